Source: an optimization exercise on an open RTL-to-GDS flow (aim: small area, a short achievable clock period and few clock cycles per item). Production flows keep margins and buffers that such runs may drop.
At most, simulation tests tie the RTL to the original design; equivalence was not proved.
Runs are listed by start time; runs that overlapped did not see each other's results, and the first one shown may already differ from the original design.
Not every run is shown, and edits may drop behaviour that the tests do not exercise.
For runs 1 to 3, only the layout was checked, not whether the RTL still works.
Power and IR drop assume default switching activity.

--- run.sh ---
#!/bin/bash
# synth_recipe.tcl (not shown) runs the flow's synth.tcl, then flattens the netlist and writes it again
# the make line also repeats each setting of config.mk as NAME=value (left out here)
make -C /OpenROAD-flow-scripts/flow DESIGN_CONFIG=/design/flow/config.mk WORK_HOME=/design/flow/orfs CLKGATE_MAP_FILE= SYNTH_SCRIPT=/design/flow/synth_recipe.tcl finish
--- config.mk ---
export PLATFORM = sky130hd
export DESIGN_NAME = agc4_cpu
export DESIGN_NICKNAME = agc4_cpu
export VERILOG_FILES = /design/flow/design.v
export SDC_FILE = /design/flow/constraint.sdc
export NUM_CORES = 4
export LEC_CHECK = 0
export CAP_MARGIN = 20
export CORE_MARGIN = 2
export CORE_UTILIZATION = 40
export PLACE_DENSITY = 0.6
export SLEW_MARGIN = 20
--- constraint.sdc ---
create_clock -name core_clock -period 8.0 [get_ports {clk}]
set_input_delay 1.6000 -clock core_clock [delete_from_list [all_inputs] [get_ports {clk}]]
set_output_delay 1.6000 -clock core_clock [all_outputs]
set_load 0.01 [all_outputs]
--- design.v ---
module agc4_cpu (
    input  wire        clk,
    input  wire        rst,            
    output wire        mem_req,
    output wire        mem_we,
    output wire [14:0] mem_addr,
    output wire [14:0] mem_wdata,
    input  wire        mem_ack,
    input  wire [14:0] mem_rdata,
    input  wire [63:0] in_regs,
    output wire        boundary,
    output wire        fault,
    output reg  [15:0] reg_a,
    output reg  [15:0] reg_q,
    output reg  [11:0] reg_z,
    output reg  [15:0] reg_lp,
    output reg  [15:0] reg_b,
    output reg  [4:0]  reg_bank,
    output wire [79:0] out_regs        
);
    localparam [11:0] START_ADDR  = 12'o2000;
    localparam [4:0]  FIXED_BANKS = 5'd24;
    localparam [3:0] S_DECODE = 4'd0;    
    localparam [3:0] S_READ   = 4'd1;    
    localparam [3:0] S_EXEC   = 4'd2;
    localparam [3:0] S_MULDIV = 4'd3;
    localparam [3:0] S_WRITE  = 4'd4;    
    localparam [3:0] S_NEXT   = 4'd5;    
    localparam [3:0] S_FETCH  = 4'd6;    
    localparam [3:0] S_RSM    = 4'd7;    
    localparam [3:0] S_FAULT  = 4'd8;
    localparam [3:0] I_TC    = 4'd0;
    localparam [3:0] I_CCS   = 4'd1;
    localparam [3:0] I_INDEX = 4'd2;
    localparam [3:0] I_XCH   = 4'd3;
    localparam [3:0] I_CS    = 4'd4;
    localparam [3:0] I_TS    = 4'd5;
    localparam [3:0] I_AD    = 4'd6;
    localparam [3:0] I_MASK  = 4'd7;
    localparam [3:0] I_MP    = 4'd8;
    localparam [3:0] I_DV    = 4'd9;
    localparam [3:0] I_SU    = 4'd10;
    localparam [3:0] I_NOP   = 4'd11;    
    localparam [3:0] I_RSM   = 4'd12;
    function [15:0] add16;
        input [15:0] x;
        input [15:0] y;
        reg   [16:0] s;
        begin
            s     = {1'b0, x} + {1'b0, y};
            add16 = s[15:0] + {15'd0, s[16]};
        end
    endfunction
    function [15:0] abs16;
        input [15:0] x;
        begin
            abs16 = x[15] ? ~x : x;
        end
    endfunction
    function ovf;
        input [15:0] x;
        begin
            ovf = x[15] ^ x[14];
        end
    endfunction
    function [15:0] sx;
        input [14:0] d;
        begin
            sx = {d[14], d};
        end
    endfunction
    function [14:0] sc;
        input [15:0] w;
        begin
            sc = {w[15], w[13:0]};
        end
    endfunction
    reg [3:0]  st;
    reg [3:0]  ins;
    reg [11:0] s_addr;       
    reg [15:0] kval;         
    reg [15:0] wval;         
    reg [15:0] idx;          
    reg        idx_pend;
    reg        fetch_tc;     
    reg [1:0]  skipn;        
    reg [1:0]  rsm_cnt;
    reg [15:0] rsm_z, rsm_b, rsm_a;
    reg [15:0] out0, out1, out2, out3, out4;
    reg [3:0]  md_cnt;
    reg        md_sign;
    reg        md_bad;
    reg [27:0] mcand;
    reg [13:0] mplier;
    reg [27:0] prod;
    reg [14:0] rem;
    reg [13:0] divisor;
    reg [13:0] quot;
    assign out_regs = {out4, out3, out2, out1, out0};
    assign boundary = (st == S_DECODE);
    assign fault    = (st == S_FAULT);
    wire        is_reg     = (s_addr < 12'o20);
    wire        unassigned = (s_addr == 12'o15) || (s_addr == 12'o16);
    wire        banked     = (s_addr[11:10] == 2'b11);
    wire        bad_bank   = banked && (reg_bank == 5'd0 || reg_bank > FIXED_BANKS);
    wire [14:0] cadr       = banked ? {reg_bank, s_addr[9:0]} : {3'b000, s_addr};
    wire        access_bad = is_reg ? unassigned : bad_bank;
    wire        is_fixed   = (cadr >= 15'o2000);
    reg [15:0] reg_rd;
    always @(*) begin
        case (s_addr[3:0])
            4'o00: reg_rd = reg_a;
            4'o01: reg_rd = reg_q;
            4'o02: reg_rd = {4'd0, reg_z};
            4'o03: reg_rd = reg_lp;
            4'o04: reg_rd = in_regs[15:0];
            4'o05: reg_rd = in_regs[31:16];
            4'o06: reg_rd = in_regs[47:32];
            4'o07: reg_rd = in_regs[63:48];
            4'o10: reg_rd = out0;
            4'o11: reg_rd = out1;
            4'o12: reg_rd = out2;
            4'o13: reg_rd = out3;
            4'o14: reg_rd = out4;
            4'o17: reg_rd = {11'd0, reg_bank};
            default: reg_rd = 16'd0;
        endcase
    end
    wire [14:0] wd = sc(wval);
    reg  [14:0] wd_edit;
    always @(*) begin
        case (s_addr)
            12'o20:  wd_edit = {wd[0], wd[14:1]};                   
            12'o21:  wd_edit = {wd[14], wd[14:1]};                  
            12'o22:  wd_edit = {wd[13:0], wd[14]};                  
            12'o23:  wd_edit = {wd[14], wd[12:0], 1'b0};            
            default: wd_edit = wd;
        endcase
    end
    wire rd_access = (st == S_READ || st == S_FETCH || st == S_RSM) && !is_reg && !bad_bank;
    wire wr_access = (st == S_WRITE) && !is_reg && !bad_bank && !is_fixed;
    assign mem_req   = rd_access || wr_access;
    assign mem_we    = (st == S_WRITE);
    assign mem_addr  = cadr;
    assign mem_wdata = wd_edit;
    wire [15:0] mem_word = sx(mem_rdata);
    wire        b_ext = ovf(reg_b);
    wire [2:0]  b_op  = reg_b[14:12];
    wire [11:0] b_k   = reg_b[11:0];
    reg [3:0] dec_ins;
    reg       dec_bad;
    always @(*) begin
        dec_bad = 1'b0;
        dec_ins = I_NOP;
        if (b_ext) begin
            case (b_op)
                3'd1:    dec_ins = I_MP;
                3'd2:    dec_ins = I_DV;
                3'd3:    dec_ins = I_SU;
                default: dec_bad = 1'b1;
            endcase
        end else begin
            case (b_op)
                3'd0: dec_ins = I_TC;
                3'd1: dec_ins = I_CCS;
                3'd2: begin
                    if (b_k == 12'o16 || b_k == 12'o17) dec_ins = I_NOP;
                    else if (b_k == 12'o25)             dec_ins = I_RSM;
                    else                                dec_ins = I_INDEX;
                end
                3'd3: dec_ins = I_XCH;
                3'd4: dec_ins = I_CS;
                3'd5: dec_ins = I_TS;
                3'd6: dec_ins = I_AD;
                default: dec_ins = I_MASK;
            endcase
        end
    end
    reg [15:0] ccs_a;
    reg [1:0]  ccs_skip;
    always @(*) begin
        if (kval == 16'o000000) begin
            ccs_a = 16'd0;  ccs_skip = 2'd1;
        end else if (kval == 16'o177777) begin
            ccs_a = 16'd0;  ccs_skip = 2'd3;
        end else if (!kval[15]) begin
            ccs_a = kval - 16'd1;  ccs_skip = 2'd0;
        end else begin
            ccs_a = ~kval - 16'd1; ccs_skip = 2'd2;
        end
    end
    wire [15:0] abs_a = abs16(reg_a);
    wire [15:0] abs_k = abs16(kval);
    wire [27:0] prod_next = mplier[0] ? prod + mcand : prod;
    wire [15:0] rem_shift = {rem, 1'b0};
    wire        rem_ge    = rem_shift >= {2'b00, divisor};
    wire [15:0] rem_sub   = rem_shift - {2'b00, divisor};
    wire [13:0] quot_next = {quot[12:0], rem_ge};
    wire [13:0] dv_q      = md_bad ? 14'h3fff : quot_next;
    wire [15:0] fetch_word = is_reg ? reg_rd : mem_word;
    always @(posedge clk) begin
        if (rst) begin
            st       <= S_FETCH;        
            s_addr   <= START_ADDR;
            ins      <= I_NOP;
            fetch_tc <= 1'b0;
            idx_pend <= 1'b0;
            skipn    <= 2'd0;
            reg_a    <= 16'd0;
            reg_q    <= 16'd0;
            reg_z    <= 12'd0;
            reg_lp   <= 16'd0;
            reg_b    <= 16'd0;
            reg_bank <= 5'd0;
            out0     <= 16'd0;
            out1     <= 16'd0;
            out2     <= 16'd0;
            out3     <= 16'd0;
            out4     <= 16'd0;
        end else begin
            case (st)
                S_DECODE: begin
                    ins      <= dec_ins;
                    fetch_tc <= 1'b0;
                    idx_pend <= 1'b0;
                    skipn    <= 2'd0;
                    if (dec_bad) begin
                        st <= S_FAULT;
                    end else begin
                        case (dec_ins)
                            I_TC: begin
                                s_addr   <= b_k;
                                fetch_tc <= 1'b1;
                                st       <= S_FETCH;
                            end
                            I_NOP: begin
                                s_addr <= reg_z;
                                st     <= S_FETCH;
                            end
                            I_RSM: begin
                                s_addr  <= 12'o24;
                                rsm_cnt <= 2'd0;
                                st      <= S_RSM;
                            end
                            I_TS: begin
                                s_addr <= b_k;
                                wval   <= reg_a;
                                st     <= S_WRITE;
                            end
                            default: begin
                                s_addr <= b_k;
                                st     <= S_READ;
                            end
                        endcase
                    end
                end
                S_READ: begin
                    if (access_bad) begin
                        st <= S_FAULT;
                    end else if (is_reg) begin
                        kval <= reg_rd;
                        st   <= S_EXEC;
                    end else if (mem_ack) begin
                        kval <= mem_word;
                        st   <= S_EXEC;
                    end
                end
                S_EXEC: begin
                    st <= S_NEXT;
                    case (ins)
                        I_CCS: begin
                            reg_a <= ccs_a;
                            skipn <= ccs_skip;
                        end
                        I_INDEX: begin
                            idx      <= kval;
                            idx_pend <= 1'b1;
                        end
                        I_XCH: begin
                            wval  <= reg_a;
                            reg_a <= kval;
                            st    <= S_WRITE;
                        end
                        I_CS:   reg_a <= ~kval;
                        I_AD:   reg_a <= add16(reg_a, kval);
                        I_SU:   reg_a <= add16(reg_a, ~kval);
                        I_MASK: reg_a <= reg_a & kval;
                        I_MP, I_DV: begin
                            md_cnt  <= 4'd13;
                            md_sign <= reg_a[15] ^ kval[15];
                            md_bad  <= ovf(reg_a) || ovf(kval) ||
                                       !(abs_a[13:0] < abs_k[13:0]);
                            mcand   <= {14'd0, abs_a[13:0]};
                            mplier  <= abs_k[13:0];
                            prod    <= 28'd0;
                            rem     <= {1'b0, abs_a[13:0]};
                            divisor <= abs_k[13:0];
                            quot    <= 14'd0;
                            st      <= S_MULDIV;
                        end
                        default: ;
                    endcase
                end
                S_MULDIV: begin
                    mcand  <= {mcand[26:0], 1'b0};
                    mplier <= {1'b0, mplier[13:1]};
                    prod   <= prod_next;
                    rem    <= rem_ge ? rem_sub[14:0] : rem_shift[14:0];
                    quot   <= quot_next;
                    md_cnt <= md_cnt - 4'd1;
                    if (md_cnt == 4'd0) begin
                        st <= S_NEXT;
                        if (ins == I_DV) begin
                            reg_a <= md_sign ? ~{2'b00, dv_q} : {2'b00, dv_q};
                        end else begin
                            reg_a  <= md_sign ? ~{2'b00, prod_next[27:14]} : {2'b00, prod_next[27:14]};
                            reg_lp <= md_sign ? ~{2'b00, prod_next[13:0]}  : {2'b00, prod_next[13:0]};
                        end
                    end
                end
                S_WRITE: begin
                    if (access_bad) begin
                        st <= S_FAULT;
                    end else if (is_reg) begin
                        case (s_addr[3:0])
                            4'o00: reg_a    <= wval;
                            4'o01: reg_q    <= wval;
                            4'o02: reg_z    <= wval[11:0];
                            4'o03: reg_lp   <= wval;
                            4'o10: out0     <= wval;
                            4'o11: out1     <= wval;
                            4'o12: out2     <= wval;
                            4'o13: out3     <= wval;
                            4'o14: out4     <= wval;
                            4'o17: reg_bank <= wval[4:0];
                            default: ;
                        endcase
                        st <= S_NEXT;
                    end else if (is_fixed || mem_ack) begin
                        st <= S_NEXT;
                    end
                end
                S_NEXT: begin
                    if (ins == I_TS && ovf(wval)) begin
                        reg_a  <= wval[15] ? 16'o177776 : 16'o000001;
                        s_addr <= reg_z + 12'd1;
                    end else begin
                        s_addr <= reg_z + {10'd0, skipn};
                    end
                    st <= S_FETCH;
                end
                S_FETCH: begin
                    if (access_bad) begin
                        st <= S_FAULT;
                    end else if (is_reg || mem_ack) begin
                        reg_b <= idx_pend ? add16(fetch_word, idx) : fetch_word;
                        reg_z <= s_addr + 12'd1;
                        if (fetch_tc)
                            reg_q <= {4'd0, reg_z};
                        st <= S_DECODE;
                    end
                end
                S_RSM: begin
                    if (mem_ack) begin
                        rsm_cnt <= rsm_cnt + 2'd1;
                        s_addr  <= s_addr + 12'd1;
                        case (rsm_cnt)
                            2'd0: rsm_z <= mem_word;
                            2'd1: rsm_b <= mem_word;
                            2'd2: rsm_a <= mem_word;
                            default: begin
                                reg_z <= rsm_z[11:0];
                                reg_b <= rsm_b;
                                reg_a <= rsm_a;
                                reg_q <= mem_word;
                                st    <= S_DECODE;
                            end
                        endcase
                    end
                end
                default: st <= S_FAULT;    
            endcase
        end
    end
endmodule
==> reports/qor.csv, run 1 <==
metric,value,unit
vias_per_cell,6.19,
drive_gt1_frac,0.0576,
yosysTopAreaCellShare,0.241,
synth_area_leaders,"edfxtp_1, dfxtp_1, ha_1",
hp-class,register to register,
p_per_area,296,nW/um2
dpl_cell_area,29600,um2
start_kind,register,
core_area,64600,um2
clock_sinks,395,
pin_count,277,
cts_root_buffer,clkbuf_16,
rsz0062_at_grt,no,
fmax,145,MHz
antenna_found_initial,3,
max_stage_delay,0.88,ns
port_buffers,276,
tns,0,ns
nNetsFinal,3420,
period_share,0.862,
synth_most_common_cell,nand2_1,
row_count,93,
initial_utilization,0.406,
hold_viol,0,
swShare,0.436,
grt_pass1_wl,160000,um
h-tree-depth,2,
worstMarginPinSlew,1.18,ns
path_clk_slew,0.06,ns
clock_power_share,0.240,
ys_seq_area_frac,0.382,
yosys_warnings,1,
cts_hold_buf,0,
firstDrtPassIters,6,
area_growth,18.9,%
worstPathArrival,7.39,ns
share_comb_of_total_power,0.455,
grt_max_degree,71,
die_x,260,um
antenna_left,0,
die_y,260,um
wire_per_inst,26.8,um
synthFlopType,edfxtp_1,
endpoint_kind,register,
cts_buffers,46,
reg.largest.list,"mcand: 28 flops, prod: 28 flops",
crit_fanout,16,
vdd_drop_max,0.000197,V
drtIter0Drc,3307,
ctsResizeCount,0,
clk_latency,0.59,ns
overflow,0,
period_minus_slack,6.90,ns
fin_skew,0.0300,ns
p_sw,4030,uW
critPathRequiredTime,8.49,ns
cts_setup_buffers,0,
syn_area,26200,um2
stdcell_area,31200,um2
synth_top_area_cell,edfxtp_1,
synth_cells,3052,
dieArea,67600,um2
track_usage,0.317,
ys_types,110,
slew_viol_final,0,
seqPwrFrac,0.306,
grt_pass1_vias,24100,
ys_top_cells_by_count,"nand2_1, nor2_1, a21oi_1",
setup_violations,0,
vias,25400,
cpMostUsedCell,o21ai_0,
syn_nets,3264,
fin_cells,4105,
gp_congestion,0.979,
synth_edf_count,210,
worst_path_max_delay_cell,and2_0,
p_int,5210,uW
slew_headroom,0.211,
status,timing/DRC/antenna clean,
p_leak,0.0115,uW
dp_cells,4015,
drt-total-wl,110000,um
async_reset_ff_frac,0,
clock_path_buffers,3,
critPathKind,register to register,
synth_area_per_cell,8.59,um2
route.detailed.drc,0,
dp_hpwl,82400,um
power.total,9230,uW
cts_tree,built,
synth_seq_cells,395,
max-cap-violations,0,
final cells by class:
type | count | area [um2]
well taps | 855 | 1070
inverters | 103 | 387
diodes | 4 | 10.0
multi-input cells | 2337 | 15000
flip-flops and latches | 395 | 10000
clock inverters | 23 | 249
fillers | 6130 | 33400
repair buffers | 325 | 3130
clock buffers | 63 | 1310
power groups by stage:
stage / clock [uW] / sequential (uW) / combinational [uW]
2_1_floorplan: 0 / 2630 / 2660
3_3_place_gp: 0 / 2840 / 4040
3_5_place_dp: 0 / 2840 / 4090
4_1_cts: 2240 / 2800 / 4120
5_1_grt: 2310 / 2830 / 4500
6_report: 2210 / 2820 / 4200
through the flow:
step            util  hold slack, ns  setup WS [ns]
2_1_floorplan      -           0.427           2.52
3_3_place_gp   0.458           0.446           1.01
3_5_place_dp   0.458           0.447          0.910
4_1_cts        0.483           0.455           1.29
5_1_grt        0.483           0.474          0.612
6_report       0.483           0.455           1.10
routing by layer:
layer / wire (um) / global-route usage / vias up
met5: 46 / 0 / -
li1: - / - / 11400
met3: 9580 / 0.0612 / 313
met1: 44500 / 0.415 / 12300
met4: 6330 / 0.159 / 2
met2: 49600 / 0.497 / 1326
cell families (layout without fill, tap and decap cells):
group / Yosys count / after routing / synth area share
AO/OA/AOI/OAI: 883 / 883 / 0.226
XOR/XNOR: 178 / 178 / 0.0598
adder cells (fa/ha/maj): 130 / 130 / 0.0638
buffers and inverters: 320 / 514 / 0.0489
flip-flops: 395 / 395 / 0.382
multiplexers: 70 / 70 / 0.0274
other: 0 / 4 / 0
AND/OR/NAND/NOR: 1076 / 1076 / 0.192
cell usage in the layout, fill, tap and decap left out, types with 45 or more instances in the layout:
| master | instances |
|---|---|
| nor2_1 | 299 |
| clkdlybuf4s50_1 | 275 |
| edfxtp_1 | 210 |
| a22oi_1 | 78 |
| nor3_1 | 46 |
| o21ai_0 | 135 |
| nand2_1 | 399 |
| a21oi_1 | 278 |
| buf_4 | 48 |
| a211oi_1 | 45 |
| nand3_1 | 68 |
| xnor2_1 | 103 |
| mux2i_1 | 57 |
| xor2_1 | 74 |
| clkbuf_16 | 49 |
| inv_1 | 99 |
| dfxtp_1 | 184 |
| and2_1 | 53 |
| ha_1 | 124 |
worst max-delay path, delay by kind of cell, from the launching register on:
kind	cells	cell delay [ns]
AO/OA/AOI/OAI	11	2.23
flip-flops	1	0.68
buffers and inverters	1	0.06
multiplexers	1	0.22
adder cells (fa/ha/maj)	3	0.82
AND/OR/NAND/NOR	9	2.75
path summary, 6_finish.rpt:
check | from | end | slack [ns] | cells past startpoint
setup / recovery | s_addr[2]$_SDFFE_PP0P_ | reg_b[13]$_SDFFE_PP0P_ | 1.10 | 25
hold / removal | fetch_tc$_SDFFE_PP0P_ | fetch_tc$_SDFFE_PP0P_ | 0.46 | 2
setup reg to reg | s_addr[2]$_SDFFE_PP0P_ | reg_b[13]$_SDFFE_PP0P_ | 1.10 | 25
hold reg to reg | fetch_tc$_SDFFE_PP0P_ | fetch_tc$_SDFFE_PP0P_ | 0.46 | 2
==> inputs of run 2 (changes only) <==
==> design.v (replaced) <==
module agc4_cpu (
    input  wire        clk,
    input  wire        rst,            
    output wire        mem_req,
    output wire        mem_we,
    output wire [14:0] mem_addr,
    output wire [14:0] mem_wdata,
    input  wire        mem_ack,
    input  wire [14:0] mem_rdata,
    input  wire [63:0] in_regs,
    output wire        boundary,
    output wire        fault,
    output reg  [15:0] reg_a,
    output reg  [15:0] reg_q,
    output reg  [11:0] reg_z,
    output reg  [15:0] reg_lp,
    output reg  [15:0] reg_b,
    output reg  [4:0]  reg_bank,
    output wire [79:0] out_regs        
);
    localparam [11:0] START_ADDR  = 12'o2000;
    localparam [4:0]  FIXED_BANKS = 5'd24;
    localparam [2:0] P_OP    = 3'd0;    
    localparam [2:0] P_WR    = 3'd1;    
    localparam [2:0] P_F     = 3'd2;    
    localparam [2:0] P_FA    = 3'd3;    
    localparam [2:0] P_RSM   = 3'd4;    
    localparam [2:0] P_MD    = 3'd5;    
    localparam [2:0] P_IX    = 3'd6;    
    localparam [2:0] P_FAULT = 3'd7;
    reg [2:0]  ph;
    reg        first;        
    reg        isdv;         
    reg        sgn;          
    reg        dvbad;        
    reg [3:0]  cnt;          
    reg [15:0] kval;         
    reg        f_ccs, f_cs, f_mask, f_su, f_idx, f_md;    
    reg [15:0] out0, out1, out2, out3, out4;
    assign out_regs = {out4, out3, out2, out1, out0};
    assign boundary = (ph == P_OP) && first;
    assign fault    = (ph == P_FAULT);
    wire ph_op  = (ph == P_OP);
    wire ph_wr  = (ph == P_WR);
    wire ph_f   = (ph == P_F);
    wire ph_fa  = (ph == P_FA);
    wire ph_rsm = (ph == P_RSM);
    wire ph_md  = (ph == P_MD);
    wire ph_ix  = (ph == P_IX);
    wire        b_ext = reg_b[15] ^ reg_b[14];
    wire [2:0]  b_op  = reg_b[14:12];
    wire [11:0] kk    = reg_b[11:0];
    wire d_tc    = !b_ext && b_op == 3'd0;
    wire d_ccs   = !b_ext && b_op == 3'd1;
    wire d_grp2  = !b_ext && b_op == 3'd2;
    wire d_nop   = d_grp2 && (kk == 12'o16 || kk == 12'o17);
    wire d_rsm   = d_grp2 && (kk == 12'o25);
    wire d_index = d_grp2 && !d_nop && !d_rsm;
    wire d_xch   = !b_ext && b_op == 3'd3;
    wire d_cs    = !b_ext && b_op == 3'd4;
    wire d_ts    = !b_ext && b_op == 3'd5;
    wire d_ad    = !b_ext && b_op == 3'd6;
    wire d_mask  = !b_ext && b_op == 3'd7;
    wire d_mp    = b_ext && b_op == 3'd1;
    wire d_dv    = b_ext && b_op == 3'd2;
    wire d_su    = b_ext && b_op == 3'd3;
    wire d_bad   = b_ext && (b_op == 3'd0 || b_op[2]);
    wire d_md    = d_mp || d_dv;
    wire bank_bad = (reg_bank == 5'd0) || (reg_bank > FIXED_BANKS);
    wire k_reg  = (kk[11:4] == 8'd0);
    wire k_fix  = (kk[11:10] != 2'b00);
    wire k_bad  = k_reg ? (kk[3:0] == 4'o15 || kk[3:0] == 4'o16)
                        : (kk[11:10] == 2'b11 && bank_bad);
    wire k_z    = k_reg && (kk[3:0] == 4'o02);
    wire k_zb   = k_z || (k_reg && kk[3:0] == 4'o17);    
    wire z_reg  = (reg_z[11:4] == 8'd0);
    wire z_bad  = z_reg ? (reg_z[3:0] == 4'o15 || reg_z[3:0] == 4'o16)
                        : (reg_z[11:10] == 2'b11 && bank_bad);
    wire z_memf = !z_reg && !z_bad;      
    wire a_ovf  = reg_a[15] ^ reg_a[14];
    wire w_nobus = k_fix || (k_reg && !k_zb);
    wire ts_sh   = !a_ovf && w_nobus && z_memf;
    wire wr_sh   = w_nobus && z_memf;
    wire op_k   = d_tc || (d_ts && !ts_sh) || !(d_nop || d_rsm || d_ts);
    wire at_k   = (ph_op && op_k) || (ph_wr && !wr_sh);
    wire at_r   = (ph_op && d_rsm) || ph_rsm;
    wire [11:0] sa = at_k ? kk : at_r ? {10'b0000000101, ph_rsm ? cnt[1:0] : 2'b00} : reg_z;
    wire is_wr  = (ph_op && d_ts && !ts_sh) || (ph_wr && !wr_sh);
    wire no_acc = ph_md || ph_ix || (ph == P_FAULT) || (ph_op && d_bad);
    wire        sa_reg  = (sa[11:4] == 8'd0);
    wire        sa_bank = (sa[11:10] == 2'b11);
    wire        sa_bad  = sa_reg ? (sa[3:0] == 4'o15 || sa[3:0] == 4'o16)
                                 : (sa_bank && bank_bad);
    assign mem_req   = !no_acc && !sa_reg && !sa_bad && !(is_wr && sa[11:10] != 2'b00);
    assign mem_we    = is_wr;
    assign mem_addr  = sa_bank ? {reg_bank, sa[9:0]} : {3'b000, sa};
    wire [14:0] wd = {reg_a[15], reg_a[13:0]};
    reg  [14:0] wd_edit;
    always @(*) begin
        case (kk)
            12'o20:  wd_edit = {wd[0], wd[14:1]};                   
            12'o21:  wd_edit = {wd[14], wd[14:1]};                  
            12'o22:  wd_edit = {wd[13:0], wd[14]};                  
            12'o23:  wd_edit = {wd[14], wd[12:0], 1'b0};            
            default: wd_edit = wd;
        endcase
    end
    assign mem_wdata = wd_edit;
    reg [15:0] reg_rd;
    always @(*) begin
        case (ph_op ? kk[3:0] : reg_z[3:0])
            4'o00: reg_rd = reg_a;
            4'o01: reg_rd = reg_q;
            4'o02: reg_rd = {4'd0, reg_z};
            4'o03: reg_rd = reg_lp;
            4'o04: reg_rd = in_regs[15:0];
            4'o05: reg_rd = in_regs[31:16];
            4'o06: reg_rd = in_regs[47:32];
            4'o07: reg_rd = in_regs[63:48];
            4'o10: reg_rd = out0;
            4'o11: reg_rd = out1;
            4'o12: reg_rd = out2;
            4'o13: reg_rd = out3;
            4'o14: reg_rd = out4;
            4'o17: reg_rd = {11'd0, reg_bank};
            default: reg_rd = 16'd0;
        endcase
    end
    wire [15:0] mem_word = {mem_rdata[14], mem_rdata};
    wire        rd_reg   = ph_op ? k_reg : z_reg;
    wire [15:0] rd_word  = rd_reg ? reg_rd : mem_word;
    wire        rd_done  = rd_reg || mem_ack;
    wire        kneg    = kval[15];
    wire [15:0] kabs    = kval ^ {16{kneg}};
    wire        fa_ccs  = ph_fa && f_ccs;
    wire        md_dv   = ph_md && isdv;
    wire [15:0] ax = fa_ccs ? 16'o177776 :
                     ph_ix  ? reg_b :
                     md_dv  ? {reg_a[14:0], 1'b0} : reg_a;
    wire [15:0] ay = fa_ccs ? kabs :
                     ph_md  ? (isdv ? ~kval : (reg_lp[0] ? kval : 16'd0)) :
                     (f_su  ? ~kval : kval);
    wire [15:0] ag = ax & ay;
    wire [15:0] ap = ax ^ ay;
    reg  [15:0] pg, pp, tg, tp;
    integer     li, bi;
    always @(*) begin
        pg = ag;
        pp = ap;
        for (li = 0; li < 4; li = li + 1) begin
            tg = pg;
            tp = pp;
            for (bi = 0; bi < 16; bi = bi + 1)
                if ((bi >> li) & 1) begin
                    tg[bi] = pg[bi] | (pp[bi] & pg[((bi >> li) << li) - 1]);
                    tp[bi] = pp[bi] & pp[((bi >> li) << li) - 1];
                end
            pg = tg;
            pp = tp;
        end
    end
    wire        aci  = ph_md ? isdv : pg[15];
    wire [15:0] acy  = {pg[14:0] | (pp[14:0] & {15{aci}}), aci};
    wire [16:0] sum  = {pg[15] | (pp[15] & aci), ap ^ acy};
    wire        qbit = sum[16] || dvbad;
    reg  [11:0] zb;
    reg  [1:0]  zi;
    wire [1:0]  ccs_skip = {rd_word[15], (rd_word == 16'd0) || (rd_word == 16'hffff)};
    always @(*) begin
        zb = reg_z;
        zi = 2'd1;
        if (ph_op && d_tc)
            zb = kk;
        else if (ph_op && d_ccs)
            zi = ccs_skip;
        else if (ph_op && d_ts && !ts_sh) begin
            if (k_z) zb = reg_a[11:0];
            zi = {1'b0, a_ovf};
        end else if (ph_wr && !wr_sh) begin
            zb = reg_a[11:0];     
            zi = 2'd0;
        end
    end
    wire [11:0] z_inc = zb + {10'd0, zi};
    task wr_reg;
        begin
            case (kk[3:0])
                4'o01: reg_q    <= reg_a;
                4'o03: reg_lp   <= reg_a;
                4'o10: out0     <= reg_a;
                4'o11: out1     <= reg_a;
                4'o12: out2     <= reg_a;
                4'o13: out3     <= reg_a;
                4'o14: out4     <= reg_a;
                4'o17: reg_bank <= reg_a[4:0];
                default: ;
            endcase
        end
    endtask
    always @(posedge clk) begin
        if (rst) begin
            ph       <= P_F;            
            first    <= 1'b0;
            reg_a    <= 16'd0;
            reg_q    <= 16'd0;
            reg_z    <= START_ADDR;
            reg_lp   <= 16'd0;
            reg_b    <= 16'd0;
            reg_bank <= 5'd0;
            out0     <= 16'd0;
            out1     <= 16'd0;
            out2     <= 16'd0;
            out3     <= 16'd0;
            out4     <= 16'd0;
        end else begin
            first <= 1'b0;
            if (ph_op) begin
                f_ccs  <= d_ccs;
                f_cs   <= d_cs;
                f_mask <= d_mask;
                f_su   <= d_su;
                f_idx  <= d_index;
                f_md   <= d_md;
            end
            case (ph)
                P_OP: begin
                    if (d_bad || (!(d_nop || d_rsm) && k_bad) || (d_nop && z_bad)) begin
                        ph <= P_FAULT;
                    end else if (d_tc) begin
                        if (rd_done) begin
                            reg_b <= rd_word;
                            reg_q <= {4'd0, reg_z};
                            reg_z <= z_inc;
                            first <= 1'b1;
                        end
                    end else if (d_nop) begin
                        if (z_reg) begin
                            ph <= P_F;
                        end else if (mem_ack) begin
                            reg_b <= mem_word;
                            reg_z <= z_inc;
                            first <= 1'b1;
                        end
                    end else if (d_rsm) begin
                        if (mem_ack) begin
                            reg_z <= mem_rdata[11:0];
                            cnt   <= 4'd1;
                            ph    <= P_RSM;
                        end
                    end else if (d_ts) begin
                        if (ts_sh ? mem_ack : (k_reg || k_fix || mem_ack)) begin
                            if (k_reg) wr_reg;
                            if (a_ovf)
                                reg_a <= reg_a[15] ? 16'o177776 : 16'o000001;
                            if (ts_sh) begin
                                reg_b <= mem_word;
                                reg_z <= z_inc;
                                first <= 1'b1;
                            end else begin
                                if (a_ovf || k_z) reg_z <= z_inc;
                                ph <= P_F;
                            end
                        end
                    end else if (rd_done) begin
                        kval <= rd_word;
                        if (d_ccs) reg_z <= z_inc;
                        if (d_xch) begin
                            ph <= P_WR;
                        end else if (d_md) begin
                            ph    <= P_MD;
                            cnt   <= 4'd13;
                            isdv  <= d_dv;
                            sgn   <= reg_a[15] ^ rd_word[15];
                            dvbad <= a_ovf || (rd_word[15] ^ rd_word[14]) ||
                                     !((reg_a[13:0] ^ {14{reg_a[15]}}) <
                                       (rd_word[13:0] ^ {14{rd_word[15]}}));
                            kval  <= {2'b00, rd_word[13:0] ^ {14{rd_word[15]}}};
                            reg_a <= d_dv ? {2'b00, reg_a[13:0] ^ {14{reg_a[15]}}} : 16'd0;
                            if (d_mp)
                                reg_lp <= {2'b00, reg_a[13:0] ^ {14{reg_a[15]}}};
                        end else begin
                            ph <= P_FA;
                        end
                    end
                end
                P_WR: begin
                    if (wr_sh ? mem_ack : (k_reg || k_fix || mem_ack)) begin
                        if (k_reg) wr_reg;
                        if (k_z) reg_z <= z_inc;
                        reg_a <= kval;
                        if (wr_sh) begin
                            reg_b <= mem_word;
                            reg_z <= z_inc;
                            first <= 1'b1;
                            ph    <= P_OP;
                        end else begin
                            ph <= P_F;
                        end
                    end
                end
                P_F, P_FA: begin
                    if (z_bad) begin
                        ph <= P_FAULT;
                    end else if (z_reg && ph_fa && !f_idx) begin
                        if (f_ccs)       reg_a <= (kabs == 16'd0) ? 16'd0 : sum[15:0];
                        else if (f_cs)   reg_a <= ~kval;
                        else if (f_mask) reg_a <= reg_a & kval;
                        else if (f_md) begin
                            if (sgn) begin
                                reg_a <= ~reg_a;
                                if (!isdv) reg_lp <= ~reg_lp;
                            end
                        end else         reg_a <= sum[15:0];
                        ph <= P_F;
                    end else if (rd_done) begin
                        if (ph_fa) begin
                            if (f_ccs)       reg_a <= (kabs == 16'd0) ? 16'd0 : sum[15:0];
                            else if (f_cs)   reg_a <= ~kval;
                            else if (f_mask) reg_a <= reg_a & kval;
                            else if (f_md) begin
                                if (sgn) begin
                                    reg_a <= ~reg_a;
                                    if (!isdv) reg_lp <= ~reg_lp;
                                end
                            end else if (!f_idx) reg_a <= sum[15:0];
                        end
                        reg_b <= rd_word;
                        reg_z <= z_inc;
                        if (ph_fa && f_idx) begin
                            ph <= P_IX;
                        end else begin
                            first <= 1'b1;
                            ph    <= P_OP;
                        end
                    end
                end
                P_IX: begin
                    reg_b <= sum[15:0];
                    first <= 1'b1;
                    ph    <= P_OP;
                end
                P_RSM: begin
                    if (mem_ack) begin
                        cnt <= cnt + 4'd1;
                        case (cnt[1:0])
                            2'd1: reg_b <= mem_word;
                            2'd2: reg_a <= mem_word;
                            default: begin
                                reg_q <= mem_word;
                                first <= 1'b1;
                                ph    <= P_OP;
                            end
                        endcase
                    end
                end
                P_MD: begin
                    cnt <= cnt - 4'd1;
                    if (isdv) begin
                        reg_a <= {2'b00, qbit ? sum[13:0] : ax[13:0]};
                        reg_b <= {reg_b[14:0], qbit};
                        if (cnt == 4'd0)
                            reg_a <= {2'b00, reg_b[12:0], qbit};
                    end else begin
                        reg_a  <= {2'b00, sum[14:1]};
                        reg_lp <= {2'b00, sum[0], reg_lp[13:1]};
                    end
                    if (cnt == 4'd0) ph <= P_FA;
                end
                default: ph <= P_FAULT;    
            endcase
        end
    end
endmodule
==> run 2 against run 1 <==
Worst setup slack lost 0.33 ns. Via count shrank 9.1%. Utilization grew 1.5 points. Sequential share of layout area shrank 13 points. Final area shrank 30%. Area after synthesis shrank 32%. Global-route usage grew 15 points. Highest routed layer unchanged.
==> reports/qor.csv, run 2 <==
metric,value,unit,change
status,timing/DRC/antenna clean,,unchanged
grt_pass1_vias,21400,,was 24100
worst_path_max_delay_cell,nor4bb_1,,was and2_0
overflow,0,,unchanged
syn_nets,2616,,was 3264
stdcell_area,21900,um2,was 31200 um2
critPathKind,register to output port,,was register to register
met2_usage,0.679,,was 0.497
max-cap-violations,0,,unchanged
synth_area_leaders,"dfxtp_1, mux2i_1, nand2_1",,"was edfxtp_1, dfxtp_1, ha_1"
track_usage,0.465,,was 0.317
initial_utilization,0.404,,was 0.406
area_growth,23.0,%,was 18.9%
wire_per_inst,33.8,um,was 26.8 um
cts_tree,built,,unchanged
antenna_left,0,,unchanged
vias,23100,,was 25400
clk_latency,0.53,ns,was 0.59 ns
r2r_end,reg_z[8]$_SDFFE_PP0P_,,was reg_b[13]$_SDFFE_PP0P_
crit_end,mem_req,,was reg_b[13]$_SDFFE_PP0P_
slew_viol_final,0,,unchanged
clock_path_buffers,2,,was 3
ys_types,88,,was 110
hp-class,register to register,,unchanged
drtIter0Drc,3985,,was 3307
dp_hpwl,81000,um,was 82400 um
synth_cells,2493,,was 3052
fillers,4385,,was 6130
synth_top_area_cell,dfxtp_1,,was edfxtp_1
clock_sinks,194,,was 395
row_count,77,,was 93
die_y,215,um,was 260 um
grt_max_degree,72,,was 71
synth_seq_cells,194,,was 395
fin_skew,0.0171,ns,was 0.0300 ns
power.total,8590,uW,was 9230 uW
min_path_cells,2,,unchanged
dpl_cell_area,21300,um2,was 29600 um2
period_share,0.903,,was 0.862
fmax,138,MHz,was 145 MHz
crit_fanout,28,,was 16
drive_gt1_frac,0.0791,,was 0.0576
async_reset_ff_frac,0,,unchanged
grtUsageMet1,0.583,,was 0.415
vdd_drop_max,0.000219,V,was 0.000197 V
synthFlopType,dfxtp_1,,was edfxtp_1
final_common_cell,nand2_1,,unchanged
p_per_area,392,nW/um2,was 296 nW/um2
gp_congestion,1.07,,was 0.979
worstMarginPinSlew,1.23,ns,was 1.18 ns
synth_edf_count,29,,was 210
pin_count,277,,unchanged
drt-total-wl,111000,um,was 110000 um
ys_top_cells_by_count,"nand2_1, nor2_1, a21oi_1",,unchanged
cts_hold_buf,0,,unchanged
ys_seq_area_frac,0.234,,was 0.382
cp-startpoint,reg_b[2]$_SDFFE_PP0P_,,was s_addr[2]$_SDFFE_PP0P_
grt_util_met3,0.159,,was 0.0612
start_kind,register,,unchanged
firstDrtPassIters,9,,was 6
dp_cells,3238,,was 4015
port_buffers,276,,unchanged
slew_headroom,0.170,,was 0.211
cts_setup_buffers,0,,unchanged
synth_area_per_cell,7.14,um2,was 8.59 um2
route.detailed.drc,0,,unchanged
cts_buffers,17,,was 46
endpoint_kind,output port,,was register
die_x,215,um,was 260 um
grt_pass1_wl,157000,um,was 160000 um
top_usage_layer,met2,,unchanged
ctsResizeCount,0,,unchanged
period_minus_slack,7.22,ns,was 6.90 ns
mostFrequentLayoutCells,"nand2_1, nor2_1, clkdlybuf4s50_1",,"was nand2_1, nor2_1, a21oi_1"
cts_root_buffer,clkbuf_16,,unchanged
p_leak,0.00827,uW,was 0.0115 uW
worstPathArrival,5.62,ns,was 7.39 ns
rsz0062_at_grt,no,,unchanged
h-tree-depth,4,,was 2
critPathRequiredTime,6.40,ns,was 8.49 ns
antenna_found_initial,6,,was 3
dieArea,46200,um2,was 67600 um2
yosys_warnings,1,,unchanged
path_clk_slew,0.09,ns,was 0.06 ns
worstReg2RegStart,reg_b[2]$_SDFFE_PP0P_,,was s_addr[2]$_SDFFE_PP0P_
r2r_setup_slack,0.86,ns,was 1.10 ns
yosysTopAreaCellShare,0.186,,was 0.241
nNetsFinal,2789,,was 3420
max_stage_delay,1.13,ns,was 0.88 ns
fin_cells,3273,,was 4105
synth_most_common_cell,nand2_1,,unchanged
setup_violations,0,,unchanged
core_area,44000,um2,was 64600 um2
vias_per_cell,7.06,,was 6.19
r2r_cells,19,,was 25
crit_path_cell_trace,nor4bb_1 -> nand4_1 -> nand3_1 -> o21bai_2 -> nand2_1 -> o21ai_0 -> or4_1 -> o22ai_1 -> nor2_1 -> clkdlybuf4s50_1,,
hold_viol,0,,unchanged
syn_area,17800,um2,was 26200 um2
tns,0,ns,unchanged
run 2: cell count changes in the layout (fill, tap and decap cells not counted), sizes merged, moves of 44 or more:
cell	change
a21oi	-70
buf	+65
clkbuf	-45
edfxtp	-181
ha	-86
inv	-49
mux2i	+56
nand2	-104
nand3	+44
xnor2	-71
run 2: critical path, delay by kind of cell, from the launching register on:
kind / cells / cell delay (ns)
AOI/OAI and AO/OA: 3 / 0.74
and+or+nand+nor: 6 / 2.80
DFF: 1 / 1.06
buffers and inverters: 1 / 0.49
run 2: final cells by class:
class,count,area [um2],area share
Antenna cell,2,5.00,0.000229
Tap cell,592,741,0.0338
Clock inverter,14,160,0.00731
Clock buffer,18,439,0.0201
Inverter,44,165,0.00754
Multi-Input combinational cell,2018,12600,0.574
Sequential cell,194,4180,0.191
Timing Repair Buffer,391,3630,0.166
run 2: how the worst min path moves through the flow:
stage | start | endpoint | slack (ns)
after global placement | out0[0]$_SDFFE_PP0P_ | out0[0]$_SDFFE_PP0P_ | 0.48
after detailed placement | out0[15]$_SDFFE_PP0P_ | out0[15]$_SDFFE_PP0P_ | 0.48
after global routing | out2[8]$_SDFFE_PP0P_ | out2[8]$_SDFFE_PP0P_ | 0.52
final | out2[7]$_SDFFE_PP0P_ | out2[7]$_SDFFE_PP0P_ | 0.50
after CTS | out2[7]$_SDFFE_PP0P_ | out2[7]$_SDFFE_PP0P_ | 0.50
after floorplan | out0[12]$_SDFFE_PP0P_ | out0[12]$_SDFFE_PP0P_ | 0.49
run 2: logic make-up (layout without fill, tap and decap cells):
group	count (synthesis)	after routing	share of synthesized area
DFF	194	194	0.234
AOI/OAI and AO/OA	809	809	0.305
xor gates and xnor gates	71	71	0.0349
adders and majority gates	41	41	0.0301
muxes	136	136	0.0781
and+or+nand+nor	961	961	0.255
other	0	2	0
buffers and inverters	281	467	0.0622
run 2: stage by stage:
step / hold slack, ns / utilization / worst slack, ns
CTS: 0.495 / 0.497 / 1.11
detailed placement: 0.477 / 0.483 / 1.33
global route: 0.519 / 0.497 / 0.707
global placement: 0.476 / 0.483 / 1.35
finish: 0.501 / 0.497 / 0.779
floorplan: 0.492 / - / 2.45
run 2: per-layer routing:
| metal | wire length, um | vias to the layer above |
|---|---|---|
| met1 | 41400 | 11000 |
| met4 | 8370 | 8 |
| met3 | 15400 | 448 |
| met5 | 56 | - |
| met2 | 45400 | 1965 |
| li1 | - | 9631 |
run 2: power by group:
part	total (uW)	switching [uW]	internal [uW]
Clock	936	507	429
Sequential	1420	289	1130
Combinational	6240	4230	2010
Total	8590	5030	3560
==> inputs of run 3 (changes only) <==
--- a/config.mk
+++ b/config.mk
@@ -9,4 +9,5 @@
 export CORE_MARGIN = 2
 export CORE_UTILIZATION = 40
 export PLACE_DENSITY = 0.6
+export SETUP_SLACK_MARGIN = 4
 export SLEW_MARGIN = 20
==> run 3 against run 2 <==
Global-route usage is 2.0 points higher. Utilization is 9.8 points higher. Worst setup slack better by 2.1 ns. Non-clock buffer count is 222 higher. Sequential power hardly changed. Via count is 7.7% higher. Critical path depth is 2 higher. First-iteration DRC count is 8.2% higher. Register-to-register slack better by 2.0 ns. Final area is 20% higher. Flip-flop and latch count stayed put. Critical endpoint unchanged.
==> reports/qor.csv, run 3 <==
metric,value,unit,change
nNetsFinal,3019,,was 2789
crit_path_cell_trace,clkbuf_8 -> nor4bb_4 -> nand4_1 -> nand3_4 -> o21bai_4 -> buf_6 -> nand2_2 -> o21ai_2 -> or4_4 -> o22ai_4 -> nor2_1 -> buf_2,,was nor4bb_1 -> nand4_1 -> nand3_1 -> o21bai_2 -> nand2_1 -> o21ai_0 -> or4_1 -> o22ai_1 -> nor2_1 -> clkdlybuf4s50_1
die_x,215,um,unchanged
synth_area_leaders,"dfxtp_1, mux2i_1, nand2_1",,unchanged
r2r_cells,31,,was 19
worstReg2RegStart,ph[1]$_SDFFE_PP1P_,,was reg_b[2]$_SDFFE_PP0P_
synth_edf_count,29,,unchanged
synth_seq_cells,194,,unchanged
vias_per_cell,7.10,,was 7.06
cts_buffers,17,,unchanged
initial_utilization,0.404,,unchanged
h-tree-depth,4,,unchanged
pin_count,277,,unchanged
core_area,44000,um2,unchanged
synth_comb_area_leader,compound AO/OA/AOI/OAI gates,,unchanged
critPathRequiredTime,6.40,ns,about the same
worstMarginPinSlew,1.10,ns,was 1.23 ns
die_y,215,um,unchanged
grt_max_degree,75,,was 72
track_usage,0.485,,was 0.465
start_kind,register,,unchanged
route.detailed.drc,0,,unchanged
async_reset_ff_frac,0,,unchanged
muxShareOfSynthArea,0.0781,,unchanged
antenna_left,0,,unchanged
worstPathArrival,3.56,ns,was 5.62 ns
crit_fanout,38,,was 28
synth-xor-area-share,0.0349,,unchanged
ys_top_cells_by_count,"nand2_1, nor2_1, a21oi_1",,unchanged
period_share,0.645,,was 0.903
vias,24900,,was 23100
ys_types,88,,unchanged
max-cap-violations,0,,unchanged
endpoint_kind,output port,,unchanged
grt_pass1_wl,164000,um,was 157000 um
dp_hpwl,80200,um,was 81000 um
worst_path_max_delay_cell,or4_4,,was nor4bb_1
dp_cells,3216,,was 3238
status,timing/DRC/antenna clean,,unchanged
cp.buffers_inverters,3,,was 1
slew_headroom,0.264,,was 0.170
synth_area_per_cell,7.14,um2,unchanged
gp_congestion,1.05,,was 1.07
vdd_drop_max,0.000310,V,was 0.000219 V
dieArea,46200,um2,unchanged
yosys_warnings,1,,unchanged
ys_seq_area_frac,0.234,,unchanged
syn_nets,2616,,unchanged
synthFlopType,dfxtp_1,,unchanged
synth_most_common_cell,nand2_1,,unchanged
critPathKind,register to output port,,unchanged
min_path_cells,2,,unchanged
final_common_cell,nor2_1,,was nand2_1
drt-total-wl,118000,um,was 111000 um
p_leak,0.0101,uW,was 0.00827 uW
cts_hold_buf,0,,unchanged
mostFrequentLayoutCells,"nor2_1, nand2_1, buf_4",,"was nand2_1, nor2_1, clkdlybuf4s50_1"
setup_violations,0,,unchanged
max_stage_delay,0.52,ns,was 1.13 ns
syn_area,17800,um2,unchanged
fmax,194,MHz,was 138 MHz
area_growth,47.3,%,was 23.0%
row_count,77,,unchanged
clk_latency,0.51,ns,was 0.53 ns
period_minus_slack,5.16,ns,was 7.22 ns
path_clk_slew,0.09,ns,about the same
clock_path_buffers,2,,unchanged
synth_cells,2493,,unchanged
cts_tree,built,,unchanged
clock_sinks,194,,unchanged
min_from,out0[8]$_SDFFE_PP0P_,,was out2[7]$_SDFFE_PP0P_
fin_cells,3504,,was 3273
hp-class,register to register,,unchanged
p_per_area,422,nW/um2,was 392 nW/um2
r2r_end,reg_a[1]$_SDFFE_PP0P_,,was reg_z[8]$_SDFFE_PP0P_
drive_gt1_frac,0.263,,was 0.0791
path_depth,12,,was 10
r2r_setup_slack,2.86,ns,was 0.86 ns
whs_endpoint,out0[8]$_SDFFE_PP0P_,,was out2[7]$_SDFFE_PP0P_
hold_viol,0,,unchanged
fillers,4015,,was 4385
drtIter0Drc,4311,,was 3985
overflow,0,,unchanged
synth_compound_area_frac,0.305,,unchanged
firstDrtPassIters,9,,unchanged
tns,0,ns,unchanged
critPathTopFamily,simple AND/OR/NAND/NOR gates,,unchanged
rsz0062_at_grt,yes,,was no
fin_skew,0.0135,ns,was 0.0171 ns
antenna_found_initial,3,,was 6
synth_fa_ha_area_frac,0.0301,,unchanged
grt_pass1_vias,23100,,was 21400
cts_root_buffer,clkbuf_16,,unchanged
yosysTopAreaCellShare,0.186,,unchanged
port_buffers,276,,unchanged
wire_per_inst,33.6,um,was 33.8 um
synth_top_area_cell,dfxtp_1,,unchanged
synth_simple_gate_area_frac,0.255,,unchanged
slew_viol_final,0,,unchanged
## run 3: cell counts after synthesis
No cell type changed its count.
## run 3: power breakdown
part	internal [uW]	switching [uW]	total, uW
clock network	421	494	915
logic	3440	5300	8750
registers	1140	277	1410
## run 3: layout make-up
class / count / area, um2 / area share
multi-input combinational: 2026 / 14700 / 0.562
clock inverter: 14 / 160 / 0.00611
antenna: 3 / 7.51 / 0.000286
inverter: 44 / 184 / 0.00701
sequential: 194 / 4240 / 0.161
timing repair buffer: 613 / 5730 / 0.219
clock buffer: 18 / 429 / 0.0164
tap: 592 / 741 / 0.0282
## run 3: cells by family (layout without fill, tap and decap cells)
group,after synthesis,count (layout)
flops,194,194
other cells,0,3
mux,136,138
simple gates,961,963
xor+xnor,71,71
buf+inv,281,689
compound gates,809,813
fa+ha+maj,41,41
## run 3: layer usage
layer	part of all wire	track usage	vias up
li1	-	-	10100
met1	0.36	0.605	11700
met2	0.40	0.701	2383
met3	0.15	0.163	632
met4	0.087	0.338	4
met5	0.00088	0.00208	-
## run 3: tightest hold or removal path: stages, from the launching register on
cell and delay [ns]:
dfxtp_1 0.33, nand2_1 0.06, a21oi_1 0.05
## run 3: worst max path at each step
stage                          start                     to  slack, ns
3_5_place_dp   reg_b[1]$_SDFFE_PP0P_  reg_z[6]$_SDFFE_PP0P_       1.93
5_1_grt           ph[1]$_SDFFE_PP1P_  reg_a[1]$_SDFFE_PP0P_       2.73
3_3_place_gp   reg_b[1]$_SDFFE_PP0P_  reg_z[8]$_SDFFE_PP0P_       1.96
6_report       reg_b[0]$_SDFFE_PP0P_                mem_req       2.84
4_1_cts        reg_b[9]$_SDFFE_PP0P_                mem_req       2.78
2_1_floorplan     ph[0]$_SDFFE_PP0P_  reg_a[1]$_SDFFE_PP0P_       3.47
## run 3: repair_timing
| action | in CTS | in global routing |
|---|---|---|
| setup endpoints to repair | 209 | 118 |
| cloned | 9 | 1 |
| gates resized for setup | 354 | 167 |
| setup buffers | 175 | 68 |
| pin swaps | 118 | 109 |
## run 3: through the flow
| stage | hold slack [ns] | utilization | setup WS [ns] | area, um2 | power [uW] |
|---|---|---|---|---|---|
| after floorplan | 0.492 | - | 3.47 | 18500 | 5150 |
| after global placement | 0.457 | 0.491 | 1.96 | 21600 | 7530 |
| after detailed placement | 0.467 | 0.491 | 1.93 | 21600 | 7540 |
| after CTS | 0.482 | 0.571 | 2.78 | 25100 | 9930 |
| after global routing | 0.505 | 0.596 | 2.73 | 26200 | 11300 |
| final | 0.481 | 0.596 | 2.84 | 26200 | 11100 |
==> inputs of run 4 (changes only) <==
==> design.v (replaced) <==
module agc4_cpu (
    input  wire        clk,
    input  wire        rst,            
    output wire        mem_req,
    output wire        mem_we,
    output wire [14:0] mem_addr,
    output wire [14:0] mem_wdata,
    input  wire        mem_ack,
    input  wire [14:0] mem_rdata,
    input  wire [63:0] in_regs,
    output wire        boundary,
    output wire        fault,
    output reg  [15:0] reg_a,
    output reg  [15:0] reg_q,
    output reg  [11:0] reg_z,
    output reg  [15:0] reg_lp,
    output reg  [15:0] reg_b,
    output reg  [4:0]  reg_bank,
    output wire [79:0] out_regs        
);
    localparam [11:0] START_ADDR  = 12'o2000;
    localparam [4:0]  FIXED_BANKS = 5'd24;
    reg s_op;       
    reg s_wr;       
    reg s_f;        
    reg s_fa;       
    reg s_rsm;      
    reg s_md;       
    reg s_ix;       
    reg s_flt;      
    reg        first;        
    reg        isdv;         
    reg        sgn;          
    reg        dvbad;        
    reg [3:0]  cnt;          
    reg [1:0]  zsk;          
    reg [15:0] kval;         
    reg [15:0] out0, out1, out2, out3, out4;
    reg pd_tc, pd_nop, pd_rsm, pd_ts, pd_xch, pd_md, pd_dv, pd_mp;
    reg pd_ccs, pd_cs, pd_mask, pd_su, pd_idx, pd_rd;
    reg pd_kreg, pd_kfix, pd_kbank, pd_kz, pd_kers;
    reg pd_atk;              
    reg pd_rqk;              
    reg pd_tsnb;             
    reg pd_wnb;              
    reg pd_fk;               
    reg pd_fkb;              
    reg pd_e20, pd_e21, pd_e22, pd_e23;
    reg zf_reg;              
    reg zf_bank;             
    reg zf_un;               
    reg bank_bad;            
    assign out_regs = {out4, out3, out2, out1, out0};
    assign boundary = s_op && first;
    assign fault    = s_flt;
    wire [11:0] kk    = reg_b[11:0];
    wire        a_ovf = reg_a[15] ^ reg_a[14];
    wire z_mem  = !zf_reg && !(zf_bank && bank_bad);
    wire z_bad  = zf_un || (zf_bank && bank_bad);
    wire ts_sh  = pd_tsnb && z_mem && !(pd_kbank && bank_bad);    
    wire wr_sh  = pd_wnb && z_mem;         
    wire at_k   = (s_op && pd_atk && !ts_sh) || (s_wr && !wr_sh);
    wire at_r   = (s_op && pd_rsm) || s_rsm;
    wire [14:0] k_addr = pd_kbank ? {reg_bank, kk[9:0]} : {3'b000, kk};
    wire [14:0] z_addr = zf_bank  ? {reg_bank, reg_z[9:0]} : {3'b000, reg_z};
    wire [14:0] r_addr = {13'd5, s_rsm ? cnt[1:0] : 2'b00};    
    assign mem_addr = at_k ? k_addr : at_r ? r_addr : z_addr;
    assign mem_we   = (s_op && pd_ts && !ts_sh) || (s_wr && !wr_sh);
    assign mem_req  = (s_op && ((pd_nop && z_mem) || pd_rsm ||
                                (pd_ts && (ts_sh || pd_kers)) ||
                                (pd_rqk && !(pd_kbank && bank_bad)))) ||
                      (s_wr && (wr_sh || pd_kers)) ||
                      ((s_f || s_fa) && z_mem) || s_rsm;
    wire [14:0] wd = {reg_a[15], reg_a[13:0]};
    assign mem_wdata = pd_e20 ? {wd[0], wd[14:1]} :               
                       pd_e21 ? {wd[14], wd[14:1]} :              
                       pd_e22 ? {wd[13:0], wd[14]} :              
                       pd_e23 ? {wd[14], wd[12:0], 1'b0} : wd;    
    reg [15:0] reg_rd;
    always @(*) begin
        case (s_op ? kk[3:0] : reg_z[3:0])
            4'o00: reg_rd = reg_a;
            4'o01: reg_rd = reg_q;
            4'o02: reg_rd = s_op ? {4'd0, reg_z} :
                            (zsk == 2'd3) ? 16'o7777 : {14'd0, 2'd2 - zsk};
            4'o03: reg_rd = reg_lp;
            4'o04: reg_rd = in_regs[15:0];
            4'o05: reg_rd = in_regs[31:16];
            4'o06: reg_rd = in_regs[47:32];
            4'o07: reg_rd = in_regs[63:48];
            4'o10: reg_rd = out0;
            4'o11: reg_rd = out1;
            4'o12: reg_rd = out2;
            4'o13: reg_rd = out3;
            4'o14: reg_rd = out4;
            4'o17: reg_rd = {11'd0, reg_bank};
            default: reg_rd = 16'd0;
        endcase
    end
    wire [15:0] mem_word = {mem_rdata[14], mem_rdata};
    wire        rd_reg   = s_op ? pd_kreg : zf_reg;
    wire [15:0] rd_word  = rd_reg ? reg_rd : mem_word;
    wire        rd_done  = rd_reg || mem_ack;
    function [16:0] add1c;
        input [15:0] x;
        input [15:0] y;
        input        eac;
        input        c;
        reg   [15:0] g, p, tg, tp;
        reg          ci;
        integer      l, i;
        begin
            g = x & y;
            p = x ^ y;
            for (l = 0; l < 4; l = l + 1) begin
                tg = g;
                tp = p;
                for (i = 0; i < 16; i = i + 1)
                    if ((i >> l) & 1) begin
                        tg[i] = g[i] | (p[i] & g[((i >> l) << l) - 1]);
                        tp[i] = p[i] & p[((i >> l) << l) - 1];
                    end
                g = tg;
                p = tp;
            end
            ci    = eac ? g[15] : c;
            add1c = {g[15] | (p[15] & ci),
                     (x ^ y) ^ {g[14:0] | (p[14:0] & {15{ci}}), ci}};
        end
    endfunction
    function [11:0] inc12;
        input [11:0] x;
        input        c;
        reg   [11:0] t, u;
        integer      l, i;
        begin
            t = x;
            for (l = 0; l < 4; l = l + 1) begin
                u = t;
                for (i = 0; i < 12; i = i + 1)
                    if ((i >> l) & 1)
                        u[i] = t[i] & t[((i >> l) << l) - 1];
                t = u;
            end
            inc12 = x ^ ({t[10:0], 1'b1} & {12{c}});
        end
    endfunction
    wire        fa_ccs = s_fa && pd_ccs;
    wire        md_dv  = s_md && isdv;
    wire [15:0] ax  = fa_ccs ? 16'o177777 : md_dv ? {reg_a[14:0], 1'b0} : reg_a;
    wire [15:0] ay  = kval & {16{!(s_md && !isdv && !reg_lp[0])}};
    wire [16:0] sum = add1c(ax, ay, !(s_md || fa_ccs), isdv);
    wire [15:0] ix_sum = add1c(reg_b, kval, 1'b1, 1'b0);
    wire        qbit = sum[16] || dvbad;
    wire [15:0] fa_res = pd_ccs  ? ((kval == 16'd0) ? 16'd0 : sum[15:0]) :
                         pd_cs   ? kval :
                         pd_mask ? (reg_a & kval) :
                         pd_md   ? (sgn ? ~reg_a : reg_a) : sum[15:0];
    wire        zs_k  = s_op && pd_tc;                             
    wire        zs_a  = (s_op && pd_ts && pd_kz) || (s_wr && pd_kz);    
    wire [11:0] zb    = zs_k ? kk : zs_a ? reg_a[11:0] : reg_z;
    wire        zi    = !(zs_a && !(s_op && a_ovf));
    wire [11:0] z_inc = inc12(zb, zi);
    wire [11:0] z_p2  = {inc12({1'b0, reg_z[11:1]}, 1'b1), reg_z[0]};
    wire [11:0] z_p3  = {inc12({1'b0, z_inc[11:1]}, 1'b1), z_inc[0]};
    wire        k_zero = (rd_word == 16'd0);
    wire        k_ones = (rd_word == 16'hffff);
    wire [11:0] z_sk  = rd_word[15] ? (k_ones ? z_p3 : z_p2) : (k_zero ? z_inc : reg_z);
    localparam [2:0] N_OP = 3'd0, N_WR = 3'd1, N_F = 3'd2, N_FA = 3'd3,
                     N_RSM = 3'd4, N_MD = 3'd5, N_IX = 3'd6, N_FLT = 3'd7;
    reg [2:0]  nph;          
    reg        hold;         
    reg        first_n;
    reg [15:0] a_n, q_n, lp_n, b_n, kval_n;
    reg [11:0] z_n;
    reg        wreg;         
    wire [13:0] a_abs = reg_a[13:0] ^ {14{reg_a[15]}};
    wire [15:0] a_one = reg_a[15] ? 16'o177776 : 16'o000001;
    wire        k_inv  = pd_su || pd_cs || ((pd_ccs || pd_mp) && rd_word[15]) ||
                         (pd_dv && !rd_word[15]);
    wire [15:0] kv_op  = {pd_md ? {2{pd_dv}} : rd_word[15:14] ^ {2{k_inv}},
                          rd_word[13:0] ^ {14{k_inv}}};
    always @(*) begin
        nph     = N_OP;
        hold    = 1'b1;
        first_n = 1'b0;
        a_n     = reg_a;
        q_n     = reg_q;
        lp_n    = reg_lp;
        b_n     = reg_b;
        z_n     = reg_z;
        kval_n  = kval;
        wreg    = 1'b0;
        if (s_op) begin
            if (pd_fk || (pd_fkb && bank_bad) || (pd_nop && z_bad)) begin
                hold = 1'b0;
                nph  = N_FLT;
            end else if (pd_tc) begin
                if (rd_done) begin
                    hold = 1'b0;
                    b_n  = rd_word;
                    q_n  = {4'd0, reg_z};
                    z_n  = z_inc;
                    first_n = 1'b1;
                end
            end else if (pd_nop) begin
                if (zf_reg) begin
                    hold = 1'b0;
                    nph  = N_F;
                end else if (mem_ack) begin
                    hold = 1'b0;
                    b_n  = mem_word;
                    z_n  = z_inc;
                    first_n = 1'b1;
                end
            end else if (pd_rsm) begin
                if (mem_ack) begin
                    hold = 1'b0;
                    z_n  = mem_rdata[11:0];
                    nph  = N_RSM;
                end
            end else if (pd_ts) begin
                if (ts_sh ? mem_ack : (pd_kreg || pd_kfix || mem_ack)) begin
                    hold = 1'b0;
                    wreg = pd_kreg;
                    if (ts_sh && !a_ovf) begin
                        b_n = mem_word;
                        z_n = z_inc;
                        first_n = 1'b1;
                    end else begin
                        if (a_ovf) a_n = a_one;
                        if (a_ovf || pd_kz) z_n = z_inc;
                        nph = N_F;
                    end
                end
            end else if (rd_done) begin
                hold   = 1'b0;
                kval_n = kv_op;
                if (pd_xch) begin
                    nph = N_WR;
                end else if (pd_md) begin
                    nph = N_MD;
                    a_n = pd_dv ? {2'b00, a_abs} : 16'd0;
                    if (pd_mp) lp_n = {2'b00, a_abs};
                end else begin
                    if (pd_ccs) z_n = z_sk;
                    nph = N_FA;
                end
            end
        end
        if (s_wr) begin
            if (wr_sh ? mem_ack : (pd_kreg || pd_kfix || mem_ack)) begin
                hold = 1'b0;
                wreg = pd_kreg;
                a_n  = kval;
                if (wr_sh) begin
                    b_n = mem_word;
                    z_n = z_inc;
                    first_n = 1'b1;
                end else begin
                    if (pd_kz) z_n = z_inc;
                    nph = N_F;
                end
            end
        end
        if (s_f || s_fa) begin
            if (z_bad) begin
                hold = 1'b0;
                nph  = N_FLT;
            end else if (s_fa && zf_reg && !pd_idx) begin
                hold = 1'b0;
                a_n  = fa_res;
                if (pd_mp && sgn) lp_n = ~reg_lp;
                nph  = N_F;
            end else if (rd_done) begin
                hold = 1'b0;
                if (s_fa && !pd_idx) begin
                    a_n = fa_res;
                    if (pd_mp && sgn) lp_n = ~reg_lp;
                end
                b_n = rd_word;
                z_n = z_inc;
                if (s_fa && pd_idx) begin
                    nph = N_IX;
                end else begin
                    first_n = 1'b1;
                end
            end
        end
        if (s_ix) begin
            hold = 1'b0;
            b_n  = ix_sum;
            first_n = 1'b1;
        end
        if (s_rsm) begin
            if (mem_ack) begin
                hold = 1'b0;
                case (cnt[1:0])
                    2'd1: begin
                        b_n = mem_word;
                        nph = N_RSM;
                    end
                    2'd2: begin
                        a_n = mem_word;
                        nph = N_RSM;
                    end
                    default: begin
                        q_n = mem_word;
                        first_n = 1'b1;
                    end
                endcase
            end
        end
        if (s_md) begin
            hold = 1'b0;
            if (isdv) begin
                a_n = {2'b00, qbit ? sum[13:0] : ax[13:0]};
                b_n = {reg_b[14:0], qbit};
                if (cnt == 4'd0) a_n = {2'b00, reg_b[12:0], qbit};
            end else begin
                a_n  = {2'b00, sum[14:1]};
                lp_n = {2'b00, sum[0], reg_lp[13:1]};
            end
            nph = (cnt == 4'd0) ? N_FA : N_MD;
        end
        if (s_flt) begin
            hold = 1'b1;
        end
    end
    wire       w_bank = wreg && kk[3:0] == 4'o17;
    wire [4:0] bank_n = w_bank ? reg_a[4:0] : reg_bank;
    wire        w_ext  = b_n[15] ^ b_n[14];
    wire [2:0]  w_op   = b_n[14:12];
    wire [11:0] wk     = b_n[11:0];
    wire w_grp2  = !w_ext && w_op == 3'd2;
    wire w_tc    = !w_ext && w_op == 3'd0;
    wire w_ccs   = !w_ext && w_op == 3'd1;
    wire w_nop   = w_grp2 && (wk == 12'o16 || wk == 12'o17);
    wire w_rsm   = w_grp2 && (wk == 12'o25);
    wire w_idx   = w_grp2 && !w_nop && !w_rsm;
    wire w_xch   = !w_ext && w_op == 3'd3;
    wire w_cs    = !w_ext && w_op == 3'd4;
    wire w_ts    = !w_ext && w_op == 3'd5;
    wire w_ad    = !w_ext && w_op == 3'd6;
    wire w_mask  = !w_ext && w_op == 3'd7;
    wire w_mp    = w_ext && w_op == 3'd1;
    wire w_dv    = w_ext && w_op == 3'd2;
    wire w_su    = w_ext && w_op == 3'd3;
    wire w_bad   = w_ext && (w_op == 3'd0 || w_op[2]);
    wire w_kreg  = (wk[11:4] == 8'd0);
    wire w_kfix  = (wk[11:10] != 2'b00);
    wire w_kbank = (wk[11:10] == 2'b11);
    wire w_kun   = w_kreg && (wk[3:0] == 4'o15 || wk[3:0] == 4'o16);
    wire w_kz    = w_kreg && wk[3:0] == 4'o02;
    wire w_kzb   = w_kz || (w_kreg && wk[3:0] == 4'o17);
    wire w_rd    = w_ccs || w_idx || w_xch || w_cs || w_ad || w_mask ||
                   w_mp || w_dv || w_su;
    wire w_atk   = !w_nop && !w_rsm;
    wire w_wnb   = w_kfix || (w_kreg && !w_kzb);
    wire zn_reg  = (z_n[11:4] == 8'd0);
    always @(posedge clk) begin
        if (rst) begin
            s_op     <= 1'b0;
            s_wr     <= 1'b0;
            s_f      <= 1'b1;           
            s_fa     <= 1'b0;
            s_rsm    <= 1'b0;
            s_md     <= 1'b0;
            s_ix     <= 1'b0;
            s_flt    <= 1'b0;
            first    <= 1'b0;
            reg_a    <= 16'd0;
            reg_q    <= 16'd0;
            reg_z    <= START_ADDR;
            reg_lp   <= 16'd0;
            reg_b    <= 16'd0;
            reg_bank <= 5'd0;
            out0     <= 16'd0;
            out1     <= 16'd0;
            out2     <= 16'd0;
            out3     <= 16'd0;
            out4     <= 16'd0;
            zf_reg   <= 1'b0;
            zf_bank  <= 1'b0;
            zf_un    <= 1'b0;
            bank_bad <= 1'b1;
        end else begin
            if (!hold) begin
                s_op  <= nph == N_OP;
                s_wr  <= nph == N_WR;
                s_f   <= nph == N_F;
                s_fa  <= nph == N_FA;
                s_rsm <= nph == N_RSM;
                s_md  <= nph == N_MD;
                s_ix  <= nph == N_IX;
                s_flt <= nph == N_FLT;
            end
            first    <= first_n;
            reg_a    <= a_n;
            reg_q    <= q_n;
            reg_lp   <= lp_n;
            reg_b    <= b_n;
            reg_z    <= z_n;
            reg_bank <= bank_n;
            zf_reg   <= zn_reg;
            zf_bank  <= (z_n[11:10] == 2'b11);
            zf_un    <= zn_reg && (z_n[3:0] == 4'o15 || z_n[3:0] == 4'o16);
            bank_bad <= (bank_n == 5'd0) || (bank_n > FIXED_BANKS);
            if (wreg) begin
                case (kk[3:0])
                    4'o01: reg_q <= reg_a;
                    4'o03: reg_lp <= reg_a;
                    4'o10: out0 <= reg_a;
                    4'o11: out1 <= reg_a;
                    4'o12: out2 <= reg_a;
                    4'o13: out3 <= reg_a;
                    4'o14: out4 <= reg_a;
                    default: ;
                endcase
            end
        end
    end
    always @(posedge clk) begin
        kval <= kval_n;
        if (s_op) begin
            zsk   <= pd_ccs ? {rd_word[15], k_zero || k_ones} : {1'b0, pd_ts && a_ovf};
            cnt   <= pd_rsm ? 4'd1 : 4'd13;
            isdv  <= pd_dv;
            sgn   <= reg_a[15] ^ rd_word[15];
            dvbad <= a_ovf || (rd_word[15] ^ rd_word[14]) ||
                     !(a_abs < (rd_word[13:0] ^ {14{rd_word[15]}}));
        end
        if (s_md) cnt <= cnt - 4'd1;
        if (s_rsm && mem_ack) cnt <= cnt + 4'd1;
        if (!s_md && !(s_fa && isdv && hold)) begin
            pd_tc    <= w_tc;
            pd_nop   <= w_nop;
            pd_rsm   <= w_rsm;
            pd_ts    <= w_ts;
            pd_xch   <= w_xch;
            pd_md    <= w_mp || w_dv;
            pd_mp    <= w_mp;
            pd_dv    <= w_dv;
            pd_ccs   <= w_ccs;
            pd_cs    <= w_cs;
            pd_mask  <= w_mask;
            pd_su    <= w_su;
            pd_idx   <= w_idx;
            pd_rd    <= w_rd;
            pd_kreg  <= w_kreg;
            pd_kfix  <= w_kfix;
            pd_kbank <= w_kbank;
            pd_kz    <= w_kz;
            pd_kers  <= !w_kreg && !w_kfix;
            pd_atk   <= w_atk;
            pd_rqk   <= (w_tc || w_rd) && !w_kreg;
            pd_tsnb  <= w_ts && w_wnb && !w_kun;
            pd_wnb   <= w_wnb;
            pd_fk    <= w_bad || (w_atk && w_kun);
            pd_fkb   <= w_atk && w_kbank;
            pd_e20   <= (wk == 12'o20);
            pd_e21   <= (wk == 12'o21);
            pd_e22   <= (wk == 12'o22);
            pd_e23   <= (wk == 12'o23);
        end
    end
endmodule
--- a/config.mk
+++ b/config.mk
@@ -9,5 +9,5 @@
 export CORE_MARGIN = 2
 export CORE_UTILIZATION = 40
 export PLACE_DENSITY = 0.6
-export SETUP_SLACK_MARGIN = 4
+export SETUP_SLACK_MARGIN = 3.5
 export SLEW_MARGIN = 20
==> run 4 against run 3 <==
Combinational power is 34% lower. Register-to-register slack gained 0.42 ns. Maximum frequency rose by 8.7%. Highest routed layer unchanged.
==> reports/qor.csv, run 4 <==
metric,value,unit,change
die_y,232,um,was 215 um
hold_viol,0,,unchanged
port_buffers,276,,unchanged
dieArea,53900,um2,was 46200 um2
rsz0062_at_grt,yes,,unchanged
period_minus_slack,4.75,ns,was 5.16 ns
synthFlopType,dfxtp_1,,unchanged
vias_per_cell,7.09,,was 7.10
grt_pass1_vias,25600,,was 23100
p_per_area,310,nW/um2,was 422 nW/um2
final_common_cell,nand2_1,,was nor2_1
route.detailed.drc,0,,unchanged
synth_cells,2953,,was 2493
clock_sinks,227,,was 194
vias,28300,,was 24900
slew_headroom,0.176,,was 0.264
firstDrtPassIters,9,,unchanged
grtUsageMet1,0.623,,was 0.605
drive_gt1_frac,0.184,,was 0.263
synth_most_common_cell,nand2_1,,unchanged
critPathRequiredTime,8.51,ns,was 6.40 ns
synth_top_area_cell,dfxtp_1,,unchanged
yosysTopAreaCellShare,0.167,,was 0.186
p_leak,0.0109,uW,was 0.0101 uW
top_usage_layer,met2,,unchanged
worstMarginPinSlew,1.24,ns,was 1.10 ns
track_usage,0.478,,was 0.485
grt_util_met3,0.159,,was 0.163
max_stage_delay,0.55,ns,was 0.52 ns
worstPathArrival,5.25,ns,was 3.56 ns
wire_per_inst,33.9,um,was 33.6 um
worstReg2RegStart,reg_b[3]$_SDFF_PP0_,,was ph[1]$_SDFFE_PP1P_
grt_max_degree,90,,was 75
core_area,51400,um2,was 44000 um2
vdd_drop_max,0.000267,V,was 0.000310 V
min_from,out0[4]$_SDFFE_PP0P_,,was out0[8]$_SDFFE_PP0P_
setup_violations,0,,unchanged
regArea,5120,um2,was 4240 um2
gp_congestion,1.08,,was 1.05
antenna_left,0,,unchanged
syn_area,20800,um2,was 17800 um2
h-tree-depth,1,,was 4
pin_count,277,,unchanged
nNetsFinal,3427,,was 3019
drtIter0Drc,4867,,was 4311
r2r_cells,16,,was 31
crit_fanout,5,,was 38
ys_seq_area_frac,0.244,,was 0.234
drt-total-wl,135000,um,was 118000 um
start_kind,input port,,was register
fmax,211,MHz,was 194 MHz
met2_usage,0.688,,was 0.701
synth_seq_cells,227,,was 194
fin_skew,0.0323,ns,was 0.0135 ns
synth_area_leaders,"dfxtp_1, nand2_1, edfxtp_1",,"was dfxtp_1, mux2i_1, nand2_1"
overflow,0,,unchanged
clock_path_buffers,3,,was 2
grt_pass1_wl,186000,um,was 164000 um
status,timing/DRC/antenna clean,,unchanged
endpoint_kind,register,,was output port
cts_root_buffer,clkbuf_16,,unchanged
row_count,83,,was 77
syn_nets,3098,,was 2616
ys_top_cells_by_count,"nand2_1, nor2_1, a21oi_1",,unchanged
worst_path_max_delay_cell,clkdlybuf4s15_1,,was or4_4
cts_tree,built,,unchanged
r2r_end,zf_un$_SDFF_PP0_,,was reg_a[1]$_SDFFE_PP0P_
tns,0,ns,unchanged
antenna_found_initial,6,,was 3
min_path_cells,2,,unchanged
fillers,4850,,was 4015
fin_cells,3989,,was 3504
synth_area_per_cell,7.05,um2,was 7.14 um2
async_reset_ff_frac,0,,unchanged
crit_path_cell_trace,clkdlybuf4s15_1 -> inv_1 -> a21oi_1 -> o31a_2 -> buf_4 -> nand4_1 -> nor3_4 -> a211oi_2 -> o311a_1 -> or3_4 -> nor3_2 -> nor4b_4 -> nor4b_2,,was clkbuf_8 -> nor4bb_4 -> nand4_1 -> nand3_4 -> o21bai_4 -> buf_6 -> nand2_2 -> o21ai_2 -> or4_4 -> o22ai_4 -> nor2_1 -> buf_2
multiInputGateArea,16100,um2,was 14700 um2
dp_hpwl,93500,um,was 80200 um
dp_cells,3761,,was 3216
period_share,0.593,,was 0.645
hp-class,register to register,,unchanged
area_growth,36.6,%,was 47.3%
path_clk_slew,0.06,ns,was 0.09 ns
max-cap-violations,0,,unchanged
slew_viol_final,0,,unchanged
ys_types,99,,was 88
die_x,232,um,was 215 um
mostFrequentLayoutCells,"nand2_1, nor2_1, a21oi_1",,"was nor2_1, nand2_1, buf_4"
initial_utilization,0.405,,was 0.404
cts_buffers,28,,was 17
r2r_setup_slack,3.28,ns,was 2.86 ns
clk_latency,0.61,ns,was 0.51 ns
critPathKind,input port to register,,was register to output port
yosys_warnings,1,,unchanged
synth_edf_count,53,,was 29
whs_endpoint,out0[4]$_SDFFE_PP0P_,,was out0[8]$_SDFFE_PP0P_
## run 4: cell count changes in the layout (fill, tap and decap cells not counted), moves of 25 or more
cell	delta
nand3_1	-31
nor2_1	+25
mux2i_1	-53
o21ai_2	-28
buf_4	-25
buf_6	-54
a222oi_1	-32
a211oi_1	+31
ha_1	+30
nand2_1	+197
o21ai_0	+74
a21oi_1	+91
## run 4: through the flow
stage	area [um2]	utilization	hold WS, ns	worst slack (ns)	total power (uW)
final	28400	0.553	0.481	3.25	8820
after global routing	28400	0.553	0.495	3.26	9000
after CTS	27600	0.538	0.479	3.35	8230
after detailed placement	24300	0.474	0.468	1.66	6130
after global placement	24300	0.473	0.464	1.68	6110
after floorplan	20900	-	0.488	3.27	4300
## run 4: worst max path at each step
stage	from	end	slack (ns)	cells past startpoint
finish	mem_rdata[1]	zf_un$_SDFF_PP0_	3.25	13
global route	s_op$_SDFFE_PP0N_	zf_un$_SDFF_PP0_	3.26	17
CTS	mem_ack	pd_tsnb$_DFFE_PP_	3.35	14
detailed placement	mem_ack	pd_tsnb$_DFFE_PP_	1.66	15
global placement	mem_ack	pd_tsnb$_DFFE_PP_	1.68	15
floorplan	mem_ack	pd_tsnb$_DFFE_PP_	3.27	13
## run 4: final cells by class
class,count,area share
multi-input combinational,2428,0.565
timing repair buffer,545,0.183
sequential,227,0.180
tap,680,0.0299
clock buffer,36,0.0275
inverter,52,0.00713
clock inverter,16,0.00634
antenna,5,0.000440
## run 4: power breakdown
part / internal [uW] / switching (uW) / leakage (uW) / total [uW]
registers: 1370 / 276 / 0.00197 / 1650
clock network: 788 / 582 / 0.000470 / 1370
logic: 2110 / 3690 / 0.00845 / 5800
total: 4270 / 4550 / 0.0109 / 8820
## run 4: per-layer routing
metal  vias up  wire length (um)
met5         -                42
met4         6              9650
met3       631             20600
met2      2685             54800
met1     13400             50100
li1      11500                 -
## run 4: cell families after synthesis
kind of cell | after synthesis | share of synthesized area
buf+inv | 303 | 0.0582
compound gates | 1006 | 0.318
xor+xnor | 100 | 0.0421
flops | 227 | 0.244
mux | 73 | 0.0361
fa+ha+maj | 63 | 0.0386
simple gates | 1181 | 0.263
## run 4: what timing repair did
action	in CTS	in global routing
setup endpoints to repair	149	65
setup buffers	123	36
cloned	8	4
resized for setup	330	83
pin swaps	88	50
hold buffers	0	0
## run 4: worst max-delay path: cells and delay by family
family	cells	cell delay, ns
AO/OA/AOI/OAI	4	0.96
AND/OR/NAND/NOR	6	1.61
buffers and inverters	3	1.06
Testbench counts for the RTL of run 4, summed over its fixed seeds: cycles 135,286, items 53,788.
==> inputs of run 5 (changes only) <==
--- a/design.v
+++ b/design.v
@@ -32,6 +32,7 @@
     reg        isdv;         
     reg        sgn;          
     reg        dvbad;        
+    reg        mdf;          
     reg [3:0]  cnt;          
     reg [1:0]  zsk;          
     reg [15:0] kval;         
@@ -152,10 +153,11 @@
     wire [16:0] sum = add1c(ax, ay, !(s_md || fa_ccs), isdv);
     wire [15:0] ix_sum = add1c(reg_b, kval, 1'b1, 1'b0);
     wire        qbit = sum[16] || dvbad;
-    wire [15:0] fa_res = pd_ccs  ? ((kval == 16'd0) ? 16'd0 : sum[15:0]) :
+    wire [15:0] fa_res = mdf     ? (sgn ? ~reg_a : reg_a) :
+                         pd_ccs  ? ((kval == 16'd0) ? 16'd0 : sum[15:0]) :
                          pd_cs   ? kval :
-                         pd_mask ? (reg_a & kval) :
-                         pd_md   ? (sgn ? ~reg_a : reg_a) : sum[15:0];
+                         pd_mask ? (reg_a & kval) : sum[15:0];
+    wire        fa_idx = pd_idx && !mdf;
     wire        zs_k  = s_op && pd_tc;                             
     wire        zs_a  = (s_op && pd_ts && pd_kz) || (s_wr && pd_kz);    
     wire [11:0] zb    = zs_k ? kk : zs_a ? reg_a[11:0] : reg_z;
@@ -220,9 +222,9 @@
                     nph  = N_RSM;
                 end
             end else if (pd_ts) begin
+                wreg = pd_kreg;      
                 if (ts_sh ? mem_ack : (pd_kreg || pd_kfix || mem_ack)) begin
                     hold = 1'b0;
-                    wreg = pd_kreg;
                     if (ts_sh && !a_ovf) begin
                         b_n = mem_word;
                         z_n = z_inc;
@@ -249,9 +251,9 @@
             end
         end
         if (s_wr) begin
+            wreg = pd_kreg;
             if (wr_sh ? mem_ack : (pd_kreg || pd_kfix || mem_ack)) begin
                 hold = 1'b0;
-                wreg = pd_kreg;
                 a_n  = kval;
                 if (wr_sh) begin
                     b_n = mem_word;
@@ -267,20 +269,20 @@
             if (z_bad) begin
                 hold = 1'b0;
                 nph  = N_FLT;
-            end else if (s_fa && zf_reg && !pd_idx) begin
+            end else if (s_fa && zf_reg && !fa_idx) begin
                 hold = 1'b0;
                 a_n  = fa_res;
-                if (pd_mp && sgn) lp_n = ~reg_lp;
+                if (mdf && !isdv && sgn) lp_n = ~reg_lp;
                 nph  = N_F;
             end else if (rd_done) begin
                 hold = 1'b0;
-                if (s_fa && !pd_idx) begin
+                if (s_fa && !fa_idx) begin
                     a_n = fa_res;
-                    if (pd_mp && sgn) lp_n = ~reg_lp;
+                    if (mdf && !isdv && sgn) lp_n = ~reg_lp;
                 end
                 b_n = rd_word;
                 z_n = z_inc;
-                if (s_fa && pd_idx) begin
+                if (s_fa && fa_idx) begin
                     nph = N_IX;
                 end else begin
                     first_n = 1'b1;
@@ -432,7 +434,9 @@
         end
         if (s_md) cnt <= cnt - 4'd1;
         if (s_rsm && mem_ack) cnt <= cnt + 4'd1;
-        if (!s_md && !(s_fa && isdv && hold)) begin
+        if (s_md) mdf <= 1'b1;
+        else if (s_op) mdf <= 1'b0;
+        begin
             pd_tc    <= w_tc;
             pd_nop   <= w_nop;
             pd_rsm   <= w_rsm;
--- a/config.mk
+++ b/config.mk
@@ -8,6 +8,7 @@
 export CAP_MARGIN = 20
 export CORE_MARGIN = 2
 export CORE_UTILIZATION = 40
+export CTS_BUF_LIST = sky130_fd_sc_hd__clkbuf_4
 export PLACE_DENSITY = 0.6
 export SETUP_SLACK_MARGIN = 3.5
 export SLEW_MARGIN = 20
==> run 5 against run 4 <==
Still clean on timing, DRC and antenna. Flip-flop and latch count is 1 higher. Register-to-register slack better by 0.05 ns. Maximum frequency is 1.7% higher. Global-route usage is 2.5 points lower. Sequential share of layout area is 0.41 points lower. Worst setup slack better by 0.079 ns. Clock power is 5% lower. Area after synthesis is 0.20% lower. Via count is 3.2% lower. Die area is 0.20% lower. Non-clock buffer count is 17 lower. Highest routed layer unchanged.
==> reports/qor.csv, run 5 <==
metric,value,unit,change
status,timing/DRC/antenna clean,,unchanged
nNetsFinal,3384,,was 3427
yosys_warnings,1,,unchanged
hp-class,register to register,,unchanged
final_common_cell,nand2_1,,unchanged
critPathTopFamily,simple AND/OR/NAND/NOR gates,,unchanged
layout_setup_ws,3.33,ns,was 3.25 ns
synth_edf_count,25,,was 53
slew_viol_final,0,,unchanged
dieArea,53700,um2,was 53900 um2
drtIter0Drc,4688,,was 4867
antenna_found_initial,12,,was 6
dp_hpwl,90400,um,was 93500 um
route.detailed.drc,0,,unchanged
p_per_area,350,nW/um2,was 310 nW/um2
synthFlopType,dfxtp_1,,unchanged
dpl_worst_slack,2.01,ns,was 1.66 ns
row_count,83,,unchanged
clk_latency,0.87,ns,was 0.61 ns
async_reset_ff_frac,0,,unchanged
synth_area_leaders,"dfxtp_1, nand2_1, a21oi_1",,"was dfxtp_1, nand2_1, edfxtp_1"
max_stage_delay,0.41,ns,was 0.55 ns
die_x,232,um,about the same
endpoint_kind,register,,unchanged
synth_most_common_cell,nand2_1,,unchanged
core_area,51300,um2,was 51400 um2
ys_types,119,,was 99
firstDrtPassIters,7,,was 9
vias_per_cell,6.87,,was 7.09
max-cap-violations,0,,unchanged
cts_tree,built,,unchanged
grt_pass1_wl,176000,um,was 186000 um
period_minus_slack,4.67,ns,was 4.75 ns
critPathKind,register to register,,was input port to register
worst_path_max_delay_cell,dfxtp_4,,was clkdlybuf4s15_1
crit_path_cell_trace,buf_12 -> buf_4 -> nor3b_2 -> nor2_1 -> a21oi_1 -> nor4_1 -> o21a_1 -> inv_1 -> ha_4 -> o21ai_1 -> a21oi_2 -> o2111ai_2 -> nor3_4 -> and2_4 -> o31ai_2 -> a2111oi_2 -> o2111ai_2 -> nor4_4 -> and4_1,,was clkdlybuf4s15_1 -> inv_1 -> a21oi_1 -> o31a_2 -> buf_4 -> nand4_1 -> nor3_4 -> a211oi_2 -> o311a_1 -> or3_4 -> nor3_2 -> nor4b_4 -> nor4b_2
power.total,9680,uW,was 8820 uW
syn_area,20800,um2,about the same
fin_skew,0.0623,ns,was 0.0323 ns
synth_top_area_cell,dfxtp_1,,unchanged
h-tree-depth,3,,was 1
synth_seq_cells,228,,was 227
vdd_drop_max,0.000177,V,was 0.000267 V
dp_cells,3693,,was 3761
hold_viol,0,,unchanged
worstPathArrival,5.42,ns,was 5.25 ns
path_clk_slew,0.07,ns,was 0.06 ns
clock_path_buffers,3,,unchanged
port_buffers,276,,unchanged
cp.buffers_inverters,3,,unchanged
antenna_left,0,,unchanged
clock_sinks,228,,was 227
vias,27400,,was 28300
synth_area_per_cell,7.19,um2,was 7.05 um2
period_share,0.583,,was 0.593
gp_congestion,1.07,,was 1.08
mostFrequentLayoutCells,"nand2_1, nor2_1, clkdlybuf4s50_1",,"was nand2_1, nor2_1, a21oi_1"
fmax,214,MHz,was 211 MHz
fin_cells,3981,,was 3989
start_kind,register,,was input port
p_leak,0.0106,uW,was 0.0109 uW
critPathRequiredTime,8.75,ns,was 8.51 ns
drt-total-wl,130000,um,was 135000 um
yosysTopAreaCellShare,0.196,,was 0.167
grt_pass1_vias,24500,,was 25600
area_growth,33.1,%,was 36.6%
die_y,232,um,about the same
cpMostUsedCell,o2111ai_2,,
synth_cells,2887,,was 2953
track_usage,0.453,,was 0.478
cts_buffers,72,,was 28
worstMarginPinSlew,1.04,ns,was 1.24 ns
crit_fanout,7,,was 5
initial_utilization,0.405,,about the same
utilization,0.539,,was 0.553
ys_top_cells_by_count,"nand2_1, nor2_1, a21oi_1",,unchanged
cts_root_buffer,clkbuf_4,,was clkbuf_16
rsz0062_at_grt,yes,,unchanged
tns,0,ns,unchanged
pin_count,277,,unchanged
ys_seq_area_frac,0.232,,was 0.244
syn_nets,3032,,was 3098
slew_headroom,0.306,,was 0.176
drive_gt1_frac,0.188,,was 0.184
r2r_setup_slack,3.33,ns,was 3.28 ns
wire_per_inst,32.6,um,was 33.9 um
overflow,0,,unchanged
grt_max_degree,73,,was 90
setup_violations,0,,unchanged
fillers,5113,,was 4850
## run 5: metrics by stage
step | hold slack [ns] | cell area, um2
3_3_place_gp | 0.464 | 24200
2_1_floorplan | 0.489 | 20900
4_1_cts | 0.487 | 26100
6_report | 0.492 | 27600
5_1_grt | 0.510 | 27600
3_5_place_dp | 0.478 | 24200
## run 5: metal layers
| metal | part of all wire | GRT usage | routed length, um |
|---|---|---|---|
| met3 | 0.13 | 0.134 | 17400 |
| met2 | 0.41 | 0.649 | 53400 |
| met4 | 0.082 | 0.308 | 10700 |
| met1 | 0.37 | 0.582 | 48200 |
| met5 | 0.00035 | 0 | 45 |
## run 5: area by class of cell
cell class / instances / area, um2 / share of cell area
multi-input combinational: 2362 / 15800 / 0.570
antenna: 6 / 15.0 / 0.000543
timing repair buffer: 528 / 5010 / 0.181
inverter: 47 / 183 / 0.00661
sequential: 228 / 4870 / 0.176
clock buffer: 107 / 803 / 0.0291
tap: 680 / 851 / 0.0308
clock inverter: 23 / 143 / 0.00516
## run 5: final timing paths
kind	startpoint	end	depth (start not counted)
setup / recovery	s_op$_SDFFE_PP0N_	zf_un$_SDFF_PP0_	19
hold / removal	out4[9]$_SDFFE_PP0P_	out4[9]$_SDFFE_PP0P_	2
setup reg to reg	s_op$_SDFFE_PP0N_	zf_un$_SDFF_PP0_	19
hold reg to reg	out4[9]$_SDFFE_PP0P_	out4[9]$_SDFFE_PP0P_	2
## run 5: cells by family after synthesis
family	Yosys count	synth area share
AO/OA/AOI/OAI	953	0.314
buffers and inverters	301	0.0621
multiplexers	101	0.0511
adder cells (fa/ha/maj)	63	0.0387
XOR/XNOR	110	0.0468
AND/OR/NAND/NOR	1131	0.256
flip-flops	228	0.232
## run 5: worst min-delay path: stages (launching register included)
cell and delay (ns):
dfxtp_1 0.33, nand2_1 0.06, a21oi_1 0.06
## run 5: timing repair
action,in CTS,in global routing
hold endpoints to repair,0,0
pin swaps,24,49
setup buffers,56,87
endpoints found under the setup margin,178,44
gates cloned,0,9
resized for setup,144,147
hold buffers,0,0
## run 5: power breakdown
group / internal, uW / switching (uW)
Sequential: 1390 / 358
Combinational: 2450 / 4180
Clock: 650 / 652
Testbench counts for the RTL of run 5, summed over its fixed seeds: cycles 135,286, items 53,788.
==> inputs of run 6 (changes only) <==
==> flow/run.sh (new file) <==
#!/bin/bash
set -euo pipefail
export BUFFER_PORTS_ARGS="-buffer_cell sky130_fd_sc_hd__buf_1"
bash standard.sh > standard_flow.log 2>&1
==> standard.sh (new file) <==
#!/bin/bash
# synth_recipe.tcl (not shown) runs the flow's synth.tcl, then flattens the netlist and writes it again
# the make line also repeats each setting of config.mk as NAME=value (left out here)
make -C /OpenROAD-flow-scripts/flow DESIGN_CONFIG=/design/flow/config.mk WORK_HOME=/design/flow/orfs CLKGATE_MAP_FILE= SYNTH_SCRIPT=/design/flow/synth_recipe.tcl "${@:-finish}"
removed: run.sh
==> run 6 against run 5 <==
Clock power is 6% lower. Worst setup slack better by 0.11 ns. Hold slack better by 0.0029 ns. Still clean on timing, DRC and antenna. Global-route usage is 0.23 points lower. Register-to-register slack better by 0.11 ns. Critical path depth is 3 lower. First-iteration DRC count is 8.1% lower.
==> reports/qor.csv, run 6 <==
metric,value,unit,change
status,timing/DRC/antenna clean,,unchanged
grt_max_degree,69,,was 73
dp_hpwl,89900,um,was 90400 um
period_minus_slack,4.56,ns,was 4.67 ns
fin_cells,3958,,was 3981
pin_count,277,,unchanged
fillers,5298,,was 5113
ys_top_cells_by_count,"nand2_1, nor2_1, a21oi_1",,unchanged
synth_area_leaders,"dfxtp_1, nand2_1, a21oi_1",,unchanged
synth_top_area_cell,dfxtp_1,,unchanged
grt_pass1_vias,24300,,was 24500
ys_seq_area_frac,0.232,,unchanged
crit_path_cell_trace,buf_2 -> nor2b_4 -> nor3_1 -> a211o_2 -> o21ai_4 -> o22a_1 -> o32ai_2 -> a21oi_1 -> a221oi_2 -> buf_4 -> or3_1 -> a2111o_1 -> or2_1 -> buf_4 -> nand2_2 -> a211oi_2,,was buf_12 -> buf_4 -> nor3b_2 -> nor2_1 -> a21oi_1 -> nor4_1 -> o21a_1 -> inv_1 -> ha_4 -> o21ai_1 -> a21oi_2 -> o2111ai_2 -> nor3_4 -> and2_4 -> o31ai_2 -> a2111oi_2 -> o2111ai_2 -> nor4_4 -> and4_1
track_usage,0.451,,was 0.453
p_per_area,363,nW/um2,was 350 nW/um2
fmax,219,MHz,was 214 MHz
route.detailed.drc,0,,unchanged
cts_buffers,70,,was 72
grt_pass1_wl,175000,um,was 176000 um
worst_hold_slack,0.494,ns,was 0.492 ns
critPathKind,input port to register,,was register to register
clock_power_share,0.131,,was 0.134
antenna_found_initial,9,,was 12
dieArea,53700,um2,unchanged
m1WireLength,48100,um,was 48200 um
layout_setup_ws,3.44,ns,was 3.33 ns
hp-class,register to register,,unchanged
vias,27000,,was 27400
wl_met3,17500,um,was 17400 um
r2r_setup_slack,3.44,ns,was 3.33 ns
vdd_drop_max,0.000151,V,was 0.000177 V
core_area,51300,um2,unchanged
critPathRequiredTime,8.70,ns,was 8.75 ns
synth_most_common_cell,nand2_1,,unchanged
setup_violations,0,,unchanged
worst_path_max_delay_cell,a2111o_1,,was dfxtp_4
tns,0,ns,unchanged
synth_edf_count,25,,unchanged
fin_skew,0.0901,ns,was 0.0623 ns
syn_nets,3032,,unchanged
initial_utilization,0.405,,unchanged
antenna_left,0,,unchanged
port_buffers,276,,unchanged
clock_sinks,228,,unchanged
overflow,0,,unchanged
h-tree-depth,3,,unchanged
start_kind,input port,,was register
clock_path_buffers,3,,unchanged
clk_latency,0.84,ns,was 0.87 ns
final_common_cell,nand2_1,,unchanged
seqPwrFrac,0.186,,was 0.180
critPathTopFamily,compound AO/OA/AOI/OAI gates,,was simple AND/OR/NAND/NOR gates
area_growth,23.2,%,was 33.1%
gp_congestion,1.05,,was 1.07
yosys_warnings,1,,unchanged
crit_end,pd_rqk$_DFF_P_,,was zf_un$_SDFF_PP0_
synthFlopType,dfxtp_1,,unchanged
regArea,4860,um2,was 4870 um2
synth_seq_cells,228,,unchanged
r2r_end,pd_rqk$_DFF_P_,,was zf_un$_SDFF_PP0_
syn_area,20800,um2,unchanged
cp.buffers_inverters,3,,unchanged
wire_per_inst,32.1,um,was 32.6 um
max_stage_delay,0.44,ns,was 0.41 ns
min_path_cells,2,,unchanged
cts_hold_buf,0,,unchanged
r2r_cells,19,,unchanged
worstPathArrival,5.26,ns,was 5.42 ns
row_count,83,,unchanged
cts_root_buffer,clkbuf_4,,unchanged
met2WireLength,52300,um,was 53400 um
die_y,232,um,unchanged
p_leak,0.00968,uW,was 0.0106 uW
rsz0062_at_grt,yes,,unchanged
multiInputGateArea,15600,um2,was 15800 um2
share_comb_of_total_power,0.682,,was 0.685
synth_cells,2887,,unchanged
crit_fanout,10,,was 7
yosysTopAreaCellShare,0.196,,unchanged
path_clk_slew,0.07,ns,about the same
slew_viol_final,0,,unchanged
swShare,0.545,,was 0.537
drive_gt1_frac,0.179,,was 0.188
cts_tree,built,,unchanged
vias_per_cell,6.82,,was 6.87
drt-total-wl,127000,um,was 130000 um
worstMarginPinSlew,1.13,ns,was 1.04 ns
dp_cells,3692,,was 3693
max-cap-violations,0,,unchanged
ys_types,119,,unchanged
endpoint_kind,register,,unchanged
utilization,0.499,,was 0.539
cpMostUsedCell,buf_4,,was o2111ai_2
mostFrequentLayoutCells,"nand2_1, nor2_1, buf_1",,"was nand2_1, nor2_1, clkdlybuf4s50_1"
hold_viol,0,,unchanged
path_depth,16,,was 19
slew_headroom,0.246,,was 0.306
period_share,0.570,,was 0.583
firstDrtPassIters,7,,unchanged
worstReg2RegStart,kval[0]$_DFFE_PP_,,was s_op$_SDFFE_PP0N_
top_layer_used,met5,,unchanged
nNetsFinal,3373,,was 3384
p_int,4220,uW,was 4490 uW
drtIter0Drc,4307,,was 4688
dpl_worst_slack,1.77,ns,was 2.01 ns
p_sw,5060,uW,was 5190 uW
cp-startpoint,mem_ack,,was s_op$_SDFFE_PP0N_
synth_area_per_cell,7.19,um2,unchanged
die_x,232,um,unchanged
async_reset_ff_frac,0,,unchanged
run 6: changes by cell type in the layout (fill, tap and decap cells not counted), sizes merged, moves of 5 or more:
cell	delta
dlygate4sd2	-11
clkbuf	-16
clkdlybuf4s50	-254
buf	+263
bufbuf	+6
dlymetal6s2s	-9
clkinv	-5
run 6: cells by family after synthesis:
family / count (synthesis) / share of synthesized area
flops: 228 / 0.232
xor+xnor: 110 / 0.0468
compound gates: 953 / 0.314
mux: 101 / 0.0511
fa+ha+maj: 63 / 0.0387
buf+inv: 301 / 0.0621
simple gates: 1131 / 0.256
run 6: worst min-delay path, stage by stage, from the launching register on:
cell	delay, ns
dfxtp_1	0.33
nand2_1	0.06
a21oi_1	0.06
run 6: through the flow:
stage	power, uW	area (um2)
finish	9290	25600
CTS	8620	24600
floorplan	5020	20900
detailed placement	6910	22400
global placement	6890	22400
global route	9570	25600
run 6: final cells by class:
cell class                 instances  share of cell area
multi-input combinational       2361               0.608
sequential                       228               0.190
timing repair buffer             520               0.127
tap                              680              0.0333
clock buffer                      94              0.0276
inverter                          47             0.00753
clock inverter                    24             0.00626
antenna                            4            0.000391
run 6: what timing repair did:
| action | 4_1_cts | 5_1_grt |
|---|---|---|
| resized for setup | 132 | 105 |
| hold endpoints to repair | 0 | 0 |
| gates cloned | 8 | 3 |
| pin swaps | 25 | 33 |
| setup buffers | 67 | 66 |
| setup endpoints to repair | 191 | 79 |
run 6: worst min path at each step:
stage | endpoint | start
floorplan | out0[0]$_SDFFE_PP0P_ | out0[0]$_SDFFE_PP0P_
global placement | out2[9]$_SDFFE_PP0P_ | out2[9]$_SDFFE_PP0P_
detailed placement | out2[2]$_SDFFE_PP0P_ | out2[2]$_SDFFE_PP0P_
CTS | out2[2]$_SDFFE_PP0P_ | out2[2]$_SDFFE_PP0P_
global route | out4[0]$_SDFFE_PP0P_ | out4[0]$_SDFFE_PP0P_
finish | out2[9]$_SDFFE_PP0P_ | out2[9]$_SDFFE_PP0P_
run 6: routing by layer:
| metal | global-route usage | vias to the layer above |
|---|---|---|
| met4 | 0.266 | 4 |
| met1 | 0.589 | 12900 |
| met3 | 0.135 | 538 |
| met2 | 0.652 | 2218 |
| li1 | - | 11400 |
| met5 | 0 | - |
run 6: power groups by stage:
stage	logic [uW]	registers [uW]	clock network (uW)
2_1_floorplan	3450	1570	0
3_3_place_gp	5130	1760	0
3_5_place_dp	5150	1760	0
4_1_cts	5670	1730	1230
5_1_grt	6570	1720	1280
6_report	6340	1730	1220
==> inputs of run 7 (changes only) <==
--- a/design.v
+++ b/design.v
@@ -25,7 +25,8 @@
     reg s_f;        
     reg s_fa;       
     reg s_rsm;      
-    reg s_md;       
+    reg s_mp;       
+    reg s_dv;       
     reg s_ix;       
     reg s_flt;      
     reg        first;        
@@ -49,7 +50,6 @@
     reg pd_e20, pd_e21, pd_e22, pd_e23;
     reg zf_reg;              
     reg zf_bank;             
-    reg zf_un;               
     reg bank_bad;            
     assign out_regs = {out4, out3, out2, out1, out0};
     assign boundary = s_op && first;
@@ -57,7 +57,8 @@
     wire [11:0] kk    = reg_b[11:0];
     wire        a_ovf = reg_a[15] ^ reg_a[14];
     wire z_mem  = !zf_reg && !(zf_bank && bank_bad);
-    wire z_bad  = zf_un || (zf_bank && bank_bad);
+    wire z_bad  = (zf_reg && (reg_z[3:0] == 4'o15 || reg_z[3:0] == 4'o16)) ||
+                  (zf_bank && bank_bad);
     wire ts_sh  = pd_tsnb && z_mem && !(pd_kbank && bank_bad);    
     wire wr_sh  = pd_wnb && z_mem;         
     wire at_k   = (s_op && pd_atk && !ts_sh) || (s_wr && !wr_sh);
@@ -147,10 +148,11 @@
         end
     endfunction
     wire        fa_ccs = s_fa && pd_ccs;
-    wire        md_dv  = s_md && isdv;
+    wire        s_md   = s_mp || s_dv;
+    wire        md_dv  = s_dv;
     wire [15:0] ax  = fa_ccs ? 16'o177777 : md_dv ? {reg_a[14:0], 1'b0} : reg_a;
-    wire [15:0] ay  = kval & {16{!(s_md && !isdv && !reg_lp[0])}};
-    wire [16:0] sum = add1c(ax, ay, !(s_md || fa_ccs), isdv);
+    wire [15:0] ay  = kval & {16{!(s_mp && !reg_lp[0])}};
+    wire [16:0] sum = add1c(ax, ay, !(s_mp || s_dv || fa_ccs), s_dv);
     wire [15:0] ix_sum = add1c(reg_b, kval, 1'b1, 1'b0);
     wire        qbit = sum[16] || dvbad;
     wire [15:0] fa_res = mdf     ? (sgn ? ~reg_a : reg_a) :
@@ -168,14 +170,18 @@
     wire        k_zero = (rd_word == 16'd0);
     wire        k_ones = (rd_word == 16'hffff);
     wire [11:0] z_sk  = rd_word[15] ? (k_ones ? z_p3 : z_p2) : (k_zero ? z_inc : reg_z);
-    localparam [2:0] N_OP = 3'd0, N_WR = 3'd1, N_F = 3'd2, N_FA = 3'd3,
-                     N_RSM = 3'd4, N_MD = 3'd5, N_IX = 3'd6, N_FLT = 3'd7;
-    reg [2:0]  nph;          
+    localparam [3:0] N_OP = 4'd0, N_WR = 4'd1, N_F = 4'd2, N_FA = 4'd3,
+                     N_RSM = 4'd4, N_MP = 4'd5, N_IX = 4'd6, N_FLT = 4'd7,
+                     N_DV = 4'd8;
+    reg [3:0]  nph;          
     reg        hold;         
     reg        first_n;
     reg [15:0] a_n, q_n, lp_n, b_n, kval_n;
     reg [11:0] z_n;
     reg        wreg;         
+    reg        zccs;         
+    reg        zmem;         
+    reg        zinc;         
     wire [13:0] a_abs = reg_a[13:0] ^ {14{reg_a[15]}};
     wire [15:0] a_one = reg_a[15] ? 16'o177776 : 16'o000001;
     wire        k_inv  = pd_su || pd_cs || ((pd_ccs || pd_mp) && rd_word[15]) ||
@@ -193,6 +199,9 @@
         z_n     = reg_z;
         kval_n  = kval;
         wreg    = 1'b0;
+        zccs    = 1'b0;
+        zmem    = 1'b0;
+        zinc    = 1'b0;
         if (s_op) begin
             if (pd_fk || (pd_fkb && bank_bad) || (pd_nop && z_bad)) begin
                 hold = 1'b0;
@@ -203,6 +212,7 @@
                     b_n  = rd_word;
                     q_n  = {4'd0, reg_z};
                     z_n  = z_inc;
+                    zinc = 1'b1;
                     first_n = 1'b1;
                 end
             end else if (pd_nop) begin
@@ -213,12 +223,14 @@
                     hold = 1'b0;
                     b_n  = mem_word;
                     z_n  = z_inc;
+                    zinc = 1'b1;
                     first_n = 1'b1;
                 end
             end else if (pd_rsm) begin
                 if (mem_ack) begin
                     hold = 1'b0;
                     z_n  = mem_rdata[11:0];
+                    zmem = 1'b1;
                     nph  = N_RSM;
                 end
             end else if (pd_ts) begin
@@ -227,11 +239,11 @@
                     hold = 1'b0;
                     if (ts_sh && !a_ovf) begin
                         b_n = mem_word;
-                        z_n = z_inc;
+                        begin z_n = z_inc; zinc = 1'b1; end
                         first_n = 1'b1;
                     end else begin
                         if (a_ovf) a_n = a_one;
-                        if (a_ovf || pd_kz) z_n = z_inc;
+                        if (a_ovf || pd_kz) begin z_n = z_inc; zinc = 1'b1; end
                         nph = N_F;
                     end
                 end
@@ -241,11 +253,11 @@
                 if (pd_xch) begin
                     nph = N_WR;
                 end else if (pd_md) begin
-                    nph = N_MD;
+                    nph = pd_dv ? N_DV : N_MP;
                     a_n = pd_dv ? {2'b00, a_abs} : 16'd0;
                     if (pd_mp) lp_n = {2'b00, a_abs};
                 end else begin
-                    if (pd_ccs) z_n = z_sk;
+                    zccs = pd_ccs;
                     nph = N_FA;
                 end
             end
@@ -257,10 +269,10 @@
                 a_n  = kval;
                 if (wr_sh) begin
                     b_n = mem_word;
-                    z_n = z_inc;
+                    begin z_n = z_inc; zinc = 1'b1; end
                     first_n = 1'b1;
                 end else begin
-                    if (pd_kz) z_n = z_inc;
+                    if (pd_kz) begin z_n = z_inc; zinc = 1'b1; end
                     nph = N_F;
                 end
             end
@@ -281,7 +293,7 @@
                     if (mdf && !isdv && sgn) lp_n = ~reg_lp;
                 end
                 b_n = rd_word;
-                z_n = z_inc;
+                begin z_n = z_inc; zinc = 1'b1; end
                 if (s_fa && fa_idx) begin
                     nph = N_IX;
                 end else begin
@@ -315,7 +327,7 @@
         end
         if (s_md) begin
             hold = 1'b0;
-            if (isdv) begin
+            if (s_dv) begin
                 a_n = {2'b00, qbit ? sum[13:0] : ax[13:0]};
                 b_n = {reg_b[14:0], qbit};
                 if (cnt == 4'd0) a_n = {2'b00, reg_b[12:0], qbit};
@@ -323,7 +335,7 @@
                 a_n  = {2'b00, sum[14:1]};
                 lp_n = {2'b00, sum[0], reg_lp[13:1]};
             end
-            nph = (cnt == 4'd0) ? N_FA : N_MD;
+            nph = (cnt == 4'd0) ? N_FA : s_dv ? N_DV : N_MP;
         end
         if (s_flt) begin
             hold = 1'b1;
@@ -359,7 +371,20 @@
                    w_mp || w_dv || w_su;
     wire w_atk   = !w_nop && !w_rsm;
     wire w_wnb   = w_kfix || (w_kreg && !w_kzb);
-    wire zn_reg  = (z_n[11:4] == 8'd0);
+    function [1:0] zcls;
+        input [11:0] z;
+        zcls = {z[11:4] == 8'd0, z[11:10] == 2'b11};
+    endfunction
+    wire        zb_lo4  = &zb[3:0];
+    wire        zb_lo10 = &zb[9:0];
+    wire [1:0]  zc_inc  = zi ? {(zb[11:4] == 8'd0 && !zb_lo4) || (zb_lo10 && zb[11:10] == 2'b11),
+                                (zb[11:10] == 2'b11 && !zb_lo10) || (zb[11:10] == 2'b10 && zb_lo10)}
+                             : zcls(zb);
+    wire [1:0]  zc_sk = rd_word[15] ? (k_ones ? zcls(z_p3) : zcls(z_p2))
+                                    : (k_zero ? zcls(z_inc) : {zf_reg, zf_bank});
+    wire [11:0] z_fin = zccs ? z_sk : z_n;
+    wire [1:0]  zc_n  = zccs ? zc_sk : zmem ? zcls(mem_rdata[11:0]) :
+                        zinc ? zc_inc : {zf_reg, zf_bank};
     always @(posedge clk) begin
         if (rst) begin
             s_op     <= 1'b0;
@@ -367,7 +392,8 @@
             s_f      <= 1'b1;           
             s_fa     <= 1'b0;
             s_rsm    <= 1'b0;
-            s_md     <= 1'b0;
+            s_mp     <= 1'b0;
+            s_dv     <= 1'b0;
             s_ix     <= 1'b0;
             s_flt    <= 1'b0;
             first    <= 1'b0;
@@ -384,7 +410,6 @@
             out4     <= 16'd0;
             zf_reg   <= 1'b0;
             zf_bank  <= 1'b0;
-            zf_un    <= 1'b0;
             bank_bad <= 1'b1;
         end else begin
             if (!hold) begin
@@ -393,7 +418,8 @@
                 s_f   <= nph == N_F;
                 s_fa  <= nph == N_FA;
                 s_rsm <= nph == N_RSM;
-                s_md  <= nph == N_MD;
+                s_mp  <= nph == N_MP;
+                s_dv  <= nph == N_DV;
                 s_ix  <= nph == N_IX;
                 s_flt <= nph == N_FLT;
             end
@@ -402,11 +428,10 @@
             reg_q    <= q_n;
             reg_lp   <= lp_n;
             reg_b    <= b_n;
-            reg_z    <= z_n;
+            reg_z    <= z_fin;
             reg_bank <= bank_n;
-            zf_reg   <= zn_reg;
-            zf_bank  <= (z_n[11:10] == 2'b11);
-            zf_un    <= zn_reg && (z_n[3:0] == 4'o15 || z_n[3:0] == 4'o16);
+            zf_reg   <= zc_n[1];
+            zf_bank  <= zc_n[0];
             bank_bad <= (bank_n == 5'd0) || (bank_n > FIXED_BANKS);
             if (wreg) begin
                 case (kk[3:0])
--- a/config.mk
+++ b/config.mk
@@ -7,8 +7,8 @@
 export LEC_CHECK = 0
 export CAP_MARGIN = 20
 export CORE_MARGIN = 2
-export CORE_UTILIZATION = 40
+export CORE_UTILIZATION = 55
 export CTS_BUF_LIST = sky130_fd_sc_hd__clkbuf_4
-export PLACE_DENSITY = 0.6
-export SETUP_SLACK_MARGIN = 3.5
+export PLACE_DENSITY = 0.7
+export SETUP_SLACK_MARGIN = 3.8
 export SLEW_MARGIN = 20
==> run 7 against run 6 <==
Still clean. Count of clock-buffer cells in the layout shrank 8. Hold slack better by 0.0072 ns. Non-clock buffer count increased by 11. Critical path type is now register to register.
==> reports/qor.csv, run 7 <==
metric,value,unit,change
max-cap-violations,0,,unchanged
muxShareOfSynthArea,0.0820,,was 0.0511
synth_seq_cells,228,,unchanged
ys_seq_area_frac,0.231,,was 0.232
ys_types,113,,was 119
grt_pass1_vias,24700,,was 24300
async_reset_ff_frac,0,,unchanged
fmax,231,MHz,was 219 MHz
grt_pass1_wl,163000,um,was 175000 um
firstDrtPassIters,11,,was 7
synth_cells,2864,,was 2887
worst_path_max_delay_cell,a222oi_1,,was a2111o_1
synth_fa_ha_area_frac,0.0385,,was 0.0387
synthFlopType,dfxtp_1,,unchanged
antenna_found_initial,15,,was 9
worstMarginPinSlew,1.19,ns,was 1.13 ns
port_buffers,276,,unchanged
regArea,4860,um2,about the same
yosys_warnings,1,,unchanged
final_common_cell,nand2_1,,unchanged
cts_hold_buf,0,,unchanged
h-tree-depth,3,,unchanged
clock_path_buffers,3,,unchanged
synth_area_per_cell,7.28,um2,was 7.19 um2
tns,0,ns,unchanged
area_growth,22.5,%,was 23.2%
rsz0062_at_grt,yes,,unchanged
worstPathArrival,5.02,ns,was 5.26 ns
layout_setup_ws,3.67,ns,was 3.44 ns
cts_buffers,67,,was 70
fillers,3170,,was 5298
p_int,4000,uW,was 4220 uW
yosysTopAreaCellShare,0.195,,was 0.196
slew_viol_final,0,,unchanged
route.detailed.drc,0,,unchanged
synth_most_common_cell,nand2_1,,unchanged
hp-class,register to register,,unchanged
dp_hpwl,79800,um,was 89900 um
seqPwrFrac,0.197,,was 0.186
vias_per_cell,7.52,,was 6.82
overflow,0,,unchanged
stdcell_area,25600,um2,about the same
clock_power_share,0.140,,was 0.131
syn_area,20900,um2,was 20800 um2
r2r_end,pd_atk$_DFF_P_,,was pd_rqk$_DFF_P_
p_sw,4670,uW,was 5060 uW
endpoint_kind,register,,unchanged
crit_end,pd_atk$_DFF_P_,,was pd_rqk$_DFF_P_
synth_top_area_cell,dfxtp_1,,unchanged
critPathKind,register to register,,was input port to register
gp_congestion,1.11,,was 1.05
hold_viol,0,,unchanged
clk_latency,0.84,ns,about the same
wire_per_inst,31.4,um,was 32.1 um
drive_gt1_frac,0.178,,was 0.179
r2r_setup_slack,3.67,ns,was 3.44 ns
fin_skew,0.0395,ns,was 0.0901 ns
grt_max_degree,93,,was 69
clock_sinks,228,,unchanged
dpl_cell_area,22200,um2,was 22400 um2
share_comb_of_total_power,0.663,,was 0.682
start_kind,register,,was input port
drt-total-wl,118000,um,was 127000 um
track_usage,0.563,,was 0.451
ys_top_cells_by_count,"nand2_1, nor2_1, a21oi_1",,unchanged
synth_simple_gate_area_frac,0.232,,was 0.256
synth_edf_count,25,,unchanged
cts_tree,built,,unchanged
syn_nets,3009,,was 3032
setup_violations,0,,unchanged
swShare,0.539,,was 0.545
status,timing/DRC/antenna clean,,unchanged
max_stage_delay,0.76,ns,was 0.44 ns
synth_area_leaders,"dfxtp_1, mux2i_1, a21oi_1",,"was dfxtp_1, nand2_1, a21oi_1"
period_share,0.541,,was 0.570
p_per_area,339,nW/um2,was 363 nW/um2
multiInputGateArea,15700,um2,was 15600 um2
synth-xor-area-share,0.0461,,was 0.0468
initial_utilization,0.556,,was 0.405
die_y,199,um,was 232 um
path_clk_slew,0.09,ns,was 0.07 ns
core_area,37500,um2,was 51300 um2
cts_root_buffer,clkbuf_4,,unchanged
cp-startpoint,s_op$_SDFFE_PP0N_,,was mem_ack
crit_fanout,7,,was 10
vdd_drop_max,0.000236,V,was 0.000151 V
synth_comb_area_leader,compound AO/OA/AOI/OAI gates,,unchanged
worstReg2RegStart,s_op$_SDFFE_PP0N_,,was kval[0]$_DFFE_PP_
slew_headroom,0.205,,was 0.246
vias,28400,,was 27000
row_count,71,,was 83
worst_hold_slack,0.502,ns,was 0.494 ns
critPathRequiredTime,8.69,ns,was 8.70 ns
dpl_worst_slack,1.83,ns,was 1.77 ns
synth_compound_area_frac,0.307,,was 0.314
antenna_left,0,,unchanged
die_x,199,um,was 232 um
nNetsFinal,3356,,was 3373
crit_path_cell_trace,buf_12 -> mux2_8 -> buf_4 -> mux2i_1 -> o2bb2ai_1 -> a222oi_1 -> a21oi_2 -> nor2_1 -> o221a_2 -> and2_1 -> nand3_1 -> o21a_1 -> or3_1,,was buf_2 -> nor2b_4 -> nor3_1 -> a211o_2 -> o21ai_4 -> o22a_1 -> o32ai_2 -> a21oi_1 -> a221oi_2 -> buf_4 -> or3_1 -> a2111o_1 -> or2_1 -> buf_4 -> nand2_2 -> a211oi_2
drtIter0Drc,5526,,was 4307
pin_count,277,,unchanged
mostFrequentLayoutCells,"nand2_1, nor2_1, buf_1",,unchanged
p_leak,0.00957,uW,was 0.00968 uW
period_minus_slack,4.33,ns,was 4.56 ns
dieArea,39500,um2,was 53700 um2
r2r_cells,13,,was 19
run 7: power groups by stage:
stage / combinational, uW / sequential [uW] / clock [uW]
after floorplan: 3030 / 1530 / 0
after global placement: 4360 / 1690 / 0
after detailed placement: 4410 / 1690 / 0
after CTS: 4860 / 1650 / 1190
after global routing: 5870 / 1680 / 1250
final: 5760 / 1710 / 1210
run 7: worst min path at each step:
stage          cells past startpoint                  start               endpoint
2_1_floorplan                      0          pd_dv$_DFF_P_         isdv$_DFFE_PP_
3_3_place_gp                       2  out4[12]$_SDFFE_PP0P_  out4[12]$_SDFFE_PP0P_
3_5_place_dp                       2   out4[6]$_SDFFE_PP0P_   out4[6]$_SDFFE_PP0P_
4_1_cts                            2   out4[6]$_SDFFE_PP0P_   out4[6]$_SDFFE_PP0P_
5_1_grt                            2   out4[6]$_SDFFE_PP0P_   out4[6]$_SDFFE_PP0P_
6_report                           2   out4[6]$_SDFFE_PP0P_   out4[6]$_SDFFE_PP0P_
run 7: kinds of logic (layout without fill, tap and decap cells):
| family | Yosys count | in the layout |
|---|---|---|
| simple gates | 1035 | 1036 |
| flops | 228 | 228 |
| buf+inv | 308 | 692 |
| fa+ha+maj | 63 | 63 |
| other cells | 0 | 6 |
| xor+xnor | 109 | 109 |
| compound gates | 956 | 958 |
| mux | 165 | 168 |
run 7: cell type report:
cell class | instances | area share
clock buffer | 86 | 0.0253
sequential | 228 | 0.190
clock inverter | 26 | 0.00769
timing repair buffer | 531 | 0.131
multi-input combinational | 2334 | 0.613
inverter | 49 | 0.00783
tap | 511 | 0.0250
antenna | 6 | 0.000587
run 7: critical path: cells and delay by family (launching register included):
| kind | cells | cell delay [ns] |
|---|---|---|
| multiplexers | 2 | 0.69 |
| buffers and inverters | 2 | 0.33 |
| flip-flops | 1 | 0.47 |
| AO/OA/AOI/OAI | 5 | 1.78 |
| AND/OR/NAND/NOR | 4 | 0.90 |
run 7: repair_timing:
action	CTS	global route
setup endpoints to repair	128	55
pin swaps	19	40
resized for setup	119	112
setup buffers	62	95
gates cloned	5	7
hold endpoints to repair	0	0
run 7: metrics by stage:
stage                     power [uW]  cells   util
after detailed placement        6100   3484  0.593
final                           8680   3771  0.682
after global placement          6050   3484  0.593
after global routing            8810   3766  0.681
after floorplan                 4560   2864      -
after CTS                       7700   3663  0.645
run 7: per-layer routing:
layer | share of wire | track usage
met2 | 0.38 | 0.757
met1 | 0.34 | 0.701
met4 | 0.094 | 0.394
met5 | 0.0015 | 0.0204
met3 | 0.19 | 0.262
Testbench counts for the RTL of run 7, summed over its fixed seeds: cycles 135,286, items 53,788.
==> inputs of run 8 (changes only) <==
--- a/design.v
+++ b/design.v
@@ -51,15 +51,16 @@
     reg zf_reg;              
     reg zf_bank;             
     reg bank_bad;            
+    reg zm_f;                
     assign out_regs = {out4, out3, out2, out1, out0};
     assign boundary = s_op && first;
     assign fault    = s_flt;
     wire [11:0] kk    = reg_b[11:0];
     wire        a_ovf = reg_a[15] ^ reg_a[14];
-    wire z_mem  = !zf_reg && !(zf_bank && bank_bad);
+    wire z_mem  = zm_f;
     wire z_bad  = (zf_reg && (reg_z[3:0] == 4'o15 || reg_z[3:0] == 4'o16)) ||
                   (zf_bank && bank_bad);
-    wire ts_sh  = pd_tsnb && z_mem && !(pd_kbank && bank_bad);    
+    wire ts_sh  = pd_tsnb && z_mem;        
     wire wr_sh  = pd_wnb && z_mem;         
     wire at_k   = (s_op && pd_atk && !ts_sh) || (s_wr && !wr_sh);
     wire at_r   = (s_op && pd_rsm) || s_rsm;
@@ -343,6 +344,7 @@
     end
     wire       w_bank = wreg && kk[3:0] == 4'o17;
     wire [4:0] bank_n = w_bank ? reg_a[4:0] : reg_bank;
+    wire       bank_bad_n = (bank_n == 5'd0) || (bank_n > FIXED_BANKS);
     wire        w_ext  = b_n[15] ^ b_n[14];
     wire [2:0]  w_op   = b_n[14:12];
     wire [11:0] wk     = b_n[11:0];
@@ -411,6 +413,7 @@
             zf_reg   <= 1'b0;
             zf_bank  <= 1'b0;
             bank_bad <= 1'b1;
+            zm_f     <= 1'b1;           
         end else begin
             if (!hold) begin
                 s_op  <= nph == N_OP;
@@ -432,7 +435,8 @@
             reg_bank <= bank_n;
             zf_reg   <= zc_n[1];
             zf_bank  <= zc_n[0];
-            bank_bad <= (bank_n == 5'd0) || (bank_n > FIXED_BANKS);
+            bank_bad <= bank_bad_n;
+            zm_f     <= !zc_n[1] && !(zc_n[0] && bank_bad_n);
             if (wreg) begin
                 case (kk[3:0])
                     4'o01: reg_q <= reg_a;
@@ -483,7 +487,7 @@
             pd_kers  <= !w_kreg && !w_kfix;
             pd_atk   <= w_atk;
             pd_rqk   <= (w_tc || w_rd) && !w_kreg;
-            pd_tsnb  <= w_ts && w_wnb && !w_kun;
+            pd_tsnb  <= w_ts && w_wnb && !w_kun && !(w_kbank && bank_bad_n);
             pd_wnb   <= w_wnb;
             pd_fk    <= w_bad || (w_atk && w_kun);
             pd_fkb   <= w_atk && w_kbank;
==> run 8 against run 7 <==
Still clean on timing, DRC and antenna. Power rose by 4.7%. Flip-flop and latch count rose by 1. Maximum frequency rose by 2.4%. Synthesized cell count fell by 1.9%. Die area fell by 1.2%. Count of clock-buffer cells in the layout rose by 15. Routed wire length fell by 5.2%. Combinational power rose by 5.7%. Utilization fell by 1.2 points. Sequential power rose by 6%. Critical path type unchanged. Critical endpoint is now pd_fk$_DFF_P_. Largest cell class unchanged.
==> reports/qor.csv, run 8 <==
metric,value,unit,change
grt_util_met3,0.181,,was 0.262
cts_root_buffer,clkbuf_4,,unchanged
path_clk_slew,0.08,ns,was 0.09 ns
clock_sinks,229,,was 228
whs_endpoint,out0[9]$_SDFFE_PP0P_,,was out4[6]$_SDFFE_PP0P_
min_path_cells,2,,unchanged
endpoint_kind,register,,unchanged
firstDrtPassIters,12,,was 11
syn_nets,2954,,was 3009
nNetsFinal,3226,,was 3356
vias_per_cell,7.44,,was 7.52
synth_area_leaders,"dfxtp_1, mux2i_1, nand2_1",,"was dfxtp_1, mux2i_1, a21oi_1"
swShare,0.545,,was 0.539
r2r_end,pd_fk$_DFF_P_,,was pd_atk$_DFF_P_
clock_path_buffers,3,,unchanged
worstMarginPinSlew,1.16,ns,was 1.19 ns
hp-class,register to register,,unchanged
p_leak,0.00923,uW,was 0.00957 uW
grt_pass1_vias,24200,,was 24700
route.detailed.drc,0,,unchanged
yosys_warnings,1,,unchanged
hold_viol,0,,unchanged
h-tree-depth,3,,unchanged
core_area,36800,um2,was 37500 um2
wire_per_inst,31.2,um,was 31.4 um
tns,0,ns,unchanged
vdd_drop_max,0.000189,V,was 0.000236 V
port_buffers,276,,unchanged
p_per_area,368,nW/um2,was 339 nW/um2
grt_max_degree,87,,was 93
gp_congestion,1.10,,was 1.11
synth_seq_cells,229,,was 228
final_common_cell,nand2_1,,unchanged
ys_seq_area_frac,0.235,,was 0.231
area_growth,19.6,%,was 22.5%
setup_violations,0,,unchanged
synth_area_per_cell,7.34,um2,was 7.28 um2
fin_skew,0.0666,ns,was 0.0395 ns
drt-total-wl,112000,um,was 118000 um
mostFrequentLayoutCells,"nand2_1, nor2_1, buf_1",,unchanged
initial_utilization,0.560,,was 0.556
synthFlopType,dfxtp_1,,unchanged
track_usage,0.544,,was 0.563
share_comb_of_total_power,0.670,,was 0.663
max-cap-violations,0,,unchanged
cts_tree,built,,unchanged
async_reset_ff_frac,0,,unchanged
yosysTopAreaCellShare,0.198,,was 0.195
seqPwrFrac,0.199,,was 0.197
slew_headroom,0.226,,was 0.205
start_kind,register,,unchanged
overflow,0,,unchanged
cts_buffers,67,,unchanged
layout_setup_ws,3.77,ns,was 3.67 ns
critPathKind,register to register,,unchanged
pin_count,277,,unchanged
worstReg2RegStart,s_dv$_SDFFE_PP0N_,,was s_op$_SDFFE_PP0N_
dp_hpwl,77900,um,was 79800 um
crit_fanout,8,,was 7
min_from,out0[9]$_SDFFE_PP0P_,,was out4[6]$_SDFFE_PP0P_
r2r_cells,15,,was 13
drive_gt1_frac,0.158,,was 0.178
met2_usage,0.773,,was 0.757
syn_area,20600,um2,was 20900 um2
r2r_setup_slack,3.77,ns,was 3.67 ns
top_usage_layer,met2,,unchanged
fmax,237,MHz,was 231 MHz
dpl_worst_slack,2.30,ns,was 1.83 ns
drtIter0Drc,5308,,was 5526
antenna_found_initial,7,,was 15
grt_pass1_wl,158000,um,was 163000 um
dieArea,39000,um2,was 39500 um2
synth_top_area_cell,dfxtp_1,,unchanged
rsz0062_at_grt,yes,,unchanged
p_sw,4950,uW,was 4670 uW
worstPathArrival,4.90,ns,was 5.02 ns
row_count,70,,was 71
die_x,198,um,was 199 um
period_minus_slack,4.23,ns,was 4.33 ns
period_share,0.528,,was 0.541
die_y,198,um,was 199 um
status,timing/DRC/antenna clean,,unchanged
cts_hold_buf,0,,unchanged
vias,26800,,was 28400
antenna_left,0,,unchanged
ys_types,103,,was 113
grtUsageMet1,0.665,,was 0.701
critPathRequiredTime,8.67,ns,was 8.69 ns
clk_latency,0.80,ns,was 0.84 ns
synth_cells,2809,,was 2864
slew_viol_final,0,,unchanged
ys_top_cells_by_count,"nand2_1, nor2_1, o21ai_0",,"was nand2_1, nor2_1, a21oi_1"
synth_edf_count,25,,unchanged
p_int,4140,uW,was 4000 uW
clock_power_share,0.131,,was 0.140
synth_most_common_cell,nand2_1,,unchanged
-- run 8: changes by cell type after synthesis, moves of 12 or more --
cell	delta
nand3_1	-27
nand2_1	-19
buf_2	-19
a311oi_1	+12
clkbuf_1	+24
mux2i_1	+16
a21oi_1	-50
o22ai_1	-14
o221ai_1	+14
o21ai_0	+12
a22oi_1	+14
-- run 8: worst max-delay path by stage --
stage / depth (start not counted) / start / endpoint / slack (ns)
final: 15 / s_dv$_SDFFE_PP0N_ / pd_fk$_DFF_P_ / 3.77
after global routing: 13 / s_op$_SDFFE_PP0N_ / zf_bank$_SDFF_PP0_ / 3.72
after CTS: 14 / s_op$_SDFFE_PP0N_ / pd_fk$_DFF_P_ / 3.79
after detailed placement: 12 / mem_ack / pd_tsnb$_DFF_P_ / 2.30
after global placement: 13 / s_op$_SDFFE_PP0N_ / reg_z[6]$_SDFFE_PP0P_ / 2.44
after floorplan: 19 / s_dv$_SDFFE_PP0N_ / pd_fk$_DFF_P_ / 3.73
-- run 8: metrics by stage --
| step | instance area, um2 | cells | power (uW) | hold WS [ns] | util |
|---|---|---|---|---|---|
| 2_1_floorplan | 20800 | 2809 | 5060 | 0.473 | - |
| 3_3_place_gp | 22100 | 3391 | 6770 | 0.499 | 0.601 |
| 5_1_grt | 24600 | 3596 | 9340 | 0.559 | 0.670 |
| 6_report | 24600 | 3598 | 9080 | 0.527 | 0.670 |
| 4_1_cts | 23700 | 3539 | 8310 | 0.532 | 0.643 |
| 3_5_place_dp | 22100 | 3391 | 6850 | 0.517 | 0.601 |
-- run 8: kinds of logic after synthesis --
group | Yosys count | share of synthesized area
AOI/OAI and AO/OA | 932 | 0.305
xor gates and xnor gates | 104 | 0.0442
adders and majority gates | 63 | 0.0390
buffers and inverters | 308 | 0.0589
DFF | 229 | 0.235
muxes | 179 | 0.0893
and+or+nand+nor | 994 | 0.229
-- run 8: cell type report --
| class | instances | area, um2 |
|---|---|---|
| Fill cell | 3199 | 12100 |
| Inverter | 53 | 215 |
| Timing Repair Buffer | 455 | 2670 |
| Clock buffer | 101 | 758 |
| Sequential cell | 229 | 4880 |
| Multi-Input combinational cell | 2275 | 15400 |
| Antenna cell | 3 | 7.51 |
| Clock inverter | 14 | 97.6 |
| Tap cell | 468 | 586 |
-- run 8: what timing repair did --
item | CTS | global route
resized for setup | 114 | 113
setup buffers | 32 | 45
pin swaps | 17 | 23
gates cloned | 1 | 10
endpoints found under the setup margin | 202 | 68
-- run 8: power by group through the flow --
stage          clock, uW  sequential (uW)  combinational [uW]
2_1_floorplan          0             1610                3450
3_3_place_gp           0             1780                5000
3_5_place_dp           0             1780                5070
4_1_cts             1180             1750                5380
5_1_grt             1240             1790                6310
6_report            1190             1810                6090
-- run 8: critical path: stages (launching register included) --
cell and delay (ns):
dfxtp_4 0.46, buf_6 0.19, mux2i_1 0.24, nand2_1 0.09, ha_1 0.36, nand2_1 0.09, o21ai_0 0.27, a21oi_1 0.10
o21a_1 0.27, o41a_1 0.52, o21a_4 0.30, a221oi_4 0.35, and2_4 0.22, nor2_1 0.06, or4_4 0.53, o211ai_2 0.07
-- run 8: routing by layer --
metal	share of wire	wire (um)	up-vias
met5	0.00041	46	-
met4	0.11	12000	4
met3	0.16	17900	808
met2	0.39	44300	2708
met1	0.34	37900	12200
li1	-	-	11100
Testbench counts for the RTL of run 8, summed over its fixed seeds: cycles 135,286, items 53,788.

-- separate check: timing with driven ports --
In the flow no input, the clock included, has a driving cell. The finished layouts below were timed again as built, in two steps.
Step 1 (the two cells are an assumption about what drives the block):
set clk [get_ports {clk}]
set_driving_cell -lib_cell sky130_fd_sc_hd__clkbuf_16 $clk
set_driving_cell -lib_cell sky130_fd_sc_hd__buf_2 [delete_from_list [all_inputs] $clk]
Step 2 adds t to the input delays and takes it off the output delays; t is the mean of the earliest and latest rising clock arrival at the registers after step 1. Input paths then give back, and output paths get back, about the clock's delay inside the block.
Three values: no drivers, after step 1, after step 2; two values: the first two.
run | shift t [ns] | slack for setup (ns) | worst setup path after step 2 | latest minus earliest clock arrival (ns) | cell pins on the clock port's net
run 1 | 0.646 | 1.105 / 1.105 / 0.812 | input to register | 0.035 / 0.034 | 1
run 2 | 0.585 | 0.779 / 0.713 / 0.857 | register to register | 0.017 / 0.017 | 1
run 3 | 0.573 | 2.839 / 2.773 / 2.428 | input to register | 0.014 / 0.015 | 1
run 4 | 0.665 | 3.253 / 3.264 / 2.600 | input to register | 0.033 / 0.033 | 1
run 5 | 0.897 | 3.332 / 3.332 / 2.496 | input to register | 0.062 / 0.062 | 1
run 6 | 0.849 | 3.443 / 3.443 / 2.629 | input to register | 0.090 / 0.090 | 1
run 7 | 0.879 | 3.673 / 3.673 / 2.960 | input to register | 0.041 / 0.040 | 1
run 8 | 0.826 | 3.773 / 3.773 / 3.060 | input to register | 0.067 / 0.067 | 1
After both steps setup and hold are still met in every run listed. For run 5, which loses most, drivers alone change the setup slack by 0.000 ns; drivers and shift together by -0.836 ns.
